Context: an optimization exercise on an open-source flow, tuned for small area, a short achievable clock period and few clock cycles. The choices shown serve that exercise and are no tape-out recipe. RTL that was checked went through simulation tests only; none was proved equivalent to the original. Runs are listed by start time; runs that overlapped did not see each other's results, and the first one shown may already differ from the original design. The series may have gaps, and a smaller design here may also do less where the tests do not look. For runs 3 and 4, only the layout was checked, not whether the RTL still works.

==> flow/design.v <==
module subxor (
    input  wire        clk,
    input  wire        rst,
    input  wire        cmd_valid,
    input  wire [63:0] cmd_word,
    output wire        cmd_ready,
    input  wire [7:0]  reg_idx,
    output reg  [63:0] reg_data,
    input  wire        pop,
    output wire [21:0] out_word,
    output wire        busy
);
    localparam LMAX = 8;
    localparam TMAX = 16;
    localparam OQD  = 16;
    localparam PH_LOAD = 2'd0, PH_RUN = 2'd1, PH_DONE = 2'd2, PH_ERROR = 2'd3;
    localparam E_MALFORMED  = 8'd1,  E_EMPTY_IV  = 8'd2,  E_NON_UTF8   = 8'd3,
               E_AMBIGUOUS  = 8'd4,  E_RESULT_NS = 8'd5,  E_INPUT_NS   = 8'd6,
               E_ILLEGAL    = 8'd7,  E_SEQUENCE  = 8'd8,  E_TABLE_FULL = 8'd9,
               E_IV_LONG    = 8'd10;
    localparam S_IDLE = 2'd0, S_PROC = 2'd1, S_PUSH = 2'd2, S_DCHK = 2'd3;
    function scalar;
        input [20:0] c;
        begin
            scalar = (c <= 21'h10FFFF) && !((c >= 21'h00D800) && (c <= 21'h00DFFF));
        end
    endfunction
    reg [1:0]  phase;
    reg        mode;
    reg        run_ok;
    reg [20:0] iv    [0:LMAX-1];
    reg [3:0]  ivlen;
    reg [20:0] tkey  [0:TMAX-1];
    reg [20:0] tval  [0:TMAX-1];
    reg [4:0]  tcount;
    reg [20:0] blk   [0:LMAX-1];    
    reg [3:0]  bfill;
    reg [20:0] fb    [0:LMAX-1];
    reg [20:0] oq    [0:OQD-1];
    reg [3:0]  oq_rd;
    reg [3:0]  oq_wr;
    reg [4:0]  oq_cnt;
    reg [63:0] nin, nblk, nout;
    reg [3:0]  npad;
    reg [7:0]  err;
    reg [63:0] errcmd;
    reg [20:0] errval;
    reg [31:0] errpos;
    reg [1:0]  st;
    reg [3:0]  lane;
    reg        is_end;        
    reg [63:0] cur_cmd;       
    reg [20:0] tmp   [0:LMAX-1];
    reg [4:0]  chk;           
    reg        dup_found;
    reg [20:0] dup_min;
    assign busy      = (st != S_IDLE);
    assign cmd_ready = (st == S_IDLE);
    wire        oq_empty = (oq_cnt == 5'd0);
    assign out_word  = oq_empty ? 22'd0 : {1'b1, oq[oq_rd]};
    wire        pop_fire = pop && !oq_empty;
    wire [63:0] w     = cmd_word;
    wire [3:0]  op    = w[63:60];
    wire [20:0] ca    = w[20:0];
    wire [20:0] cb    = w[41:21];
    wire        fire  = cmd_valid && cmd_ready;
    reg wf;
    always @(*) begin
        case (op)
            4'h0, 4'h1, 4'h6, 4'h7: wf = (w[59:0] == 60'd0);
            4'h2:                   wf = (w[55:42] == 14'd0);
            4'h3, 4'h5:             wf = (w[59:21] == 39'd0);
            4'h4:                   wf = (w[59:57] == 3'd0) && (w[55:0] == 56'd0);
            default:                wf = 1'b0;
        endcase
    end
    reg       key_hit;
    reg [3:0] key_idx;
    integer   k;
    always @(*) begin
        key_hit = 1'b0;
        key_idx = 4'd0;
        for (k = 0; k < TMAX; k = k + 1)
            if ((k < tcount) && (tkey[k] == ca) && !key_hit) begin
                key_hit = 1'b1;
                key_idx = k[3:0];
            end
    end
    wire [20:0] lane_in = (is_end && (lane >= bfill)) ? 21'd0 : blk[lane[2:0]];
    wire [20:0] lane_fb = fb[lane[2:0]];
    wire [20:0] enc_x = lane_fb ^ lane_in;
    reg  [20:0] enc_out;
    always @(*) begin
        enc_out = enc_x;
        for (k = 0; k < TMAX; k = k + 1)
            if ((k < tcount) && (tkey[k] == enc_x))
                enc_out = tval[k];
    end
    reg [20:0] dec_u;
    always @(*) begin
        dec_u = lane_in;
        for (k = 0; k < TMAX; k = k + 1)
            if ((k < tcount) && (tval[k] == lane_in))
                dec_u = tkey[k];
    end
    wire [20:0] dec_x = lane_fb ^ dec_u;
    wire [20:0] lane_x   = mode ? dec_x : enc_x;
    wire [20:0] lane_out = mode ? dec_x : enc_out;
    reg chk_dup;
    always @(*) begin
        chk_dup = 1'b0;
        for (k = 0; k < TMAX; k = k + 1)
            if ((k < tcount) && (k != chk) && (tval[k] == tval[chk[3:0]]))
                chk_dup = 1'b1;
    end
    wire [3:0] blen = ivlen;    
    integer i;
    task clear_state;
        begin
            phase   <= PH_LOAD;
            mode    <= 1'b0;
            run_ok  <= 1'b0;
            ivlen   <= 4'd0;
            tcount  <= 5'd0;
            bfill   <= 4'd0;
            oq_rd   <= 4'd0;
            oq_wr   <= 4'd0;
            oq_cnt  <= 5'd0;
            nin     <= 64'd0;
            nblk    <= 64'd0;
            nout    <= 64'd0;
            npad    <= 4'd0;
            err     <= 8'd0;
            errcmd  <= 64'd0;
            errval  <= 21'd0;
            errpos  <= 32'd0;
            st      <= S_IDLE;
            lane    <= 4'd0;
            is_end  <= 1'b0;
        end
    endtask
    task raise;
        input [7:0]  code;
        input [63:0] word;
        input [20:0] val;
        input [31:0] pos;
        begin
            phase  <= PH_ERROR;
            err    <= code;
            errcmd <= word;
            errval <= val;
            errpos <= pos;
        end
    endtask
    always @(posedge clk) begin
        if (rst) begin
            clear_state;
        end else begin
            if (pop_fire)
                oq_rd <= oq_rd + 4'd1;
            oq_cnt <= oq_cnt - {4'd0, pop_fire};
            case (st)
            S_IDLE: if (fire) begin
                cur_cmd <= w;
                if (phase == PH_ERROR) begin
                    if (w == 64'h1000000000000000)
                        clear_state;
                end else if (!wf) begin
                    raise(E_ILLEGAL, w, 21'd0, 32'd0);
                end else if (op == 4'h0) begin
                end else if (op == 4'h1) begin
                    clear_state;
                end else if ((op == 4'h2 || op == 4'h3 || op == 4'h4) && phase != PH_LOAD) begin
                    raise(E_SEQUENCE, w, {19'd0, phase}, 32'd0);
                end else if ((op == 4'h5 || op == 4'h6 || op == 4'h7) && phase != PH_RUN) begin
                    raise(E_SEQUENCE, w, {19'd0, phase}, 32'd0);
                end else begin
                    case (op)
                    4'h2: begin  
                        if (w[59:58] != 2'd2 || !w[57] || !w[56])
                            raise(E_MALFORMED, w, {17'd0, w[59:56]}, 32'd0);
                        else if (!scalar(ca))
                            raise(E_INPUT_NS, w, ca, 32'd0);
                        else if (!scalar(cb))
                            raise(E_INPUT_NS, w, cb, 32'd1);
                        else if (key_hit)
                            tval[key_idx] <= cb;
                        else if (tcount == TMAX)
                            raise(E_TABLE_FULL, w, ca, 32'd0);
                        else begin
                            tkey[tcount[3:0]] <= ca;
                            tval[tcount[3:0]] <= cb;
                            tcount <= tcount + 5'd1;
                        end
                    end
                    4'h3: begin  
                        if (!scalar(ca))
                            raise(E_INPUT_NS, w, ca, {28'd0, ivlen});
                        else if (ivlen == LMAX)
                            raise(E_IV_LONG, w, ca, {28'd0, ivlen});
                        else begin
                            iv[ivlen[2:0]] <= ca;
                            ivlen <= ivlen + 4'd1;
                        end
                    end
                    4'h4: begin  
                        if (ivlen == 4'd0)
                            raise(E_EMPTY_IV, w, 21'd0, 32'd0);
                        else if (w[56] && tcount != 5'd0) begin
                            st        <= S_DCHK;
                            chk       <= 5'd0;
                            dup_found <= 1'b0;
                            dup_min   <= 21'd0;
                        end else begin
                            mode  <= w[56];
                            for (i = 0; i < LMAX; i = i + 1)
                                fb[i] <= iv[i];
                            bfill <= 4'd0;
                            phase <= PH_RUN;
                        end
                    end
                    4'h5: begin  
                        if (!scalar(ca))
                            raise(E_INPUT_NS, w, ca, {28'd0, bfill});
                        else begin
                            blk[bfill[2:0]] <= ca;
                            if (bfill + 4'd1 < blen) begin
                                bfill <= bfill + 4'd1;
                                nin   <= nin + 64'd1;
                            end else begin
                                st     <= S_PROC;
                                lane   <= 4'd0;
                                is_end <= 1'b0;
                            end
                        end
                    end
                    4'h6: begin  
                        raise(E_NON_UTF8, w, 21'd0, nin[31:0]);
                    end
                    4'h7: begin  
                        if (bfill != 4'd0) begin
                            st     <= S_PROC;
                            lane   <= 4'd0;
                            is_end <= 1'b1;
                        end else begin
                            phase  <= PH_DONE;
                            run_ok <= 1'b1;
                        end
                    end
                    default: ;
                    endcase
                end
            end
            S_DCHK: begin
                if (chk_dup && (!dup_found || tval[chk[3:0]] < dup_min)) begin
                    dup_found <= 1'b1;
                    dup_min   <= tval[chk[3:0]];
                end
                if (chk + 5'd1 == tcount) begin
                    st <= S_IDLE;
                    if (chk_dup && (!dup_found || tval[chk[3:0]] < dup_min))
                        raise(E_AMBIGUOUS, cur_cmd, tval[chk[3:0]], 32'd0);
                    else if (dup_found)
                        raise(E_AMBIGUOUS, cur_cmd, dup_min, 32'd0);
                    else begin
                        mode  <= 1'b1;
                        for (i = 0; i < LMAX; i = i + 1)
                            fb[i] <= iv[i];
                        bfill <= 4'd0;
                        phase <= PH_RUN;
                    end
                end else begin
                    chk <= chk + 5'd1;
                end
            end
            S_PROC: begin
                if (!scalar(lane_x)) begin
                    raise(E_RESULT_NS, cur_cmd, lane_x, {28'd0, lane});
                    st <= S_IDLE;
                end else begin
                    tmp[lane[2:0]] <= lane_out;
                    if (lane + 4'd1 == blen) begin
                        st   <= S_PUSH;
                        lane <= 4'd0;
                        for (i = 0; i < LMAX; i = i + 1) begin
                            if (mode)
                                fb[i] <= (is_end && (i >= bfill)) ? 21'd0 : blk[i];
                            else if (i == lane)
                                fb[i] <= lane_out;
                            else
                                fb[i] <= tmp[i];
                        end
                        nblk <= nblk + 64'd1;
                        nout <= nout + {60'd0, blen};
                        if (is_end) begin
                            npad   <= blen - bfill;
                            bfill  <= 4'd0;
                            phase  <= PH_DONE;
                            run_ok <= 1'b1;
                        end else begin
                            bfill <= 4'd0;
                            nin   <= nin + 64'd1;
                        end
                    end else begin
                        lane <= lane + 4'd1;
                    end
                end
            end
            S_PUSH: begin
                if (oq_cnt != OQD || pop_fire) begin
                    oq[oq_wr]  <= tmp[lane[2:0]];
                    oq_wr      <= oq_wr + 4'd1;
                    oq_cnt     <= oq_cnt + 5'd1 - {4'd0, pop_fire};
                    if (lane + 4'd1 == blen)
                        st <= S_IDLE;
                    else
                        lane <= lane + 4'd1;
                end
            end
            default: st <= S_IDLE;
            endcase
        end
    end
    always @(*) begin
        case (reg_idx)
            8'h00: reg_data = {48'd0, err, 4'd0, run_ok, mode, phase};
            8'h01: reg_data = {60'd0, ivlen};
            8'h02: reg_data = {59'd0, tcount};
            8'h03: reg_data = {60'd0, bfill};
            8'h04: reg_data = nin;
            8'h05: reg_data = nblk;
            8'h06: reg_data = nout;
            8'h07: reg_data = {60'd0, npad};
            8'h08: reg_data = errcmd;
            8'h09: reg_data = {errpos, 11'd0, errval};
            8'h0A: reg_data = {32'd16, 32'd8};
            8'h0B: reg_data = {59'd0, oq_cnt};
            default: reg_data = 64'd0;
        endcase
    end
endmodule
==> flow/run.sh <==
#!/bin/bash
# synth_recipe.tcl (not shown) runs the flow's synth.tcl, then flattens the netlist and writes it again
# the make line also repeats each setting of config.mk as NAME=value (left out here)
make -C /OpenROAD-flow-scripts/flow DESIGN_CONFIG=/design/flow/config.mk WORK_HOME=/design/flow/orfs CLKGATE_MAP_FILE= SYNTH_SCRIPT=/design/flow/synth_recipe.tcl finish
==> flow/config.mk <==
export PLATFORM = sky130hd
export DESIGN_NAME = subxor
export DESIGN_NICKNAME = subxor
export VERILOG_FILES = /design/flow/design.v
export SDC_FILE = /design/flow/constraint.sdc
export NUM_CORES = 4
export LEC_CHECK = 0
export CAP_MARGIN = 20
export CORE_MARGIN = 2
export CORE_UTILIZATION = 25
export PLACE_DENSITY = 0.45
export SLEW_MARGIN = 20
==> flow/constraint.sdc <==
create_clock -name core_clock -period 12.0 [get_ports {clk}]
set_input_delay 2.4000 -clock core_clock [delete_from_list [all_inputs] [get_ports {clk}]]
set_output_delay 2.4000 -clock core_clock [all_outputs]
set_load 0.01 [all_outputs]
==> impl.org, run 1 <==
** Status
- Status :: timing/DRC/antenna clean

** STA
- Worst slew margin relative to its limit :: 5.02%
- Number of slew-limit violations in the final report :: 0
- The worst path in the final design needs a cycle of 10.58 ns, including I/O delays and setup.
- Final critical-path share of the clock period :: 88.2%
- Setup violations remaining at the end of the flow were counted as 0.
- The final hold violation count is 0.
- Min Hold Slack :: 0.427 ns
- For the final routed database, the setup TNS stands at 0 ns.
- Unrepaired setup endpoints after global routing :: false
- Worst Tran Pin Value :: 1.42 ns
- Maximum clock frequency :: 94.5 MHz
- Clock skew on the completed layout was measured at 0.149 ns.

** CTS
- For this design, the sink count on the clock tree is 2132.
- Post-cts repair resize count :: 0
- The clock tree synthesis step divided the H-tree into 4 levels.
- Clock tree root driver cell :: clkbuf_16
- TritonCTS clock tree :: done
- Hold bufs inserted after CTS :: 0
- Clock buffer count from CTS :: 242
- Once the clock tree was built, the setup fixing pass inserted 0 buffers.
- In this run the deepest clock path goes through 4 buffers.
- Clock-pin slew was measured on the worst setup and hold paths at 0.06 ns.
- The later pin in the worst-skew pair is clocked with a latency of 1.06 ns.

** Synth
- After synthesis, the cell types taking the most area are edfxtp_1, dfxtp_1, xnor2_1.
- For this run, the number of Yosys warnings is 2.
- In the synthesized netlist the async set-or-reset flop fraction comes to 0%.
- Among all flip-flop cells after synthesis, the most frequent one is edfxtp_1.
- Most frequent cell after synthesis :: edfxtp_1
- Gate Count Post-Synth :: 11.0k
- The commonest cells after synthesis are edfxtp_1, nor2_1, xnor2_1.
- The number of nets handed over by synthesis was 11.1k.
- The top cell type by area accounts for 43.8% of the synthesized area.
- After Yosys synthesis, and, or, nand and nor cells account for 14.5% of the synthesized area.
- The synthesized netlist occupies a cell area of 121000 um2.
- Of the total synthesized cell area, the portion taken by XOR and XNOR cells is 8.96%.
- Register bit count reported by yosys :: 2132
- Post-synthesis compound-gate area fraction :: 15.1%
- Counting flops with a built-in enable in the synthesized netlist gives 1771.
- The synthesized netlist devotes 0.816% of its cell area to adder and majority cells.
- Average cell area after synthesis :: 11.0 um2
- Library cell with the largest summed area after synthesis :: edfxtp_1
- After synthesis, the netlist uses 124 different library cells.
- Largest family of logic cells by synthesized area :: compound AO/OA/AOI/OAI gates
- The portion of synthesized area spent on multiplexers is 7.28%.
- Part of the Yosys area used for sequential elements :: 49.8%

** Cells and area
- Net count of the finished layout :: 11.3k
- Relative to the synthesized area, the layout overhead comes to 16.5%.
- In the final layout, the share of cells above drive strength 1 is 14.0%.
- Number of fill cells in the layout :: 49.9k

** Detailed routing
- Total via count after detailed routing :: 108k
- Detailed Route Iter0 Violations :: 17.3k
- Before antenna repair, the detailed router went through 7 iterations.
- In this run the remaining antenna-violating nets after routing total 0.
- The final layout contains routed wiring with a total length of 733 mm.
- Via density per instance :: 6.03
- In the routed design, unresolved DRC markers number 0.
- Dividing the detail-routed wire length by the instance count gives 41.1 um.

** Min path
- In this run the worst hold path is classified as reg -> reg.

** Global route
- The initial antenna violation count is 76.
- Global routing used 37.5% of the available met1 tracks.
- After global routing the overflow that remains totals 0.
- Vias in the first global route :: 98.8k
- Global routing used 28.6% of the available tracks.
- GR met3 Demand/Resource :: 8.04%
- The first global-routing pass estimated 954 mm of wire.
- Routing layer with the top usage in global route :: met2
- Pin count of the biggest net entering global routing :: 170
- For this run, global-route usage on met2 was measured as 41.6%.

** Run
- Max-capacitance violation count :: 0

** Worst setup path
- The largest individual stage delay along the critical path comes from the cell a2111oi_0.
- Among cell families on the critical path, the largest total delay comes from compound AO/OA/AOI/OAI gates.
- Cell Chain, Critical Path :: buf_12 -> mux2i_1 -> a22oi_1 -> nand2_1 -> buf_4 -> a21oi_1 -> or3_1 -> a2111o_1 -> nor4b_2 -> buf_4 -> mux2i_1 -> a2111oi_0 -> o21ai_0 -> a21oi_1 -> o21ai_0 -> nand3_1 -> nand2_1 -> xor2_1 -> a21oi_1 -> buf_4 -> nand3_1 -> a21oi_1
- Crit path buffers/inverters :: 4
- Data required, critical path :: 12.68 ns
- The critical path is of the reg -> reg type.
- FF-to-FF setup slack :: 1.42 ns
- In this design, the stage delay of the slowest critical-path cell is 1.00 ns.
- Kind of start point of the critical path :: register
- Worst-path fanout max :: 38
- The worst setup path is captured at a register.
- Data arrives at the worst endpoint at 11.26 ns.
- Cell with the most instances on the worst path :: a21oi_1

** Die
- The die covers 491000 um2.
- Overall die height :: 701 um
- For this configuration, the core starts out at a cell density of 25.1%.
- Number of rows in the core area :: 255
- The core region is 483000 um2.
- For this design the top-level I/O count stands at 164.
- The die is 701 um wide.

** Placed design
- Placed wire-length estimate after detailed placement :: 540 mm
- Port Buffers :: 163
- Routability congestion estimate from global placement :: 1.10
[cell usage in the layout, fill, tap and decap left out, types with 56 or more instances in the layout]
cell,netlist,final
a211oi_1,197,197
a21oi_1,624,614
a221o_1,57,57
a221oi_1,120,120
a22oi_1,167,167
a31oi_1,63,60
and2_1,103,103
and3_1,152,151
buf_4,22,592
clkbuf_1,546,56
clkbuf_16,0,244
clkdlybuf4s50_1,0,139
dfxtp_1,361,351
edfxtp_1,1771,1771
ha_1,76,72
inv_1,224,223
mux2_2,82,82
mux2i_1,197,196
mux4_2,261,261
nand2_1,545,541
nand2b_1,108,108
nand3_1,288,287
nand4_1,308,308
nor2_1,790,710
nor2_2,6,62
nor3_1,233,221
nor4_1,214,207
o211ai_1,81,81
o21ai_0,602,599
o22ai_1,107,104
o31ai_1,124,123
or3_1,152,152
or4_1,142,142
xnor2_1,755,744
xnor3_1,76,76
xor2_1,279,274
[sequential cells by signal (all words and copies together), names as in the netlist, 168 cells and up, named ones only]
name / cells
oq: 336
tkey: 336
tval: 336
blk: 168
fb: 168
iv: 168
tmp: 168
[metal layers]
| layer | vias to the layer above | part of all wire, % |
|---|---|---|
| met5 | - | 0.031 |
| met2 | 7485 | 42 |
| met3 | 1844 | 11 |
| met4 | 28 | 7.5 |
| li1 | 43100 | - |
| met1 | 55200 | 40 |
[worst register-to-register path: stages, from the launching register on]
cell       delay (ns)
dfxtp_4          0.86
buf_12           0.34
mux2i_1          0.73
a22oi_1          0.61
nand2_1          0.70
buf_4            0.44
a21oi_1          0.48
or3_1            0.49
a2111o_1         0.41
nor4b_2          0.32
buf_4            0.36
mux2i_1          0.19
a2111oi_0        1.00
o21ai_0          0.49
a21oi_1          0.56
o21ai_0          0.43
nand3_1          0.45
nand2_1          0.12
xor2_1           0.56
a21oi_1          0.32
buf_4            0.27
nand3_1          0.10
a21oi_1          0.09
[through the flow]
step                util, %  cells  setup slack [ns]  cell area, um2
finish                 29.3  17900              1.42          141000
global placement       27.6  17400              1.41          133000
CTS                    29.2  17800              2.04          141000
detailed placement     27.6  17400              2.04          133000
global route           29.3  17800              1.61          141000
floorplan                 -  11000              2.14          121000
[path summary, 6_finish.rpt]
| check | from | to | cells after the start |
|---|---|---|---|
| setup / recovery | register | fb[7][1] | 22 |
| hold / removal | iv[5][19] | fb[5][19] | 1 |
| setup reg to reg | register | fb[7][1] | 22 |
| hold reg to reg | iv[5][19] | fb[5][19] | 1 |
[kinds of logic after synthesis]
kind of cell / count (synthesis)
XOR/XNOR: 1115
multiplexers: 545
adder cells (fa/ha/maj): 78
buffers and inverters: 1038
flip-flops: 2132
AND/OR/NAND/NOR: 3339
AO/OA/AOI/OAI: 2739
[cell type report]
type                            instances  area (um2)  area share, %
Clock inverter                        143        1420           1.00
Multi-Input combinational cell       7816       57700           40.8
Clock buffer                          304        6370           4.50
Inverter                              230         868          0.614
Timing Repair Buffer                  766        6480           4.58
Tap cell                             6425        8040           5.68
Antenna cell                           34        85.1         0.0601
Sequential cell                      2132       60400           42.7
Testbench counts, summed over its fixed seeds: cycles 31,143.
Power of run 1 is not shown: the default activity estimate is doubtful for this run.
==> run 2, diff against run 1 <==
==> flow/design.v (replaced) <==
module subxor (
    input  wire        clk,
    input  wire        rst,
    input  wire        cmd_valid,
    input  wire [63:0] cmd_word,
    output wire        cmd_ready,
    input  wire [7:0]  reg_idx,
    output reg  [63:0] reg_data,
    input  wire        pop,
    output wire [21:0] out_word,
    output wire        busy
);
    localparam LMAX = 8;
    localparam TMAX = 16;
    localparam OQD  = 16;
    localparam OQN  = 24;           
    localparam PH_LOAD = 2'd0, PH_RUN = 2'd1, PH_DONE = 2'd2, PH_ERROR = 2'd3;
    localparam [3:0] E_MALFORMED  = 4'd1,  E_EMPTY_IV  = 4'd2,  E_NON_UTF8   = 4'd3,
                     E_AMBIGUOUS  = 4'd4,  E_RESULT_NS = 4'd5,  E_INPUT_NS   = 4'd6,
                     E_ILLEGAL    = 4'd7,  E_SEQUENCE  = 4'd8,  E_TABLE_FULL = 4'd9,
                     E_IV_LONG    = 4'd10;
    localparam [2:0] S_IDLE = 3'd0, S_SCAN = 3'd1, S_SDEC = 3'd2, S_PAD = 3'd3, S_WAIT = 3'd4;
    localparam [63:0] W_CLEAR = 64'h1000000000000000,
                      W_DEC   = 64'h4100000000000000,
                      W_END   = 64'h7000000000000000;
    function scalar;
        input [20:0] c;
        begin
            scalar = (c <= 21'h10FFFF) && (c[20:11] != 10'h01B);
        end
    endfunction
    function [4:0] inc_q;
        input [4:0] p;
        begin
            inc_q = (p == OQN - 1) ? 5'd0 : p + 5'd1;
        end
    endfunction
    reg [1:0]  phase;
    reg        mode;
    reg        run_ok;
    reg [3:0]  err;
    reg [3:0]  ivlen;
    reg [4:0]  tcount;
    reg [3:0]  bfill;
    reg [3:0]  npad;
    reg [2:0]  ln;             
    reg [63:0] nin, nblk;
    reg [63:0] errcmd;
    reg [20:0] errval;         
    reg [31:0] errpos;         
    reg [20:0] fb   [0:LMAX-1];
    reg [20:0] tkey [0:TMAX-1];
    reg [20:0] tval [0:TMAX-1];
    reg [20:0] oq   [0:OQN-1];
    reg [4:0]  rd, wr, sp, cnt;
    reg        bad;            
    reg        found;          
    reg        dirty;          
    reg [2:0]  st;
    reg [3:0]  chk;
    wire idle = (st == S_IDLE);
    assign busy      = !idle;
    assign cmd_ready = idle;
    wire        oq_ne = (cnt != 5'd0);
    assign out_word = oq_ne ? {1'b1, oq[rd]} : 22'd0;
    wire        popf  = pop && oq_ne;
    wire [4:0]  cnt_p = cnt - {4'd0, popf};
    wire [5:0]  cnt_l = {1'b0, cnt_p} + {2'd0, ivlen};
    wire        room  = (cnt_l <= OQD);
    wire [63:0] w  = cmd_word;
    wire [3:0]  op = w[63:60];
    wire [20:0] ca = w[20:0];
    wire [20:0] cb = w[41:21];
    reg wf;
    always @(*) begin
        case (op)
            4'h0, 4'h1, 4'h6, 4'h7: wf = (w[59:0] == 60'd0);
            4'h2:                   wf = (w[55:42] == 14'd0);
            4'h3, 4'h5:             wf = (w[59:21] == 39'd0);
            4'h4:                   wf = (w[59:57] == 3'd0) && (w[55:0] == 56'd0);
            default:                wf = 1'b0;
        endcase
    end
    wire in_run = (phase == PH_RUN);
    wire scan   = (st == S_SCAN);
    wire pad    = (st == S_PAD);
    wire [20:0] pin = pad ? 21'd0 : ca;
    wire [20:0] fbv = fb[ln];
    wire [20:0] kin = in_run ? (fbv ^ pin) : ca;
    reg  [TMAX-1:0] kmatch, vmatch, ssel;
    reg  [20:0]     tsel, tk, vin;
    integer k;
    always @(*) begin
        for (k = 0; k < TMAX; k = k + 1)
            kmatch[k] = (k < tcount) && (tkey[k] == kin);
        for (k = 0; k < TMAX; k = k + 1)
            ssel[k] = scan ? (chk == k) : kmatch[k];
        tsel = 21'd0;
        for (k = 0; k < TMAX; k = k + 1)
            tsel = tsel | (tval[k] & {21{ssel[k]}});
        vin = scan ? tsel : (in_run ? pin : cb);
        for (k = 0; k < TMAX; k = k + 1)
            vmatch[k] = (k < tcount) && (tval[k] == vin) && !(scan && chk == k);
        tk = 21'd0;
        for (k = 0; k < TMAX; k = k + 1)
            tk = tk | (tkey[k] & {21{vmatch[k]}});
    end
    wire        khit  = |kmatch;
    wire        vhit  = |vmatch;
    wire [20:0] sub   = khit ? tsel : kin;
    wire [20:0] unsub = vhit ? tk : vin;
    wire [20:0] lx    = mode ? (fbv ^ unsub) : kin;    
    wire [20:0] lout  = mode ? lx : sub;               
    wire        lbad  = !scalar(lx);
    wire [20:0] fb_d  = (in_run && !mode) ? sub : ca;  
    wire        last  = ({1'b0, bfill} + 5'd1 >= {1'b0, ivlen});
    wire        plast = ({1'b0, ln} + 4'd1 == ivlen);
    wire        dmin  = !found || (vin < errval);
    task clear_state;
        begin
            phase  <= PH_LOAD;
            mode   <= 1'b0;
            run_ok <= 1'b0;
            ivlen  <= 4'd0;
            tcount <= 5'd0;
            bfill  <= 4'd0;
            npad   <= 4'd0;
            ln     <= 3'd0;
            nin    <= 64'd0;
            nblk   <= 64'd0;
            rd     <= 5'd0;
            wr     <= 5'd0;
            sp     <= 5'd0;
            cnt    <= 5'd0;
            bad    <= 1'b0;
            found  <= 1'b0;
            dirty  <= 1'b0;
            st     <= S_IDLE;
        end
    endtask
    task raise;
        input [3:0]  code;
        input [63:0] word;
        input [20:0] val;
        input [31:0] pos;
        begin
            phase  <= PH_ERROR;
            err    <= code;
            errcmd <= word;
            errval <= val;
            errpos <= pos;
        end
    endtask
    task start_run;
        begin
            phase <= PH_RUN;
            bfill <= 4'd0;
            ln    <= 3'd0;
            bad   <= 1'b0;
        end
    endtask
    integer i;
    always @(posedge clk) begin
        if (rst) begin
            clear_state;
        end else begin
            if (popf)
                rd <= inc_q(rd);
            cnt <= cnt_p;
            case (st)
            S_IDLE: if (cmd_valid) begin
                if (phase == PH_ERROR) begin
                    if (w == W_CLEAR)
                        clear_state;
                end else if (!wf) begin
                    raise(E_ILLEGAL, w, 21'd0, 32'd0);
                end else if (op == 4'h0) begin
                end else if (op == 4'h1) begin
                    clear_state;
                end else if ((op == 4'h2 || op == 4'h3 || op == 4'h4) && phase != PH_LOAD) begin
                    raise(E_SEQUENCE, w, {19'd0, phase}, 32'd0);
                end else if ((op == 4'h5 || op == 4'h6 || op == 4'h7) && phase != PH_RUN) begin
                    raise(E_SEQUENCE, w, {19'd0, phase}, 32'd0);
                end else begin
                    case (op)
                    4'h2: begin  
                        if (w[59:58] != 2'd2 || !w[57] || !w[56])
                            raise(E_MALFORMED, w, {17'd0, w[59:56]}, 32'd0);
                        else if (!scalar(ca))
                            raise(E_INPUT_NS, w, ca, 32'd0);
                        else if (!scalar(cb))
                            raise(E_INPUT_NS, w, cb, 32'd1);
                        else if (khit) begin
                            for (i = 0; i < TMAX; i = i + 1)
                                if (kmatch[i])
                                    tval[i] <= cb;
                            dirty <= 1'b1;
                        end else if (tcount == TMAX)
                            raise(E_TABLE_FULL, w, ca, 32'd0);
                        else begin
                            tkey[tcount[3:0]] <= ca;
                            tval[tcount[3:0]] <= cb;
                            tcount <= tcount + 5'd1;
                            if (vhit) begin
                                found <= 1'b1;
                                if (dmin)
                                    errval <= cb;
                            end
                        end
                    end
                    4'h3: begin  
                        if (!scalar(ca))
                            raise(E_INPUT_NS, w, ca, {28'd0, ivlen});
                        else if (ivlen == LMAX)
                            raise(E_IV_LONG, w, ca, {28'd0, ivlen});
                        else begin
                            fb[ln] <= fb_d;
                            ln     <= ln + 3'd1;
                            ivlen  <= ivlen + 4'd1;
                        end
                    end
                    4'h4: begin  
                        if (ivlen == 4'd0)
                            raise(E_EMPTY_IV, w, 21'd0, 32'd0);
                        else if (w[56] && dirty) begin
                            st    <= S_SCAN;
                            chk   <= 4'd0;
                            found <= 1'b0;
                        end else if (w[56] && found)
                            raise(E_AMBIGUOUS, w, errval, 32'd0);
                        else begin
                            mode <= w[56];
                            start_run;
                        end
                    end
                    4'h5: begin  
                        if (!scalar(ca))
                            raise(E_INPUT_NS, w, ca, {28'd0, bfill});
                        else begin
                            oq[sp] <= lout;
                            fb[ln] <= fb_d;
                            sp     <= inc_q(sp);
                            if (!last) begin
                                bfill <= bfill + 4'd1;
                                ln    <= ln + 3'd1;
                                nin   <= nin + 64'd1;
                                if (lbad && !bad) begin
                                    bad    <= 1'b1;
                                    errval <= lx;
                                    errpos <= {29'd0, ln};
                                end
                            end else if (bad)
                                raise(E_RESULT_NS, w, errval, errpos);
                            else if (lbad)
                                raise(E_RESULT_NS, w, lx, {29'd0, ln});
                            else begin
                                bfill <= 4'd0;
                                ln    <= 3'd0;
                                nin   <= nin + 64'd1;
                                nblk  <= nblk + 64'd1;
                                if (room) begin
                                    wr  <= inc_q(sp);
                                    cnt <= cnt_l[4:0];
                                end else
                                    st <= S_WAIT;
                            end
                        end
                    end
                    4'h6: begin  
                        raise(E_NON_UTF8, w, 21'd0, nin[31:0]);
                    end
                    4'h7: begin  
                        if (bfill == 4'd0) begin
                            phase  <= PH_DONE;
                            run_ok <= 1'b1;
                        end else if (bad)
                            raise(E_RESULT_NS, w, errval, errpos);
                        else
                            st <= S_PAD;
                    end
                    default: ;
                    endcase
                end
            end
            S_SCAN: begin
                if (vhit) begin
                    found <= 1'b1;
                    if (dmin)
                        errval <= vin;
                end
                if ({1'b0, chk} + 5'd1 == tcount) begin
                    st    <= S_SDEC;
                    dirty <= 1'b0;
                end else
                    chk <= chk + 4'd1;
            end
            S_SDEC: begin
                st <= S_IDLE;
                if (found)
                    raise(E_AMBIGUOUS, W_DEC, errval, 32'd0);
                else begin
                    mode <= 1'b1;
                    start_run;
                end
            end
            S_PAD: begin
                oq[sp] <= lout;
                sp     <= inc_q(sp);
                if (lbad) begin
                    raise(E_RESULT_NS, W_END, lx, {29'd0, ln});
                    st <= S_IDLE;
                end else if (plast) begin
                    npad   <= ivlen - bfill;
                    bfill  <= 4'd0;
                    ln     <= 3'd0;
                    nblk   <= nblk + 64'd1;
                    phase  <= PH_DONE;
                    run_ok <= 1'b1;
                    if (room) begin
                        wr  <= inc_q(sp);
                        cnt <= cnt_l[4:0];
                        st  <= S_IDLE;
                    end else
                        st <= S_WAIT;
                end else
                    ln <= ln + 3'd1;
            end
            S_WAIT: begin
                if (room) begin
                    wr  <= sp;
                    cnt <= cnt_l[4:0];
                    st  <= S_IDLE;
                end
            end
            default: st <= S_IDLE;
            endcase
        end
    end
    wire        is_err = (phase == PH_ERROR);
    wire [4:0]  dpn    = {1'b0, npad} - {1'b0, bfill};
    wire [63:0] nout   = nin + {{59{dpn[4]}}, dpn};
    always @(*) begin
        case (reg_idx)
            8'h00: reg_data = {48'd0, 4'd0, is_err ? err : 4'd0, 4'd0, run_ok, mode, phase};
            8'h01: reg_data = {60'd0, ivlen};
            8'h02: reg_data = {59'd0, tcount};
            8'h03: reg_data = {60'd0, bfill};
            8'h04: reg_data = nin;
            8'h05: reg_data = nblk;
            8'h06: reg_data = nout;
            8'h07: reg_data = {60'd0, npad};
            8'h08: reg_data = is_err ? errcmd : 64'd0;
            8'h09: reg_data = is_err ? {errpos, 11'd0, errval} : 64'd0;
            8'h0A: reg_data = {32'd16, 32'd8};
            8'h0B: reg_data = {59'd0, cnt};
            default: reg_data = 64'd0;
        endcase
    end
endmodule
==> impl.org, run 2 <==
** CTS
- TritonCTS clock tree :: done
- Hold bufs inserted after CTS :: 0 (unchanged)
- The root buffer cell chosen for the clock tree is clkbuf_16.
- The clock slew seen by the registers of the worst setup and hold paths is 0.06 ns (about the same).
- The number of post-CTS setup repair buffers was 0 (unchanged).
- Post-cts repair resize count :: 0 (unchanged)
- The latest clock arrival within the worst-skew pair came to 1.01 ns (-0.05 ns).
- The number of sinks handled by clock tree synthesis was 1645 (-23%).
- Deepest clock path buffer count :: 4 (unchanged)
- The number of CTS-inserted buffers is 214 (-12%).
- Clock H-tree levels :: 4 (unchanged)

** Die
- The width of the die came to 628 um (-10%).
- The starting utilization of the core area came to 25.1% (-0.047 points).
- The number of primary I/O pins was 164 (unchanged).
- The row count is 229 (-10%).
- Area of the die :: 395000 um2 (-20%)
- The die outline height was 628 um (-10%).
- Core region area :: 389000 um2 (-20%)

** Worst setup path
- Master of the slowest instance on the critical path :: nor4_2
- The worst setup path is of the reg -> reg kind.
- The maximum fanout encountered on the critical timing path came to 44 (+16%).
- Kind of start point of the critical path :: register
- Data required, critical path :: 12.87 ns (+0.19 ns)
- The data arrival at the endpoint of the critical path was 13.01 ns (+1.75 ns).
- Critical Path Max Stage Delay :: 1.07 ns (+0.07 ns)
- Nature of the critical path endpoint :: register
- Cell with the most instances on the worst path :: buf_4

** Cells and area
- Leaving out fill and tap cells, the most frequent cell in the layout is buf_4.
- The share of final-layout standard cells stronger than drive strength 1 came to 25.5% (+11 points).
- The total number of nets in the final design came to 10.5k (-7.8%).
- Number of fill cells in the layout :: 39.5k (-21%)
- oq holds more flip-flops than any other register.
- Max reg flops :: 504
- In the layout the commonest cells are buf_4, edfxtp_1, nand2_1.
- The area growth from synthesis to layout is 30.0%.

** STA
- The final-report max-slew violation count was 0 (unchanged).
- The maximum clock skew at final layout came to 0.138 ns (-0.0110 ns).
- The final hold violation count was 0 (unchanged).
- The total setup violations reported at the end of the flow came to 19 (+19).
- The remaining max-slew budget at the tightest pin came to 8.85% (+3.8 points).
- The final-layout setup total negative slack is -1.25 ns (-1.25 ns).
- Worst-case setup margin in the final layout :: -0.141 ns (-1.56 ns)
- The share of the cycle needed by the critical path after routing was 101% (+13 points).
- Maximum clock frequency :: 82.4 MHz (-13%)
- Setup repair after global routing left no endpoint under its margin.
- The minimum clock period came to 12.14 ns (+1.56 ns).
- Worst Tran Pin Value :: 1.37 ns (-0.0573 ns)

** Global route
- Number of antenna violations at the first check in global routing :: 162 (+110%)
- The maximum number of pins on one net before global-route repair is 85 (-50%).
- Vias in the first global route :: 95.3k (-3.5%)
- The global-route wire length before repair was 1100 mm (+15%).
- The total grt overflow was 0 (unchanged).
- All-Layer GR Usage :: 43.0% (+14 points)

** Placed design
- Routability congestion estimate from global placement :: 1.11 (+0.23%)
- Placement Setup Slack :: -0.875 ns (-2.91 ns)
- Port Buffers :: 163 (unchanged)
- The final HPWL from detailed placement was 678 mm (+26%).

** Min path
- Worst min path class :: reg -> reg

** Synth
- The number of warnings issued by yosys was 1 (-1).
- The cell area after synthesis is 97500 um2 (-20%).
- Yosys top cell area share :: 45.3% (+1.5 points)
- The number of flops mapped to enable cells by yosys is 1469 (-17%).
- Part of the Yosys area used for sequential elements :: 48.9% (-0.88 points)
- Most common flop cell mapped by yosys :: edfxtp_1
- Post-synthesis net count :: 8995 (-19%)
- Register bit count reported by yosys :: 1645 (-23%)
- The commonest cells after synthesis are edfxtp_1, nor2_1, nand2_1.
- Gate Count Post-Synth :: 8795 (-20%)
- Library cell with the largest summed area after synthesis :: edfxtp_1
- Most frequent cell after synthesis :: edfxtp_1
- The count of unique library cells instantiated by Yosys came to 142 (+15%).
- The mean instance size in the synthesized netlist was 11.1 um2 (+0.28%).
- The fraction of registers with async set or reset after synthesis was 0% (unchanged).
- Most area-consuming cells after synthesis :: edfxtp_1, dfxtp_1, mux4_2

** Run
- The number of max-cap violations was 0 (unchanged).

** Status
- The reasons given for failing layout checks are setup timing.
- The run finished, with violations left.

** Detailed routing
- Drt wl/cell :: 56.2 um (+37%)
- DRT Wirelength :: 885 mm (+21%)
- Detailed Route Iter0 Violations :: 18.8k (+8.7%)
- The antenna violation net count after detailed routing came to 0 (unchanged).
- The number of iterations in the first detailed-routing pass came to 9 (+2).
- The via density per instance is 6.65 (+10%).
- The total number of vias came to 105k (-2.8%).
- The count of unresolved DRC violations after routing was 0 (unchanged).
[run 2: cell count changes in the layout (fill, tap and decap cells not counted), sizes merged, moves of 114 or more]
cell and change:
nor2 -213, buf +1075, a22oi +128, o21ai -305, a22o +162, o22ai +176
xor2 -217, xnor2 -471, a211oi -139, dfxtp -185, a21oi -304, nand4 -114
nand3 +130, edfxtp -302
[run 2: path summary, 6_finish.rpt]
| kind | cells past startpoint | startpoint | endpoint | slack (ns) |
|---|---|---|---|---|
| worst max-delay path | 36 | phase[0] | nblk[52] | -0.14 |
| worst max register to register | 36 | phase[0] | nblk[52] | -0.14 |
| worst min-delay path | 2 | run_ok | run_ok | 0.49 |
| worst min register to register | 2 | run_ok | run_ok | 0.49 |
[run 2: final cells by class]
type                    instances  area [um2]  area share (%)
flip-flops and latches       1645       47700            37.6
diodes                         97         243           0.192
multi-input cells            6348       47500            37.5
inverters                     201         754           0.596
clock inverters               128        1610            1.27
repair buffers               1847       16700            13.2
well taps                    5197        6500            5.13
clock buffers                 266        5720            4.52
[run 2: cell families after synthesis]
kind of cell | count (synthesis) | share of synthesized area, %
muxes | 393 | 6.00
adders and majority gates | 124 | 1.62
and+or+nand+nor | 2865 | 15.8
AOI/OAI and AO/OA | 2552 | 19.4
xor gates and xnor gates | 414 | 4.71
DFF | 1645 | 48.9
buffers and inverters | 802 | 3.58
[run 2: critical path: cells and delay by family, from the launching register on]
family	cells	cell delay [ns]
compound gates	9	2.91
xor+xnor	3	0.92
buf+inv	13	2.98
flops	1	0.69
simple gates	11	4.41
[run 2: through the flow]
stage | hold WS, ns | cells | util [%] | cell area, um2
floorplan | 0.425 | 8795 | - | 97500
global placement | 0.476 | 15200 | 30.6 | 119000
detailed placement | 0.480 | 15200 | 30.6 | 119000
CTS | 0.490 | 15600 | 32.5 | 126000
global route | 0.528 | 15600 | 32.5 | 126000
finish | 0.493 | 15700 | 32.6 | 127000
[run 2: per-layer routing]
layer | vias up | global-route usage (%) | share of wire, %
met2 | 8919 | 60.2 | 40
li1 | 38500 | - | -
met5 | - | 0.266 | 0.041
met4 | 46 | 28.5 | 8.0
met3 | 2280 | 15.9 | 12
met1 | 54800 | 55.0 | 40
Testbench counts for the RTL of run 2, summed over its fixed seeds: cycles 13,448.
Power of run 2 is not shown: the default activity estimate is doubtful for this run.
==> run 3, diff against run 2 <==
==> flow/design.v (replaced) <==
module subxor (
    input  wire        clk,
    input  wire        rst,
    input  wire        cmd_valid,
    input  wire [63:0] cmd_word,
    output wire        cmd_ready,
    input  wire [7:0]  reg_idx,
    output reg  [63:0] reg_data,
    input  wire        pop,
    output wire [21:0] out_word,
    output wire        busy
);
    localparam LMAX = 8;
    localparam TMAX = 16;
    localparam OQD  = 16;
    localparam OQN  = 24;           
    localparam PH_LOAD = 2'd0, PH_RUN = 2'd1, PH_DONE = 2'd2, PH_ERROR = 2'd3;
    localparam [3:0] E_MALFORMED  = 4'd1,  E_EMPTY_IV  = 4'd2,  E_NON_UTF8   = 4'd3,
                     E_AMBIGUOUS  = 4'd4,  E_RESULT_NS = 4'd5,  E_INPUT_NS   = 4'd6,
                     E_ILLEGAL    = 4'd7,  E_SEQUENCE  = 4'd8,  E_TABLE_FULL = 4'd9,
                     E_IV_LONG    = 4'd10;
    localparam [2:0] S_IDLE = 3'd0, S_SCAN = 3'd1, S_SDEC = 3'd2, S_PAD = 3'd3, S_WAIT = 3'd4;
    localparam [1:0] EC_R = 2'd0, EC_DEC = 2'd1, EC_END = 2'd2, EC_DATA = 2'd3;
    localparam [63:0] W_CLEAR = 64'h1000000000000000,
                      W_DEC   = 64'h4100000000000000,
                      W_END   = 64'h7000000000000000;
    function scalar;
        input [20:0] c;
        begin
            scalar = (c <= 21'h10FFFF) && (c[20:11] != 10'h01B);
        end
    endfunction
    function [4:0] inc_q;
        input [4:0] p;
        begin
            inc_q = (p == OQN - 1) ? 5'd0 : p + 5'd1;
        end
    endfunction
    reg [1:0]  phase;
    reg        mode;
    reg        run_ok;
    reg [3:0]  err;
    reg [3:0]  ivlen;
    reg [4:0]  tcount;
    reg [3:0]  bfill;
    reg [3:0]  npad;
    reg [2:0]  ln;             
    reg [63:0] nin, nblk, nout;
    reg        inc_in;         
    reg        inc_blk;        
    reg [1:0]  ecmd;           
    reg [20:0] errval;         
    reg [3:0]  errpos;         
    reg        epnin;          
    reg [21*LMAX-1:0] fb;
    reg [20:0]        fbn;     
    reg [21*TMAX-1:0] tkey;
    reg [21*TMAX-1:0] tval;
    reg [21*OQN-1:0]  oq;
    reg [4:0]  rd, wr, sp, cnt;
    reg        bad;            
    reg        ecm;            
    reg        found;          
    reg        dirty;          
    reg [2:0]  st;
    reg [3:0]  chk;
    reg [63:0] r_w;            
    reg        rv;             
    reg        r_wf;           
    reg        r_clr;          
    wire idle = (st == S_IDLE);
    wire exec = rv && idle;
    assign busy      = rv || !idle || inc_in || inc_blk;
    assign cmd_ready = !rv || idle;
    wire acc_in = cmd_valid && cmd_ready;
    wire        oq_ne = (cnt != 5'd0) && !(rv && r_clr);
    assign out_word = oq_ne ? {1'b1, oq[rd*21 +: 21]} : 22'd0;
    wire        popf  = pop && oq_ne;
    wire [4:0]  cnt_p = cnt - {4'd0, popf};
    wire [5:0]  cnt_l = {1'b0, cnt_p} + {2'd0, ivlen};
    wire        room  = (cnt_l <= OQD);
    wire [63:0] iw = cmd_word;
    reg in_wf;
    always @(*) begin
        case (iw[63:60])
            4'h0, 4'h1, 4'h6, 4'h7: in_wf = (iw[59:0] == 60'd0);
            4'h2:                   in_wf = (iw[55:42] == 14'd0);
            4'h3, 4'h5:             in_wf = (iw[59:21] == 39'd0);
            4'h4:                   in_wf = (iw[59:57] == 3'd0) && (iw[55:0] == 56'd0);
            default:                in_wf = 1'b0;
        endcase
    end
    always @(posedge clk) begin
        if (rst)
            rv <= 1'b0;
        else if (acc_in) begin
            rv    <= 1'b1;
            r_wf  <= in_wf;
            r_clr <= (iw == W_CLEAR);
        end else if (exec)
            rv <= 1'b0;
    end
    wire [63:0] w  = r_w;
    wire        wf = r_wf;
    wire [3:0]  op = w[63:60];
    wire [20:0] ca = w[20:0];
    wire [20:0] cb = w[41:21];
    wire in_run = (phase == PH_RUN);
    wire scan   = (st == S_SCAN);
    wire pad    = (st == S_PAD);
    wire [20:0] pin = pad ? 21'd0 : ca;
    wire [20:0] kin = in_run ? (fbn ^ pin) : ca;
    reg  [TMAX-1:0] kmatch, vmatch, ssel;
    reg  [20:0]     tsel, tk, vin;
    integer k;
    always @(*) begin
        for (k = 0; k < TMAX; k = k + 1)
            kmatch[k] = (k < tcount) && (tkey[k*21 +: 21] == kin);
        for (k = 0; k < TMAX; k = k + 1)
            ssel[k] = scan ? (chk == k) : kmatch[k];
        tsel = 21'd0;
        for (k = 0; k < TMAX; k = k + 1)
            tsel = tsel | (tval[k*21 +: 21] & {21{ssel[k]}});
        vin = scan ? tsel : (in_run ? pin : cb);
        for (k = 0; k < TMAX; k = k + 1)
            vmatch[k] = (k < tcount) && (tval[k*21 +: 21] == vin) && !(scan && chk == k);
        tk = 21'd0;
        for (k = 0; k < TMAX; k = k + 1)
            tk = tk | (tkey[k*21 +: 21] & {21{vmatch[k]}});
    end
    wire        khit  = |kmatch;
    wire        vhit  = |vmatch;
    wire [20:0] sub   = khit ? tsel : kin;
    wire [20:0] unsub = vhit ? tk : vin;
    wire [20:0] lx    = mode ? (fbn ^ unsub) : kin;    
    wire [20:0] lout  = mode ? lx : sub;               
    wire        lbad  = !scalar(lx);
    wire [20:0] fb_d  = (in_run && !mode) ? sub : ca;  
    wire [2:0]  ln1   = ln + 3'd1;
    wire [20:0] fb_n1 = fb[ln1*21 +: 21];             
    wire [20:0] fb_0  = fb[20:0];
    wire        last  = ({1'b0, bfill} + 5'd1 >= {1'b0, ivlen});
    wire        plast = ({1'b0, ln} + 4'd1 == ivlen);
    wire        dmin  = !found || (vin < errval);
    task clear_state;
        begin
            phase   <= PH_LOAD;
            mode    <= 1'b0;
            run_ok  <= 1'b0;
            ivlen   <= 4'd0;
            tcount  <= 5'd0;
            bfill   <= 4'd0;
            npad    <= 4'd0;
            ln      <= 3'd0;
            nin     <= 64'd0;
            nblk    <= 64'd0;
            nout    <= 64'd0;
            inc_in  <= 1'b0;
            inc_blk <= 1'b0;
            rd      <= 5'd0;
            wr      <= 5'd0;
            sp      <= 5'd0;
            cnt     <= 5'd0;
            bad     <= 1'b0;
            found   <= 1'b0;
            dirty   <= 1'b0;
            st      <= S_IDLE;
        end
    endtask
    reg rz;                    
    task raise;
        input [3:0]  code;
        input [1:0]  word;
        input [20:0] val;
        input [3:0]  pos;
        begin
            phase  <= PH_ERROR;
            err    <= code;
            ecmd   <= word;
            errval <= val;
            errpos <= pos;
            epnin  <= 1'b0;
            if (word == EC_R)
                rz = 1'b1;
        end
    endtask
    task start_run;
        begin
            phase <= PH_RUN;
            bfill <= 4'd0;
            ln    <= 3'd0;
            bad   <= 1'b0;
            fbn   <= fb_0;
        end
    endtask
    always @(posedge clk) begin
        rz = 1'b0;
        if (rst) begin
            clear_state;
        end else begin
            if (popf)
                rd <= inc_q(rd);
            cnt <= cnt_p;
            inc_in  <= 1'b0;
            inc_blk <= 1'b0;
            if (inc_in)
                nin <= nin + 64'd1;
            if (inc_blk) begin
                nblk <= nblk + 64'd1;
                nout <= nout + {60'd0, ivlen};
            end
            case (st)
            S_IDLE: if (rv) begin
                if (phase == PH_ERROR) begin
                    if (r_clr)
                        clear_state;
                end else if (!wf) begin
                    raise(E_ILLEGAL, EC_R, 21'd0, 4'd0);
                end else if (op == 4'h0) begin
                end else if (op == 4'h1) begin
                    clear_state;
                end else if ((op == 4'h2 || op == 4'h3 || op == 4'h4) && phase != PH_LOAD) begin
                    raise(E_SEQUENCE, EC_R, {19'd0, phase}, 4'd0);
                end else if ((op == 4'h5 || op == 4'h6 || op == 4'h7) && phase != PH_RUN) begin
                    raise(E_SEQUENCE, EC_R, {19'd0, phase}, 4'd0);
                end else begin
                    case (op)
                    4'h2: begin  
                        if (w[59:58] != 2'd2 || !w[57] || !w[56])
                            raise(E_MALFORMED, EC_R, {17'd0, w[59:56]}, 4'd0);
                        else if (!scalar(ca))
                            raise(E_INPUT_NS, EC_R, ca, 4'd0);
                        else if (!scalar(cb))
                            raise(E_INPUT_NS, EC_R, cb, 4'd1);
                        else if (khit)
                            dirty <= 1'b1;
                        else if (tcount == TMAX)
                            raise(E_TABLE_FULL, EC_R, ca, 4'd0);
                        else begin
                            tcount <= tcount + 5'd1;
                            if (vhit) begin
                                found <= 1'b1;
                                if (dmin)
                                    errval <= cb;
                            end
                        end
                    end
                    4'h3: begin  
                        if (!scalar(ca))
                            raise(E_INPUT_NS, EC_R, ca, ivlen);
                        else if (ivlen == LMAX)
                            raise(E_IV_LONG, EC_R, ca, ivlen);
                        else begin
                            ln    <= ln + 3'd1;
                            ivlen <= ivlen + 4'd1;
                        end
                    end
                    4'h4: begin  
                        if (ivlen == 4'd0)
                            raise(E_EMPTY_IV, EC_R, 21'd0, 4'd0);
                        else if (w[56] && dirty) begin
                            st    <= S_SCAN;
                            chk   <= 4'd0;
                            found <= 1'b0;
                        end else if (w[56] && found)
                            raise(E_AMBIGUOUS, EC_R, errval, 4'd0);
                        else begin
                            mode <= w[56];
                            start_run;
                        end
                    end
                    4'h5: begin  
                        if (!scalar(ca))
                            raise(E_INPUT_NS, EC_R, ca, bfill);
                        else begin
                            sp <= inc_q(sp);
                            if (!last) begin
                                bfill  <= bfill + 4'd1;
                                ln     <= ln1;
                                fbn    <= fb_n1;
                                inc_in <= 1'b1;
                                if (lbad && !bad) begin
                                    bad    <= 1'b1;
                                    errval <= lx;
                                    errpos <= {1'b0, ln};
                                end
                            end else if (bad)
                                raise(E_RESULT_NS, EC_R, errval, errpos);
                            else if (lbad)
                                raise(E_RESULT_NS, EC_DATA, lx, {1'b0, ln});
                            else begin
                                bfill   <= 4'd0;
                                ln      <= 3'd0;
                                fbn     <= (ln == 3'd0) ? fb_d : fb_0;
                                inc_in  <= 1'b1;
                                inc_blk <= 1'b1;
                                if (room) begin
                                    wr  <= inc_q(sp);
                                    cnt <= cnt_l[4:0];
                                end else
                                    st <= S_WAIT;
                            end
                        end
                    end
                    4'h6: begin  
                        raise(E_NON_UTF8, EC_R, 21'd0, 4'd0);
                        epnin <= 1'b1;
                    end
                    4'h7: begin  
                        if (bfill == 4'd0) begin
                            phase  <= PH_DONE;
                            run_ok <= 1'b1;
                        end else if (bad)
                            raise(E_RESULT_NS, EC_R, errval, errpos);
                        else begin
                            st  <= S_PAD;
                            ecm <= !mode && room;
                            if (!mode && room) begin
                                wr  <= sp;
                                cnt <= cnt_p + {1'b0, bfill};
                            end
                        end
                    end
                    default: ;
                    endcase
                end
            end
            S_SCAN: begin
                if (vhit) begin
                    found <= 1'b1;
                    if (dmin)
                        errval <= vin;
                end
                if ({1'b0, chk} + 5'd1 == tcount) begin
                    st    <= S_SDEC;
                    dirty <= 1'b0;
                end else
                    chk <= chk + 4'd1;
            end
            S_SDEC: begin
                st <= S_IDLE;
                if (found)
                    raise(E_AMBIGUOUS, EC_DEC, errval, 4'd0);
                else begin
                    mode <= 1'b1;
                    start_run;
                end
            end
            S_PAD: begin
                sp  <= inc_q(sp);
                fbn <= fb_n1;
                if (ecm) begin
                    wr  <= inc_q(sp);
                    cnt <= cnt_p + 5'd1;
                end
                if (lbad) begin
                    raise(E_RESULT_NS, EC_END, lx, {1'b0, ln});
                    st <= S_IDLE;
                end else if (plast) begin
                    npad    <= ivlen - bfill;
                    bfill   <= 4'd0;
                    ln      <= 3'd0;
                    inc_blk <= 1'b1;
                    phase   <= PH_DONE;
                    run_ok  <= 1'b1;
                    if (ecm)
                        st <= S_IDLE;
                    else if (room) begin
                        wr  <= inc_q(sp);
                        cnt <= cnt_l[4:0];
                        st  <= S_IDLE;
                    end else
                        st <= S_WAIT;
                end else
                    ln <= ln1;
            end
            S_WAIT: begin
                if (rv && r_clr)
                    st <= S_IDLE;      
                else if (room) begin
                    wr  <= sp;
                    cnt <= cnt_l[4:0];
                    st  <= S_IDLE;
                end
            end
            default: st <= S_IDLE;
            endcase
        end
        if (acc_in && !rz && !(phase == PH_ERROR && !(exec && r_clr)))
            r_w <= iw;
    end
    wire acc    = exec && (phase != PH_ERROR) && wf;
    wire kl_ok  = acc && op == 4'h2 && phase == PH_LOAD && w[59:56] == 4'b1011
                  && scalar(ca) && scalar(cb);
    wire tab_ovr = kl_ok && khit;
    wire tab_app = kl_ok && !khit && (tcount != TMAX);
    wire iv_ok  = acc && op == 4'h3 && phase == PH_LOAD && scalar(ca) && (ivlen != LMAX);
    wire dat_ok = acc && op == 4'h5 && phase == PH_RUN && scalar(ca);
    wire fb_we  = iv_ok || dat_ok;
    wire oq_we  = dat_ok || pad;
    wire cap0   = dat_ok && last && !bad && lbad;
    genvar g;
    generate
        for (g = 0; g < TMAX; g = g + 1) begin : g_tab
            always @(posedge clk) begin
                if ((tab_app && tcount[3:0] == g) || (g == 0 && cap0))
                    tkey[g*21 +: 21] <= ca;
                if ((tab_app && tcount[3:0] == g) || (tab_ovr && kmatch[g]))
                    tval[g*21 +: 21] <= cb;
            end
        end
        for (g = 0; g < LMAX; g = g + 1) begin : g_fb
            always @(posedge clk)
                if (fb_we && ln == g)
                    fb[g*21 +: 21] <= fb_d;
        end
        for (g = 0; g < OQN; g = g + 1) begin : g_oq
            always @(posedge clk)
                if (oq_we && sp == g)
                    oq[g*21 +: 21] <= lout;
        end
    endgenerate
    wire        is_err = (phase == PH_ERROR);
    reg  [63:0] errcmd;
    always @(*) begin
        case (ecmd)
            EC_R:    errcmd = r_w;
            EC_DEC:  errcmd = W_DEC;
            EC_END:  errcmd = W_END;
            default: errcmd = {4'h5, 39'd0, tkey[20:0]};
        endcase
    end
    always @(*) begin
        case (reg_idx)
            8'h00: reg_data = {48'd0, 4'd0, is_err ? err : 4'd0, 4'd0, run_ok, mode, phase};
            8'h01: reg_data = {60'd0, ivlen};
            8'h02: reg_data = {59'd0, tcount};
            8'h03: reg_data = {60'd0, bfill};
            8'h04: reg_data = nin;
            8'h05: reg_data = nblk;
            8'h06: reg_data = nout;
            8'h07: reg_data = {60'd0, npad};
            8'h08: reg_data = is_err ? errcmd : 64'd0;
            8'h09: reg_data = !is_err ? 64'd0 :
                              {epnin ? nin[31:0] : {28'd0, errpos}, 11'd0, errval};
            8'h0A: reg_data = {32'd16, 32'd8};
            8'h0B: reg_data = {59'd0, cnt};
            default: reg_data = 64'd0;
        endcase
    end
endmodule
--- a/flow/config.mk
+++ b/flow/config.mk
@@ -7,6 +7,8 @@
 export LEC_CHECK = 0
+export ABC_CLOCK_PERIOD_IN_PS = 5000
 export CAP_MARGIN = 20
 export CORE_MARGIN = 2
-export CORE_UTILIZATION = 25
-export PLACE_DENSITY = 0.45
+export CORE_UTILIZATION = 45
+export PLACE_DENSITY = 0.6
+export SETUP_SLACK_MARGIN = 5
 export SLEW_MARGIN = 20
==> impl.org, run 3 <==
** Global route
- The first global-routing pass estimated 1350 mm of wire.
- In the global route stage, overall resource usage came out at 82.2%.
- Entering global routing, the biggest net connects 112 pins.
- The via count of the first global-routing pass came to 137k.
- For this run the aggregate overflow at the end of global routing stands at 182.

** Synth
- Most frequent cell after synthesis :: edfxtp_1
- After synthesis, the cell types taking the most area are edfxtp_1, dfxtp_1, mux4_2.
- The fraction of registers with async set or reset after synthesis came to 0% (unchanged).
- The cell area after synthesis is 108000 um2 (+11%).
- Average cell area after synthesis :: 10.0 um2 (-9.5%)
- The share of Yosys cell area claimed by the top area cell type was 40.9% (-4.3 points).
- Register bit count reported by yosys :: 1708 (+3.8%)
- Library cell with the largest summed area after synthesis :: edfxtp_1
- Count of yosys warnings during synthesis :: 1 (unchanged)
- Gate Count Post-Synth :: 10.7k (+22%)
- Most instantiated cells after synthesis :: edfxtp_1, nor2_1, nand2_1
- Post-synthesis net count :: 10.9k (+21%)
- The count of unique library cells instantiated by Yosys is 115 (-19%).
- The number of flops mapped to enable cells by yosys was 1468 (-0.068%).
- Most common flop cell mapped by yosys :: edfxtp_1
- The sequential share of the synthesized area came to 45.4% (-3.5 points).

** Die
- Number of rows in the core area :: 179 (-22%)
- The width of the die was 493 um (-21%).
- Overall die height :: 493 um (-21%)
- Top Ports :: 164 (unchanged)
- Starting Density :: 45.3% (+20 points)

** CTS
- Clock tree root driver cell :: clkbuf_16
- Clock buffer count from CTS :: 185 (-14%)
- Clock H-tree levels :: 4 (unchanged)
- Deepest clock path buffer count :: 3 (-1)
- The number of sinks handled by clock tree synthesis was 1708 (+3.8%).

** Placed design
- The global placement routability congestion is 1.44 (+30%).
- The standard cell area after detailed placement is 121000 um2 (+1.7%).
- Post-Place Cells :: 14.4k (-5.4%)
- Placed wire-length estimate after detailed placement :: 664 mm (-2.1%)
- Port Buffers :: 163 (unchanged)

** Status
- Halt point of the flow :: global routing
- Status :: stopped before the end
- Error message :: [ERROR GRT-0116] Global routing finished with congestion. Check the congestion regions in the DRC Viewer.
## run 3: repair_timing
item | CTS
pin swaps | 253
hold endpoints to repair | 0
gates resized for setup | 1522
gates cloned | 71
setup buffers | 544
hold buffers | 0
endpoints found under the setup margin | 1611
## run 3: logic make-up after synthesis
logic type	synth area share, %
DFF	45.4
xor gates and xnor gates	3.27
adders and majority gates	0.887
buffers and inverters	4.68
and+or+nand+nor	19.3
muxes	7.15
AOI/OAI and AO/OA	19.4
## run 3: layer usage
metal | track usage [%] | overflow
met1 | 85.0 | 7
met3 | 74.0 | 12
met4 | 74.5 | 94
met5 | 55.9 | 3
met2 | 91.3 | 66
## run 3: worst max path at each step
| stage | slack [ns] | endpoint | start |
|---|---|---|---|
| detailed placement | 1.50 | npad[3] | phase[1] |
| global placement | 0.75 | npad[3] | phase[1] |
| floorplan | 4.64 | fbn[0] | r_w[3] |
| CTS | 3.60 | errval[7] | phase[1] |
## run 3: stage by stage
| step | setup WS (ns) | utilization [%] |
|---|---|---|
| 4_1_cts | 3.60 | 58.9 |
| 3_5_place_dp | 1.50 | 50.9 |
| 3_3_place_gp | 0.753 | 50.8 |
| 2_1_floorplan | 4.64 | - |
==> run 4, diff against run 3 <==
--- a/flow/config.mk
+++ b/flow/config.mk
@@ -7,8 +7,8 @@
 export LEC_CHECK = 0
-export ABC_CLOCK_PERIOD_IN_PS = 5000
+export ABC_AREA = 1
 export CAP_MARGIN = 20
 export CORE_MARGIN = 2
-export CORE_UTILIZATION = 45
-export PLACE_DENSITY = 0.6
-export SETUP_SLACK_MARGIN = 5
+export CORE_UTILIZATION = 33
+export PLACE_DENSITY = 0.5
+export SETUP_SLACK_MARGIN = 4
 export SLEW_MARGIN = 20
==> impl.org, run 4 <==
** Worst setup path
- FF-to-FF setup slack :: 3.86 ns
- Master of the slowest instance on the critical path :: nor4_1
- Among the stages of the critical path, the cell type that occurs most often is nand2_1.
- At the worst endpoint, the required time is 12.60 ns.
- Nature of the critical path endpoint :: register
- Critical Path Max Stage Delay :: 0.49 ns
- Worst flop-to-flop path startpoint :: r_w[5]
- In this run the critical register-to-register path is captured at errpos[0].
- Worst Reg-to-Reg Cells :: 45
- Data arrival time of the worst path :: 8.75 ns
- Kind of start point of the critical path :: register
- Worst setup path category :: reg -> reg
- Worst-path fanout max :: 16

** Die
- Top Ports :: 164 (unchanged)
- Overall die height :: 542 um (+9.8%)
- In this run the standard cell core region covers 288000 um2.
- Starting Density :: 33.1% (-12 points)
- Number of rows in the core area :: 197 (+10%)
- Area of the die :: 293000 um2
- Chip Width :: 542 um (+9.8%)

** CTS
- TritonCTS built the clock tree.
- Clock latency on the worst-skew pair :: 0.96 ns
- The number of buffers added to fix hold violations after cts is 0 (unchanged).
- CTS sink cnt :: 1708 (unchanged)
- Deepest clock path buffer count :: 4 (+1)
- Clock H-tree levels :: 4 (unchanged)
- Clock tree root driver cell :: clkbuf_16
- Clock buffer count from CTS :: 206 (+11%)
- Clock-pin slew was measured on the worst setup and hold paths at 0.06 ns.

** Cells and area
- Commonest non-fill, non-tap cell in the layout :: nand2_1
- Commonest cells after routing, fill and taps aside :: nand2_1, edfxtp_1, nor2_1
- Register name with the most flops :: oq
- Max reg flops :: 504
- Number of fill cells in the layout :: 29.1k
- In the final layout, the share of cells above drive strength 1 is 13.9%.
- With fillers left out, the area of the finished cells amounts to 117000 um2.
- Area growth, synth to finish :: 22.4%
- Net count of the finished layout :: 12.5k

** Placed design
- Routability congestion estimate from global placement :: 1.10 (-24%)
- Placed wire-length estimate after detailed placement :: 406 mm (-39%)
- The number of buffer cells added on primary ports came to 163 (unchanged).
- The standard cell area after detailed placement came to 104000 um2 (-14%).

** Detailed routing
- Residual DRC count :: 0
- After detailed routing, the total wire length is 558 mm.
- Detailed Route Iter0 Violations :: 14.4k
- Total via count after detailed routing :: 96.4k
- Count of TritonRoute iterations in the first routing pass :: 9
- Post-route antenna net violation count :: 0
- Drt wl/cell :: 34.2 um
- Via density per instance :: 5.91

** Synth
- The post-synthesis share of cell area spent on and, or, nand and nor gates was 27.4% (+8.1 points).
- The number of synthesized register bits was 1708 (unchanged).
- Count of yosys warnings during synthesis :: 1 (unchanged)
- Yosys top cell area share :: 46.2% (+5.3 points)
- The fraction of registers with async set or reset after synthesis came to 0% (unchanged).
- Xor-xnor portion of the synthesized cell area :: 0.569% (-2.7 points)
- Library cell with the largest summed area after synthesis :: edfxtp_1
- The instance count of the mapped netlist is 11.6k (+8.4%).
- The cell area after synthesis is 95400 um2 (-11%).
- The multiplexer area fraction after synthesis was 0.0420% (-7.1 points).
- Most instantiated cells after synthesis :: nand2_1, nor2_1, edfxtp_1
- Part of the Yosys area used for sequential elements :: 51.2% (+5.8 points)
- Adder-cell share of the synthesized area :: 1.00% (+0.11 points)
- The post-synthesis net count was 11.8k (+8.2%).
- Largest family of logic cells by synthesized area :: simple AND/OR/NAND/NOR gates
- The mean instance size in the synthesized netlist was 8.20 um2 (-18%).
- Most frequent cell after synthesis :: nand2_1
- The post-synthesis compound-gate area fraction is 12.6% (-6.8 points).
- Sorting the synthesized cells by area gives the leading types as edfxtp_1, nand2_1, nor2_1.
- Among all flip-flop cells after synthesis, the most frequent one is edfxtp_1.
- EDFF count, synth :: 1468 (unchanged)
- The count of unique library cells instantiated by Yosys came to 71 (-38%).

** STA
- Number of slew-limit violations in the final report :: 0
- Total Neg Setup Slack :: 0 ns
- For the final database, setup skew stands at 0.114 ns.
- Min Hold Slack :: 0.461 ns
- For the pin with the worst max-slew slack, the measured transition is 1.17 ns.
- Setup violations remaining at the end of the flow were counted as 0.
- Min Tclk post-route :: 8.14 ns
- Final critical-path share of the clock period :: 67.9%
- In this run the tightest slew margin relative to its limit is 20.9%.
- Unrepaired setup endpoints after global routing :: true
- Maximum clock frequency :: 123 MHz
- The final hold violation count came to 0.

** Global route
- In this run the most used layer during global routing was met2.
- Vias in the first global route :: 87.4k
- All-Layer GR Usage :: 36.2%
- Global Route met2 Usage :: 55.1%
- Number of antenna violations at the first check in global routing :: 31
- Global routing used 7.89% of the available met3 tracks.
- The first global-routing pass estimated 738 mm of wire.
- Met1 Use GR :: 47.4%
- Entering global routing, the biggest net connects 109 pins.
- Global routing finished with a remaining overflow of 0.

** Status
- Status :: timing/DRC/antenna clean

** Min path
- End of the worst hold path :: npad[0]
- Worst min path class :: reg -> reg
- The startpoint identified for the worst hold timing path is npad[0].
- Along the worst hold path, the cell count comes to 2.

** Run
- Max-capacitance violation count :: 0
## run 4: per-stage QoR
step | utilization, % | std cells | setup WS, ns
global placement | 36.0 | 15600 | 0.0853
CTS | 39.5 | 16100 | 3.97
finish | 40.6 | 16300 | 3.86
global route | 40.5 | 16300 | 3.90
detailed placement | 36.0 | 15600 | 1.07
floorplan | - | 11600 | 4.67
## run 4: metal layers
| layer | wire, um | up-vias |
|---|---|---|
| met5 | 139 | - |
| met4 | 41200 | 20 |
| met3 | 58900 | 1512 |
| met2 | 240000 | 6464 |
| met1 | 218000 | 47200 |
| li1 | - | 41200 |
## run 4: worst max-delay path by stage
stage,from,to,slack (ns),cells past startpoint
after floorplan,reg_idx[5],reg_data[56],4.67,10
after global placement,phase[1],errval[10],0.09,40
after detailed placement,reg_idx[5],reg_data[43],1.07,12
after CTS,reg_idx[6],reg_data[27],3.97,10
after global routing,phase[0],errval[4],3.90,53
final,r_w[5],errpos[0],3.86,45
## run 4: repair_timing
action,4_1_cts,5_1_grt
gates cloned,18,17
pin swaps,63,107
setup endpoints to repair,693,252
hold endpoints to repair,0,0
gates resized for setup,394,305
setup buffers,152,155
## run 4: area by class of cell
class                      count  area [um2]  area share, %
sequential                  1708       48900           41.9
multi-input combinational   8252       42800           36.6
timing repair buffer         944        8870           7.60
clock buffer                 255        5440           4.66
tap                         3781        4730           4.05
inverter                    1227        4700           4.03
clock inverter               121        1250           1.07
antenna                       20        50.0         0.0429
timing repair inverter         2        17.5         0.0150
## run 4: cells by family after synthesis
logic type	Yosys count
simple gates	6018
compound gates	2070
flops	1708
buf+inv	1702
fa+ha+maj	74
xor+xnor	62
mux	4
## run 4: worst max-delay path, delay by kind of cell, from the launching register on
family / cells / cell delay, ns
buffers and inverters: 8 / 1.78
DFF: 1 / 0.32
and+or+nand+nor: 37 / 5.65
Power of run 4 is not shown: the default activity estimate is doubtful for this run.
==> run 5, diff against run 4 <==
--- a/flow/design.v
+++ b/flow/design.v
@@ -21,3 +21,4 @@
                      E_IV_LONG    = 4'd10;
-    localparam [2:0] S_IDLE = 3'd0, S_SCAN = 3'd1, S_SDEC = 3'd2, S_PAD = 3'd3, S_WAIT = 3'd4;
+    localparam [2:0] S_IDLE = 3'd0, S_SCAN = 3'd1, S_SDEC = 3'd2, S_PAD = 3'd3, S_WAIT = 3'd4,
+                     S_SCMP = 3'd5, S_SCHK = 3'd6;
     localparam [1:0] EC_R = 2'd0, EC_DEC = 2'd1, EC_END = 2'd2, EC_DATA = 2'd3;
@@ -66,2 +67,4 @@
     reg [3:0]  chk;
+    reg [TMAX-1:0] km_r, vm_r;
+    reg            kh_r, vh_r;
     reg [63:0] r_w;            
@@ -73,3 +76,5 @@
     assign busy      = rv || !idle || inc_in || inc_blk;
-    assign cmd_ready = !rv || idle;
+    wire l1enc = (phase == PH_RUN) && !mode && (ivlen == 4'd1);
+    wire scanning = (st == S_SCAN) || (st == S_SCMP) || (st == S_SCHK) || (st == S_SDEC);
+    assign cmd_ready = idle ? (!rv || !l1enc) : (!rv && !scanning);
     wire acc_in = cmd_valid && cmd_ready;
@@ -109,7 +114,25 @@
     wire scan   = (st == S_SCAN);
+    wire scmp   = (st == S_SCMP);
     wire pad    = (st == S_PAD);
-    wire [20:0] pin = pad ? 21'd0 : ca;
-    wire [20:0] kin = in_run ? (fbn ^ pin) : ca;
+    wire [2:0]  ln1   = ln + 3'd1;
+    wire [20:0] fb_n1 = fb[ln1*21 +: 21];             
+    wire [20:0] fb_0  = fb[20:0];
+    wire        last  = ({1'b0, bfill} + 5'd1 >= {1'b0, ivlen});
+    wire ex_start = exec && wf && op == 4'h4 && phase == PH_LOAD;
+    wire ex_dat   = exec && wf && op == 4'h5 && phase == PH_RUN && scalar(ca);
+    wire ex_pad   = exec && wf && op == 4'h7 && phase == PH_RUN && bfill != 4'd0 && !bad;
+    wire ex_app   = exec && wf && op == 4'h2 && phase == PH_LOAD && w[59:56] == 4'b1011
+                    && scalar(ca) && scalar(cb) && !kh_r && (tcount != TMAX);
+    wire ex_clr   = exec && r_clr;
+    wire pad_cam  = ex_pad || pad;
+    wire run_nx   = in_run || ex_start;           
+    wire [20:0] fbp    = ex_start ? fb_0 : ex_dat ? (last ? fb_0 : fb_n1) : fbn;
+    wire        enc_nx = ex_start ? !w[56] : !mode;
+    wire [20:0] ia     = cmd_word[20:0];
+    wire [20:0] ib     = cmd_word[41:21];
+    wire [20:0] kin_c  = pad_cam ? (pad ? fb_n1 : fbn) : (ia ^ ((run_nx && enc_nx) ? fbp : 21'd0));
+    wire        sdec   = (st == S_SDEC);
+    wire [20:0] vin_c  = pad_cam ? 21'd0 : scmp ? fbn : sdec ? ca : run_nx ? ia : ib;
     reg  [TMAX-1:0] kmatch, vmatch, ssel;
-    reg  [20:0]     tsel, tk, vin;
+    reg  [20:0]     tsel, tk;
     integer k;
@@ -117,5 +140,7 @@
         for (k = 0; k < TMAX; k = k + 1)
-            kmatch[k] = (k < tcount) && (tkey[k*21 +: 21] == kin);
+            kmatch[k] = (k < tcount) && (tkey[k*21 +: 21] == kin_c);
+        for (k = 0; k < TMAX; k = k + 1)
+            vmatch[k] = (k < tcount) && (tval[k*21 +: 21] == vin_c) && !(scmp && chk == k);
         for (k = 0; k < TMAX; k = k + 1)
-            ssel[k] = scan ? (chk == k) : kmatch[k];
+            ssel[k] = scan ? (chk == k) : km_r[k];
         tsel = 21'd0;
@@ -123,13 +148,20 @@
             tsel = tsel | (tval[k*21 +: 21] & {21{ssel[k]}});
-        vin = scan ? tsel : (in_run ? pin : cb);
-        for (k = 0; k < TMAX; k = k + 1)
-            vmatch[k] = (k < tcount) && (tval[k*21 +: 21] == vin) && !(scan && chk == k);
         tk = 21'd0;
         for (k = 0; k < TMAX; k = k + 1)
-            tk = tk | (tkey[k*21 +: 21] & {21{vmatch[k]}});
+            tk = tk | (tkey[k*21 +: 21] & {21{vm_r[k]}});
     end
-    wire        khit  = |kmatch;
-    wire        vhit  = |vmatch;
-    wire [20:0] sub   = khit ? tsel : kin;
-    wire [20:0] unsub = vhit ? tk : vin;
+    wire            app_k = ex_app && (ia == ca);     
+    wire            app_v = ex_app && (ib == cb);     
+    wire [TMAX-1:0] app_m = app_k ? (16'd1 << tcount[3:0]) : 16'd0;
+    always @(posedge clk)
+        if (pad_cam || scmp || sdec || acc_in) begin
+            km_r <= ex_clr ? 16'd0 : (kmatch | app_m);
+            kh_r <= !ex_clr && ((|kmatch) || app_k);
+            vm_r <= ex_clr ? 16'd0 : vmatch;
+            vh_r <= !ex_clr && ((|vmatch) || app_v);
+        end
+    wire [20:0] pin   = pad ? 21'd0 : ca;
+    wire [20:0] kin   = fbn ^ pin;
+    wire [20:0] sub   = kh_r ? tsel : kin;
+    wire [20:0] unsub = vh_r ? tk : pin;
     wire [20:0] lx    = mode ? (fbn ^ unsub) : kin;    
@@ -138,8 +170,5 @@
     wire [20:0] fb_d  = (in_run && !mode) ? sub : ca;  
-    wire [2:0]  ln1   = ln + 3'd1;
-    wire [20:0] fb_n1 = fb[ln1*21 +: 21];             
-    wire [20:0] fb_0  = fb[20:0];
-    wire        last  = ({1'b0, bfill} + 5'd1 >= {1'b0, ivlen});
     wire        plast = ({1'b0, ln} + 4'd1 == ivlen);
-    wire        dmin  = !found || (vin < errval);
+    wire        dmin  = !found || (cb < errval);
+    wire        smin  = !found || (fbn < errval);
     task clear_state;
@@ -234,3 +263,3 @@
                             raise(E_INPUT_NS, EC_R, cb, 4'd1);
-                        else if (khit)
+                        else if (kh_r)
                             dirty <= 1'b1;
@@ -240,3 +269,3 @@
                             tcount <= tcount + 5'd1;
-                            if (vhit) begin
+                            if (vh_r) begin
                                 found <= 1'b1;
@@ -252,6 +281,4 @@
                             raise(E_IV_LONG, EC_R, ca, ivlen);
-                        else begin
-                            ln    <= ln + 3'd1;
+                        else
                             ivlen <= ivlen + 4'd1;
-                        end
                     end
@@ -328,6 +355,11 @@
             S_SCAN: begin
-                if (vhit) begin
+                fbn <= tsel;           
+                st  <= S_SCMP;
+            end
+            S_SCMP: st <= S_SCHK;      
+            S_SCHK: begin
+                if (vh_r) begin
                     found <= 1'b1;
-                    if (dmin)
-                        errval <= vin;
+                    if (smin)
+                        errval <= fbn;
                 end
@@ -336,4 +368,6 @@
                     dirty <= 1'b0;
-                end else
+                end else begin
                     chk <= chk + 4'd1;
+                    st  <= S_SCAN;
+                end
             end
@@ -394,7 +428,6 @@
                   && scalar(ca) && scalar(cb);
-    wire tab_ovr = kl_ok && khit;
-    wire tab_app = kl_ok && !khit && (tcount != TMAX);
+    wire tab_ovr = kl_ok && kh_r;
+    wire tab_app = kl_ok && !kh_r && (tcount != TMAX);
     wire iv_ok  = acc && op == 4'h3 && phase == PH_LOAD && scalar(ca) && (ivlen != LMAX);
     wire dat_ok = acc && op == 4'h5 && phase == PH_RUN && scalar(ca);
-    wire fb_we  = iv_ok || dat_ok;
     wire oq_we  = dat_ok || pad;
@@ -407,3 +440,3 @@
                     tkey[g*21 +: 21] <= ca;
-                if ((tab_app && tcount[3:0] == g) || (tab_ovr && kmatch[g]))
+                if ((tab_app && tcount[3:0] == g) || (tab_ovr && km_r[g]))
                     tval[g*21 +: 21] <= cb;
@@ -413,3 +446,3 @@
             always @(posedge clk)
-                if (fb_we && ln == g)
+                if ((iv_ok && ivlen[2:0] == g) || (dat_ok && ln == g))
                     fb[g*21 +: 21] <= fb_d;
--- a/flow/config.mk
+++ b/flow/config.mk
@@ -7,8 +7,7 @@
 export LEC_CHECK = 0
-export ABC_AREA = 1
 export CAP_MARGIN = 20
 export CORE_MARGIN = 2
-export CORE_UTILIZATION = 33
+export CORE_UTILIZATION = 35
 export PLACE_DENSITY = 0.5
-export SETUP_SLACK_MARGIN = 4
+export SETUP_SLACK_MARGIN = 5
 export SLEW_MARGIN = 20
==> impl.org, run 5 <==
** CTS
- The clock slew seen by the registers of the worst setup and hold paths is 0.06 ns (about the same).
- TritonCTS clock tree :: done
- The maximum buffer depth of the clock tree was 3 (-1).
- Clock buffer count from CTS :: 196 (-4.9%)
- The number of buffers added to fix hold violations after cts was 0 (unchanged).
- The tree is rooted in a clkbuf_16.
- Clock latency on the worst-skew pair :: 0.90 ns (-0.06 ns)
- The number of sinks handled by clock tree synthesis was 1742 (+2.0%).
- Clock H-tree levels :: 4 (unchanged)

** Synth
- Most common flop cell mapped by yosys :: edfxtp_1
- Most instantiated cells after synthesis :: edfxtp_1, nor2_1, xor2_1
- Gate Count Post-Synth :: 7061 (-39%)
- Mapped cell area :: 87900 um2 (-7.9%)
- The number of flops mapped to enable cells by yosys was 1502 (+2.3%).
- Post-synthesis net count :: 7237 (-39%)
- Most area-consuming cells after synthesis :: edfxtp_1, dfxtp_1, xor2_1
- Among all cell types in the netlist, the one instantiated most often is edfxtp_1.
- The mean instance size in the synthesized netlist is 12.4 um2 (+52%).
- The post-synthesis compound-gate area fraction came to 11.6% (-0.98 points).
- edfxtp_1 takes more of the synthesized area than any other cell.
- By area, the combinational part of the netlist is dominated by compound AO/OA/AOI/OAI gates.
- Xor-xnor portion of the synthesized cell area :: 9.15% (+8.6 points)
- The share of Yosys cell area claimed by the top area cell type is 51.3% (+5.1 points).
- Register bit count reported by yosys :: 1742 (+2.0%)
- Simple-gate area share of the yosys netlist :: 10.4% (-17 points)
- Async set or reset register ratio after synthesis :: 0% (unchanged)
- The number of warnings issued by yosys came to 1 (unchanged).
- Mux cell area share after synthesis :: 7.82% (+7.8 points)
- The count of unique library cells instantiated by Yosys was 110 (+55%).
- Part of the Yosys area used for sequential elements :: 56.8% (+5.6 points)
- Adder-cell share of the synthesized area :: 1.46% (+0.46 points)

** Worst setup path
- Critical Path Max Stage Delay :: 0.53 ns (+0.04 ns)
- The worst path buffer plus inverter count was 6 (-2).
- Worst setup path category :: in -> out
- The maximum fanout encountered on the critical timing path is 5 (-11).
- The worst setup path is launched from an input port.
- The required arrival time at the worst endpoint was 9.60 ns (-3.00 ns).
- Nature of the critical path endpoint :: output port
- Among the stages of the critical path, the cell type that occurs most often is buf_6.
- Master of the slowest instance on the critical path :: or4_4
- The kind of cell with the highest combined delay along the critical path is simple AND/OR/NAND/NOR gates.
- Cell Chain, Critical Path :: buf_6 -> or4_4 -> or3_4 -> nor3_4 -> nand2_8 -> buf_12 -> buf_6 -> nor2_4 -> buf_12 -> buf_6 -> a22oi_1 -> o21ai_0 -> buf_2
- Data arrival time of the worst path :: 4.88 ns (-3.87 ns)

** Cells and area
- The filler cell count came to 23.6k (-19%).
- Commonest cells after routing, fill and taps aside :: edfxtp_1, nor2_1, xor2_1
- The register with the most flip-flops in the final layout is oq.
- The library cell used most frequently in the layout, excluding fill and tap cells, is edfxtp_1.
- From synthesis to final layout, the design area changed by 15.7%.
- The register area is 49900 um2 (+2.1%).
- The flip-flop count of the largest register, all copies and words added came to 504 (unchanged).
- The share of final-layout standard cells stronger than drive strength 1 came to 15.9% (+2.0 points).
- Area taken by multi-input logic gates :: 36400 um2 (-15%)
- Net count of the finished layout :: 7479 (-40%)

** Detailed routing
- The wire length per cell came to 37.4 um (+9.2%).
- Via density per instance :: 6.34 (+7.3%)
- The number of DRC violations after detailed-routing iteration 0 was 11.1k (-23%).
- Total via count after detailed routing :: 68.6k (-29%)
- The count of unresolved DRC violations after routing came to 0 (unchanged).
- Count of TritonRoute iterations in the first routing pass :: 8 (-1)
- The antenna violation net count after detailed routing is 0 (unchanged).
- The total wirelength of the detailed-routed design came to 404 mm (-28%).

** STA
- Setup Skew :: 0.0769 ns (-0.0367 ns)
- The slew at the pin with the worst max-slew slack was 1.30 ns (+0.130 ns).
- The final-report max-slew violation count was 0 (unchanged).
- The final hold violation count came to 0 (unchanged).
- The final-layout setup total negative slack was 0 ns (unchanged).
- The share of the cycle needed by the critical path after routing came to 60.6% (-7.2 points).
- Final number of setup-violating endpoints :: 0 (unchanged)
- The fmax is 137 MHz (+12%).
- Worst slew margin relative to its limit :: 12.4% (-8.5 points)
- Unrepaired setup endpoints after global routing :: true
- Min Tclk post-route :: 7.28 ns (-0.867 ns)

** Global route
- Pin count of the biggest net entering global routing :: 99 (-9.2%)
- The via count of the first global-routing pass is 63.9k (-27%).
- Number of antenna violations at the first check in global routing :: 48 (+55%)
- The combined global-route utilization of all metal layers is 30.6% (-5.6 points).
- The total grt overflow was 0 (unchanged).
- First-pass GRT wire length :: 546 mm (-26%)

** Die
- The row count came to 183 (-7.1%).
- The overall die area came to 255000 um2 (-13%).
- Chip Width :: 505 um (-6.8%)
- Overall die height :: 505 um (-6.8%)
- Core region area :: 249000 um2 (-13%)
- The starting utilization of the core area was 35.3% (+2.1 points).
- Top Ports :: 164 (unchanged)

** Placed design
- The final HPWL from detailed placement came to 283 mm (-30%).
- Port Buffers :: 163 (unchanged)
- The global placement routability congestion is 1.01 (-8.1%).

** Status
- The run finished with no timing, DRC or antenna violations.

** Run
- The number of max-cap violations is 0 (unchanged).

** Min path
- In this run the worst hold path is classified as reg -> reg.
-- run 5: cell count changes after synthesis, sizes merged, moves of 331 or more --
| cell | delta |
|---|---|
| nand3 | -331 |
| inv | -1113 |
| o21ai | -707 |
| xnor2 | +363 |
| xor2 | +493 |
| nand2 | -2814 |
| nor2 | -978 |
-- run 5: through the flow --
stage	instance area [um2]	utilization, %	worst slack (ns)	hold WS (ns)	cells
2_1_floorplan	87900	-	5.02	0.428	7061
3_3_place_gp	94200	37.8	3.06	0.457	10400
3_5_place_dp	94200	37.8	3.00	0.464	10400
4_1_cts	101000	40.7	4.67	0.472	10800
5_1_grt	102000	40.8	4.67	0.496	10800
6_report	102000	40.8	4.72	0.475	10800
-- run 5: worst paths after layout --
path         startpoint           end  slack, ns  cells after the start
max          reg_idx[4]  reg_data[37]       4.72                     13
min             npad[2]       npad[2]       0.47                      2
max reg2reg     r_w[16]          kh_r       5.13                     16
min reg2reg     npad[2]       npad[2]       0.47                      2
-- run 5: timing repair --
| item | 4_1_cts | 5_1_grt |
|---|---|---|
| pin swaps | 45 | 30 |
| resized for setup | 402 | 50 |
| setup buffers | 43 | 10 |
| setup endpoints to repair | 86 | 68 |
| gates cloned | 11 | 2 |
-- run 5: logic make-up (layout without fill, tap and decap cells) --
kind of cell | after synthesis | after routing
AO/OA/AOI/OAI | 1445 | 1445
XOR/XNOR | 918 | 918
adder cells (fa/ha/maj) | 100 | 100
buffers and inverters | 578 | 974
flip-flops | 1742 | 1742
multiplexers | 438 | 438
other | 0 | 26
AND/OR/NAND/NOR | 1840 | 1849
-- run 5: per-layer routing --
layer,vias to the layer above,GRT usage [%],wire length (um)
met2,4894,43.4,167000
met3,928,9.66,50600
met1,35100,42.6,165000
met4,28,13.8,20800
met5,-,0,195
li1,27700,-,-
-- run 5: layout make-up --
| cell class | instances | area share, % |
|---|---|---|
| Antenna cell | 26 | 0.0640 |
| Clock buffer | 243 | 5.08 |
| Clock inverter | 118 | 1.22 |
| Inverter | 99 | 0.365 |
| Multi-Input combinational cell | 4750 | 35.8 |
| Sequential cell | 1742 | 49.1 |
| Tap cell | 3330 | 4.10 |
| Timing Repair Buffer | 514 | 4.25 |
-- run 5: worst reg2reg max path: stages (launching register included) --
cell       delay (ns)
edfxtp_1         0.35
buf_4            0.34
nor4_1           0.84
a41o_1           0.28
buf_4            0.32
nor2_2           0.16
buf_4            0.28
a311oi_1         0.88
mux2i_4          0.62
nand2_4          0.29
xor2_1           0.24
nor4_1           0.80
o2111ai_1        0.24
nor4_1           0.67
or4_1            0.21
nor2_1           0.05
a31oi_1          0.16
Testbench counts for the RTL of run 5, summed over its fixed seeds: cycles 13,740.
Power of run 5 is not shown: the default activity estimate is doubtful for this run.

[port drivers added, routing unchanged]
The flow's constraints put no driver on any port. The routed layouts listed below were extracted and timed again, unchanged, in two steps.
Step 1 sets driving cells, clkbuf_16 on the clock port and buf_2 on the other inputs (assumed; they add their load-dependent delay and slew).
Step 2 times the ports against the registers' clock, not the clock port: input delays grow and output delays shrink by t, the midpoint of the rising clock arrivals with the driver on.
Three values: ideal, step 1, step 2; two values: the first two.
| run | t (ns) | slack for setup (ns) | hold slack, ns | worst setup path after step 2 | latest minus earliest clock arrival (ns) |
|---|---|---|---|---|---|
| run 1 | 1.105 | 1.420 / 1.420 / 1.420 | 0.427 / 0.427 / 0.427 | register to register | 0.152 / 0.152 |
| run 2 | 1.058 | -0.141 / -0.141 / -1.094 | 0.493 / 0.493 / 0.493 | input to register | 0.138 / 0.138 |
| run 4 | 1.026 | 3.856 / 3.856 / 3.856 | 0.461 / 0.461 / 0.461 | register to register | 0.114 / 0.114 |
| run 5 | 0.966 | 4.723 / 4.690 / 4.333 | 0.475 / 0.475 / 0.475 | input to register | 0.081 / 0.081 |
For run 2, which loses most, drivers alone change the setup slack by 0.000 ns; drivers and shift together by -0.953 ns.
